Context: an optimization exercise on an open-source flow, tuned for small area. The choices shown serve that exercise and are no tape-out recipe.
Only simulation tests tie the RTL to the original design; equivalence was not proved.
Runs are listed by start time; runs that overlapped did not see each other's results, and the first one shown may already differ from the original design.
Not every run is shown, and edits may drop behaviour that the tests do not exercise.
Power is estimated from default activity; no workload was simulated.

==> flow/design.v <==
module crcfr (
    input  wire        clk,
    input  wire        rst_n,     
    input  wire        sel,       
    input  wire        we,        
    input  wire [1:0]  size,      
    input  wire [5:0]  addr,      
    input  wire [31:0] wdata,
    output reg  [31:0] rdata,
    output wire        buserr,
    output wire        irq
);
    localparam [3:0] ST_IDLE = 4'd0, ST_RAW = 4'd1, ST_ENC = 4'd2, ST_DEC = 4'd3,
                     ST_SIGGEN = 4'd4, ST_SIGCHK = 4'd5, ST_ERROR = 4'd15;
    localparam [2:0] PH_NONE = 3'd0, PH_LEN = 3'd1, PH_TAG = 3'd2, PH_PAYLOAD = 3'd3,
                     PH_CRC = 3'd4, PH_SIG = 3'd5, PH_END = 3'd6;
    localparam [3:0] E_MALFORMED_TAG = 4'd1, E_TRUNCATED = 4'd2, E_CHECKSUM = 4'd3,
                     E_SIGNATURE = 4'd4, E_ILLEGAL_CMD = 4'd5, E_NOT_ALLOWED = 4'd6,
                     E_UNEXPECTED = 4'd7, E_OVERRUN = 4'd8, E_CONFIG = 4'd9;
    localparam [1:0] SRC_CMD = 2'd0, SRC_DIN = 2'd1, SRC_CONFIG = 2'd2;
    localparam [3:0] R_ID = 4'd0, R_CMD = 4'd1, R_STATUS = 4'd2, R_ERRINFO = 4'd3,
                     R_CRC_STATE = 4'd4, R_CRC_RESULT = 4'd5, R_LEN = 4'd6, R_TAG = 4'd7,
                     R_AVAIL = 4'd8, R_PCOUNT = 4'd9, R_STORED = 4'd10, R_TAGFLAGS = 4'd11,
                     R_DIN = 4'd12, R_DOUT = 4'd13, R_INTEN = 4'd14, R_INTSTAT = 4'd15;
    localparam [31:0] ID_VALUE = 32'h43524331;
    function [31:0] crc_byte;
        input [31:0] c;
        input [7:0]  b;
        integer k;
        reg [31:0] v;
        begin
            v = c ^ {24'd0, b};
            for (k = 0; k < 8; k = k + 1)
                v = v[0] ? ((v >> 1) ^ 32'hEDB88320) : (v >> 1);
            crc_byte = v;
        end
    endfunction
    function is_letter;
        input [7:0] b;
        begin
            is_letter = (b >= 8'h41 && b <= 8'h5A) || (b >= 8'h61 && b <= 8'h7A);
        end
    endfunction
    function all_letters;
        input [31:0] t;
        begin
            all_letters = is_letter(t[31:24]) && is_letter(t[23:16]) &&
                          is_letter(t[15:8])  && is_letter(t[7:0]);
        end
    endfunction
    function [7:0] be_byte;
        input [31:0] v;
        input [1:0]  i;
        begin
            case (i)
                2'd0: be_byte = v[31:24];
                2'd1: be_byte = v[23:16];
                2'd2: be_byte = v[15:8];
                default: be_byte = v[7:0];
            endcase
        end
    endfunction
    function [7:0] sig_byte;
        input [2:0] i;
        begin
            case (i)
                3'd0: sig_byte = 8'h89;
                3'd1: sig_byte = 8'h50;
                3'd2: sig_byte = 8'h4E;
                3'd3: sig_byte = 8'h47;
                3'd4: sig_byte = 8'h0D;
                3'd5: sig_byte = 8'h0A;
                3'd6: sig_byte = 8'h1A;
                default: sig_byte = 8'h0A;
            endcase
        end
    endfunction
    reg [3:0]  state;
    reg [2:0]  phase;
    reg [2:0]  idx;
    reg [3:0]  err;
    reg        done;
    reg        outv;
    reg [7:0]  outbuf;
    reg        pass;
    reg [3:0]  ei_state;
    reg [2:0]  ei_phase;
    reg [2:0]  ei_idx;
    reg [1:0]  ei_src;
    reg [31:0] crc;
    reg [31:0] len;
    reg [31:0] tag;
    reg [31:0] avail;
    reg [31:0] pcount;
    reg [31:0] stored;
    reg [1:0]  inten;
    reg [1:0]  intstat;
    reg [3:0]  n_state;
    reg [2:0]  n_phase;
    reg [2:0]  n_idx;
    reg [3:0]  n_err;
    reg        n_done;
    reg        n_outv;
    reg [7:0]  n_outbuf;
    reg        n_pass;
    reg [3:0]  n_ei_state;
    reg [2:0]  n_ei_phase;
    reg [2:0]  n_ei_idx;
    reg [1:0]  n_ei_src;
    reg [31:0] n_crc;
    reg [31:0] n_len;
    reg [31:0] n_tag;
    reg [31:0] n_avail;
    reg [31:0] n_pcount;
    reg [31:0] n_stored;
    reg [1:0]  n_inten;
    reg [1:0]  n_intstat;
    wire legal_acc = (size == 2'd2) && (addr[1:0] == 2'b00);
    wire [3:0] reg_sel = addr[5:2];
    assign buserr = sel && !legal_acc;
    wire do_write = sel && legal_acc && we;
    wire do_read  = sel && legal_acc && !we;
    wire [7:0] din = wdata[7:0];
    wire [3:0] cmd_op     = wdata[3:0];
    wire       cmd_nopass = wdata[8];
    wire       cmd_legal  = (wdata[31:9] == 23'd0) && (wdata[7:4] == 4'd0) &&
                            (cmd_op <= 4'd8) && (!cmd_nopass || cmd_op == 4'd6);
    wire [3:0] letter = {is_letter(tag[7:0]), is_letter(tag[15:8]),
                         is_letter(tag[23:16]), is_letter(tag[31:24])};
    wire all_let        = &letter;
    wire critical       = ~tag[29];
    wire public_f       = ~tag[21];
    wire reserved_valid = ~tag[13];
    wire safe_to_copy   = tag[5];
    wire [31:0] tagflags = {22'd0, all_let & reserved_valid, safe_to_copy, reserved_valid,
                            public_f, critical, all_let, letter};
    assign irq = |(intstat & inten);
    wire [31:0] status = {12'd0, irq, pass, outv, done, err, 1'b0, idx, 1'b0, phase, state};
    wire [31:0] errinfo = {18'd0, ei_src, 1'b0, ei_idx, 1'b0, ei_phase, ei_state};
    always @(*) begin
        case (reg_sel)
            R_ID:         rdata = ID_VALUE;
            R_STATUS:     rdata = status;
            R_ERRINFO:    rdata = errinfo;
            R_CRC_STATE:  rdata = crc;
            R_CRC_RESULT: rdata = crc ^ 32'hFFFFFFFF;
            R_LEN:        rdata = len;
            R_TAG:        rdata = tag;
            R_AVAIL:      rdata = avail;
            R_PCOUNT:     rdata = pcount;
            R_STORED:     rdata = stored;
            R_TAGFLAGS:   rdata = tagflags;
            R_DOUT:       rdata = {23'd0, outv, outbuf};
            R_INTEN:      rdata = {30'd0, inten};
            R_INTSTAT:    rdata = {30'd0, intstat};
            default:      rdata = 32'd0;    
        endcase
    end
    reg        raise;       
    reg [3:0]  raise_code;
    reg [1:0]  raise_src;
    reg        do_refill;   
    reg        soft_reset;
    reg [7:0]  rb;          
    always @(*) begin
        n_state    = state;
        n_phase    = phase;
        n_idx      = idx;
        n_err      = err;
        n_done     = done;
        n_outv     = outv;
        n_outbuf   = outbuf;
        n_pass     = pass;
        n_ei_state = ei_state;
        n_ei_phase = ei_phase;
        n_ei_idx   = ei_idx;
        n_ei_src   = ei_src;
        n_crc      = crc;
        n_len      = len;
        n_tag      = tag;
        n_avail    = avail;
        n_pcount   = pcount;
        n_stored   = stored;
        n_inten    = inten;
        n_intstat  = intstat;
        raise      = 1'b0;
        raise_code = 4'd0;
        raise_src  = SRC_CMD;
        do_refill  = 1'b0;
        soft_reset = 1'b0;
        rb         = 8'd0;
        if (do_write) begin
            case (reg_sel)
                R_CMD: begin
                    if (state == ST_ERROR) begin
                        if (cmd_legal && cmd_op == 4'd1) begin
                            soft_reset = 1'b1;
                        end else if (cmd_legal && cmd_op == 4'd2) begin
                            n_state = ST_IDLE; n_phase = PH_NONE; n_idx = 3'd0;
                            n_err = 4'd0;
                            n_ei_state = 4'd0; n_ei_phase = 3'd0; n_ei_idx = 3'd0; n_ei_src = 2'd0;
                            n_done = 1'b0; n_outv = 1'b0; n_outbuf = 8'd0;
                        end
                    end else if (!cmd_legal) begin
                        raise = 1'b1; raise_code = E_ILLEGAL_CMD; raise_src = SRC_CMD;
                    end else begin
                        case (cmd_op)
                            4'd0: ;  
                            4'd1: soft_reset = 1'b1;
                            4'd2: begin  
                                n_state = ST_IDLE; n_phase = PH_NONE; n_idx = 3'd0;
                                n_err = 4'd0;
                                n_ei_state = 4'd0; n_ei_phase = 3'd0; n_ei_idx = 3'd0; n_ei_src = 2'd0;
                                n_done = 1'b0; n_outv = 1'b0; n_outbuf = 8'd0;
                            end
                            4'd3, 4'd4: begin  
                                if (state != ST_IDLE && state != ST_RAW) begin
                                    raise = 1'b1; raise_code = E_NOT_ALLOWED; raise_src = SRC_CMD;
                                end else begin
                                    n_outv = 1'b0; n_outbuf = 8'd0; n_done = 1'b0; n_pass = 1'b0;
                                    n_state = ST_RAW; n_phase = PH_NONE; n_idx = 3'd0;
                                    if (cmd_op == 4'd3) begin
                                        n_crc = 32'hFFFFFFFF;
                                        n_pcount = 32'd0;
                                    end
                                end
                            end
                            4'd5: begin  
                                if (state != ST_IDLE) begin
                                    raise = 1'b1; raise_code = E_NOT_ALLOWED; raise_src = SRC_CMD;
                                end else begin
                                    n_outv = 1'b0; n_outbuf = 8'd0; n_done = 1'b0; n_pass = 1'b0;
                                    n_state = ST_ENC; n_phase = PH_LEN; n_idx = 3'd0;
                                    n_pcount = 32'd0;
                                    n_crc = 32'hFFFFFFFF;
                                    if (!all_letters(tag)) begin
                                        raise = 1'b1; raise_code = E_MALFORMED_TAG; raise_src = SRC_CMD;
                                    end else begin
                                        do_refill = 1'b1;
                                    end
                                end
                            end
                            4'd6: begin  
                                if (state != ST_IDLE) begin
                                    raise = 1'b1; raise_code = E_NOT_ALLOWED; raise_src = SRC_CMD;
                                end else begin
                                    n_outv = 1'b0; n_outbuf = 8'd0; n_done = 1'b0;
                                    n_state = ST_DEC; n_phase = PH_LEN; n_idx = 3'd0;
                                    n_pass = !cmd_nopass;
                                    n_len = 32'd0;
                                    n_tag = 32'd0;
                                    n_stored = 32'd0;
                                    n_pcount = 32'd0;
                                    n_crc = 32'hFFFFFFFF;
                                    if (avail < 32'd12) begin
                                        raise = 1'b1; raise_code = E_TRUNCATED; raise_src = SRC_CMD;
                                    end
                                end
                            end
                            4'd7: begin  
                                if (state != ST_IDLE) begin
                                    raise = 1'b1; raise_code = E_NOT_ALLOWED; raise_src = SRC_CMD;
                                end else begin
                                    n_outv = 1'b0; n_outbuf = 8'd0; n_done = 1'b0; n_pass = 1'b0;
                                    n_state = ST_SIGGEN; n_phase = PH_SIG; n_idx = 3'd0;
                                    do_refill = 1'b1;
                                end
                            end
                            default: begin  
                                if (state != ST_IDLE) begin
                                    raise = 1'b1; raise_code = E_NOT_ALLOWED; raise_src = SRC_CMD;
                                end else begin
                                    n_outv = 1'b0; n_outbuf = 8'd0; n_done = 1'b0; n_pass = 1'b0;
                                    n_state = ST_SIGCHK; n_phase = PH_SIG; n_idx = 3'd0;
                                    if (avail < 32'd8) begin
                                        raise = 1'b1; raise_code = E_SIGNATURE; raise_src = SRC_CMD;
                                    end
                                end
                            end
                        endcase
                    end
                end
                R_CRC_STATE, R_LEN, R_TAG, R_AVAIL: begin
                    if (state == ST_ERROR) begin
                    end else if (state != ST_IDLE) begin
                        raise = 1'b1; raise_code = E_CONFIG; raise_src = SRC_CONFIG;
                    end else begin
                        case (reg_sel)
                            R_CRC_STATE: n_crc   = wdata;
                            R_LEN:       n_len   = wdata;
                            R_TAG:       n_tag   = wdata;
                            default:     n_avail = wdata;
                        endcase
                    end
                end
                R_DIN: begin
                    case (state)
                        ST_ERROR: ;  
                        ST_RAW: begin
                            n_crc    = crc_byte(crc, din);
                            n_pcount = pcount + 32'd1;
                        end
                        ST_ENC: begin
                            if (phase != PH_PAYLOAD) begin
                                raise = 1'b1; raise_code = E_UNEXPECTED; raise_src = SRC_DIN;
                            end else if (outv) begin
                                raise = 1'b1; raise_code = E_OVERRUN; raise_src = SRC_DIN;
                            end else begin
                                n_crc    = crc_byte(crc, din);
                                n_pcount = pcount + 32'd1;
                                n_outbuf = din;
                                n_outv   = 1'b1;
                                if (pcount + 32'd1 == len) begin
                                    n_phase = PH_CRC; n_idx = 3'd0;
                                end
                            end
                        end
                        ST_DEC: begin
                            case (phase)
                                PH_LEN: begin
                                    n_len   = {len[23:0], din};
                                    n_avail = avail - 32'd1;
                                    if (idx == 3'd3) begin
                                        if ({1'b0, n_len} + 33'd8 > {1'b0, n_avail}) begin
                                            raise = 1'b1; raise_code = E_TRUNCATED; raise_src = SRC_DIN;
                                        end else begin
                                            n_phase = PH_TAG; n_idx = 3'd0;
                                        end
                                    end else begin
                                        n_idx = idx + 3'd1;
                                    end
                                end
                                PH_TAG: begin
                                    n_tag   = {tag[23:0], din};
                                    n_crc   = crc_byte(crc, din);
                                    n_avail = avail - 32'd1;
                                    if (idx == 3'd3) begin
                                        if (!all_letters(n_tag)) begin
                                            raise = 1'b1; raise_code = E_MALFORMED_TAG; raise_src = SRC_DIN;
                                        end else begin
                                            n_phase = (len != 32'd0) ? PH_PAYLOAD : PH_CRC;
                                            n_idx = 3'd0;
                                        end
                                    end else begin
                                        n_idx = idx + 3'd1;
                                    end
                                end
                                PH_PAYLOAD: begin
                                    if (pass && outv) begin
                                        raise = 1'b1; raise_code = E_OVERRUN; raise_src = SRC_DIN;
                                    end else begin
                                        n_crc    = crc_byte(crc, din);
                                        n_avail  = avail - 32'd1;
                                        n_pcount = pcount + 32'd1;
                                        if (pass) begin
                                            n_outbuf = din;
                                            n_outv   = 1'b1;
                                        end
                                        if (pcount + 32'd1 == len) begin
                                            n_phase = PH_CRC; n_idx = 3'd0;
                                        end
                                    end
                                end
                                default: begin  
                                    n_stored = {stored[23:0], din};
                                    n_avail  = avail - 32'd1;
                                    if (idx == 3'd3) begin
                                        if (n_stored != (crc ^ 32'hFFFFFFFF)) begin
                                            raise = 1'b1; raise_code = E_CHECKSUM; raise_src = SRC_DIN;
                                        end else begin
                                            n_state = ST_IDLE; n_phase = PH_NONE; n_idx = 3'd0;
                                            n_done = 1'b1;
                                            n_intstat = n_intstat | 2'b01;
                                        end
                                    end else begin
                                        n_idx = idx + 3'd1;
                                    end
                                end
                            endcase
                        end
                        ST_SIGCHK: begin
                            n_avail = avail - 32'd1;
                            if (din != sig_byte(idx)) begin
                                raise = 1'b1; raise_code = E_SIGNATURE; raise_src = SRC_DIN;
                            end else if (idx == 3'd7) begin
                                n_state = ST_IDLE; n_phase = PH_NONE; n_idx = 3'd0;
                                n_done = 1'b1;
                                n_intstat = n_intstat | 2'b01;
                            end else begin
                                n_idx = idx + 3'd1;
                            end
                        end
                        default: begin  
                            raise = 1'b1; raise_code = E_UNEXPECTED; raise_src = SRC_DIN;
                        end
                    endcase
                end
                R_INTEN:   n_inten   = wdata[1:0];
                R_INTSTAT: n_intstat = intstat & ~wdata[1:0];
                default: ;  
            endcase
        end else if (do_read && reg_sel == R_DOUT && outv) begin
            n_outv   = 1'b0;
            n_outbuf = 8'd0;
            if ((state == ST_ENC || state == ST_SIGGEN) && phase == PH_END) begin
                n_state = ST_IDLE; n_phase = PH_NONE; n_idx = 3'd0;
                n_done = 1'b1;
                n_intstat = n_intstat | 2'b01;
            end else begin
                do_refill = 1'b1;
            end
        end
        if (do_refill && !n_outv) begin
            if (n_state == ST_ENC) begin
                case (n_phase)
                    PH_LEN: begin
                        n_outbuf = be_byte(n_len, n_idx[1:0]);
                        n_outv   = 1'b1;
                        if (n_idx == 3'd3) begin
                            n_phase = PH_TAG; n_idx = 3'd0;
                        end else begin
                            n_idx = n_idx + 3'd1;
                        end
                    end
                    PH_TAG: begin
                        rb       = be_byte(n_tag, n_idx[1:0]);
                        n_outbuf = rb;
                        n_outv   = 1'b1;
                        n_crc    = crc_byte(n_crc, rb);
                        if (n_idx == 3'd3) begin
                            n_phase = (n_len != 32'd0) ? PH_PAYLOAD : PH_CRC;
                            n_idx = 3'd0;
                        end else begin
                            n_idx = n_idx + 3'd1;
                        end
                    end
                    PH_CRC: begin
                        n_outbuf = be_byte(n_crc ^ 32'hFFFFFFFF, n_idx[1:0]);
                        n_outv   = 1'b1;
                        if (n_idx == 3'd3) begin
                            n_phase = PH_END; n_idx = 3'd0;
                        end else begin
                            n_idx = n_idx + 3'd1;
                        end
                    end
                    default: ;
                endcase
            end else if (n_state == ST_SIGGEN && n_phase == PH_SIG) begin
                n_outbuf = sig_byte(n_idx);
                n_outv   = 1'b1;
                if (n_idx == 3'd7) begin
                    n_phase = PH_END; n_idx = 3'd0;
                end else begin
                    n_idx = n_idx + 3'd1;
                end
            end
        end
        if (raise) begin
            n_ei_state = n_state;
            n_ei_phase = n_phase;
            n_ei_idx   = n_idx;
            n_ei_src   = raise_src;
            n_err      = raise_code;
            n_state    = ST_ERROR;
            n_phase    = PH_NONE;
            n_idx      = 3'd0;
            n_outv     = 1'b0;
            n_outbuf   = 8'd0;
            n_done     = 1'b0;
            n_intstat  = n_intstat | 2'b10;
        end
    end
    always @(posedge clk) begin
        if (!rst_n || soft_reset) begin
            state    <= ST_IDLE;
            phase    <= PH_NONE;
            idx      <= 3'd0;
            err      <= 4'd0;
            done     <= 1'b0;
            outv     <= 1'b0;
            outbuf   <= 8'd0;
            pass     <= 1'b0;
            ei_state <= 4'd0;
            ei_phase <= 3'd0;
            ei_idx   <= 3'd0;
            ei_src   <= 2'd0;
            crc      <= 32'hFFFFFFFF;
            len      <= 32'd0;
            tag      <= 32'd0;
            avail    <= 32'd0;
            pcount   <= 32'd0;
            stored   <= 32'd0;
            inten    <= 2'd0;
            intstat  <= 2'd0;
        end else begin
            state    <= n_state;
            phase    <= n_phase;
            idx      <= n_idx;
            err      <= n_err;
            done     <= n_done;
            outv     <= n_outv;
            outbuf   <= n_outbuf;
            pass     <= n_pass;
            ei_state <= n_ei_state;
            ei_phase <= n_ei_phase;
            ei_idx   <= n_ei_idx;
            ei_src   <= n_ei_src;
            crc      <= n_crc;
            len      <= n_len;
            tag      <= n_tag;
            avail    <= n_avail;
            pcount   <= n_pcount;
            stored   <= n_stored;
            inten    <= n_inten;
            intstat  <= n_intstat;
        end
    end
endmodule
==> flow/run.sh <==
#!/bin/bash
# synth_recipe.tcl (not shown) runs the flow's synth.tcl, then flattens the netlist and writes it again
# the make line also repeats each setting of config.mk as NAME=value (left out here)
make -C /OpenROAD-flow-scripts/flow DESIGN_CONFIG=/design/flow/config.mk WORK_HOME=/design/flow/orfs CLKGATE_MAP_FILE= SYNTH_SCRIPT=/design/flow/synth_recipe.tcl finish
==> flow/config.mk <==
export PLATFORM = sky130hd
export DESIGN_NAME = crcfr
export DESIGN_NICKNAME = crcfr
export VERILOG_FILES = /design/flow/design.v
export SDC_FILE = /design/flow/constraint.sdc
export NUM_CORES = 4
export LEC_CHECK = 0
export CAP_MARGIN = 20
export CORE_MARGIN = 2
export CORE_UTILIZATION = 40
export SLEW_MARGIN = 20
==> flow/constraint.sdc <==
create_clock -name core_clock -period 12.0 [get_ports {clk}]
set_input_delay 2.4000 -clock core_clock [delete_from_list [all_inputs] [get_ports {clk}]]
set_output_delay 2.4000 -clock core_clock [all_outputs]
set_load 0.01 [all_outputs]
==> impl_metrics.json, run 1 <==
{
  "wl_met3_mm": 16.3,
  "synth_top_area_cell": "dfxtp_1",
  "ys_ff_latch": 233,
  "leakagePower_uw": 0.00875,
  "overflow": 0,
  "drtIter0Drc": 4066,
  "p_per_area_mw_per_mm2": 86.2,
  "routed_wl_mm": 129,
  "start_util": 0.403,
  "die_y_um": 239,
  "grt_max_degree": 76,
  "tns_ns": 0,
  "pin_count": 78,
  "crit_buf_inv": 3,
  "cts_root_buf": "clkbuf_16",
  "wire_per_inst_um": 34.8,
  "crit_path_frequent_cell": "xnor2_1",
  "critPathKind": "in -> reg",
  "detail-route-antenna-nets": 0,
  "dpl.hpwl_mm": 96.9,
  "syn_nets": 3159,
  "period_minus_slack_ns": 10.33,
  "rsz0062_at_grt": "no",
  "port_buffers": 77,
  "drv_slew": 0,
  "cts.path.max_buffers": 3,
  "cp_slowest_cell": "ha_1",
  "dp.cells": 3655,
  "synthTopCellsByArea": "dfxtp_1 21%, xnor2_1 6.7%, a21oi_1 6.0%",
  "maxCapViolCount": 0,
  "cts_inserted_buffers": 31,
  "final_hold_viol_count": 0,
  "synth_top_area_share": 0.211,
  "ctsHoldBuffers": 0,
  "vias": 26500,
  "grt_use_total": 0.441,
  "core_area_mm2": 0.0549,
  "slew_headroom": 0.225,
  "yosysUniqueCellTypes": 105,
  "rrSetupSlack_ns": 1.93,
  "drive_gt1_frac": 0.0795,
  "grt_pass1_vias": 24500,
  "syn_area_mm2": 0.0221,
  "cts_resized": 0,
  "period_share": 0.860,
  "clkTransAtPathRegs_ns": 0.05,
  "dr_wl_met2_mm": 52.4,
  "area_delta_synth_final_pct": 11.2,
  "status": "timing/DRC/antenna clean",
  "cp.required_ns": 12.47,
  "worstMarginPinSlew_ns": 1.16,
  "synth_area_per_cell_um2": 7.22,
  "fmax_ghz": 0.0969,
  "antenna_found_initial": 8,
  "clock_sinks": 233,
  "critical_path.max_fanout": 21,
  "ir_drop_v": 0.0000971,
  "synth-seq-area-share": 0.211,
  "synth-main-ff-cell": "dfxtp_1",
  "rows": 86,
  "highest_layer": "met5",
  "startpoint_type": "primary input",
  "cp-end-kind": "flip-flop",
  "cts_setup_buffers": 0,
  "drt_pass1_iterations": 9,
  "drt-vias-per-instance": 7.15,
  "finalSetupViolations": 0,
  "yosys_warnings": 1,
  "min_path_type": "reg -> reg",
  "grt_pass1_wl_mm": 183,
  "met1_length_mm": 48.6,
  "clk-insertion-delay-late_ns": 0.64,
  "fin_skew_ns": 0.0259,
  "htree_levels": 1,
  "synthCells": 3064,
  "async_reset_ff_frac": 0,
  "place_congestion": 1.08,
  "dieArea_mm2": 0.0572,
  "cts_tree": "built",
  "synth_most_common_cell": "nor2_1",
  "ys_top_cells_by_count": "322 x nor2_1, 267 x a21oi_1, 267 x nand2_1",
  "arrival_ns": 10.79,
  "cpPeakStageDelay_ns": 0.81,
  "fin_nets": 3079,
  "instances_no_fill": 3713,
  "die_w_um": 239,
  "synth_edf_count": 0,
  "drc_errors": 0,
  "path_delay_family": "simple AND/OR/NAND/NOR gates"
}
==> registers in the layout, indices dropped and copies added, names as in the netlist, 4 cells and up <==
signal / count
tag: 32
stored: 32
err: 4
ei_state: 4
pcount: 32
crc: 32
outbuf: 8
len: 32
avail: 32
state: 4
==> per-stage QoR <==
| stage | power, µW | utilization | setup WS [ns] | hold WS [ns] | cell area, µm² |
|---|---|---|---|---|---|
| CTS | 2110 | 0.448 | 1.93 | 0.477 | 24600 |
| detailed placement | 1090 | 0.428 | 1.32 | 0.468 | 23500 |
| finish | 2120 | 0.448 | 1.67 | 0.473 | 24600 |
| global placement | 1090 | 0.428 | 1.32 | 0.459 | 23500 |
| floorplan | 961 | - | 3.54 | 0.425 | 22100 |
| global route | 2160 | 0.448 | 1.06 | 0.485 | 24600 |
==> kinds of logic (layout without fill, tap and decap cells) <==
kind of cell | count (synthesis) | in the layout | share of synthesized area
AOI/OAI and AO/OA | 974 | 974 | 0.295
xor gates and xnor gates | 270 | 270 | 0.122
adders and majority gates | 52 | 52 | 0.0293
buffers and inverters | 334 | 275 | 0.0593
DFF | 233 | 233 | 0.211
muxes | 35 | 35 | 0.0158
other | 0 | 4 | 0
and+or+nand+nor | 1166 | 1166 | 0.268
==> layer usage <==
| metal | track usage | vias to the layer above |
|---|---|---|
| met4 | 0.311 | 6 |
| li1 | - | 11200 |
| met1 | 0.555 | 12700 |
| met2 | 0.643 | 2069 |
| met5 | 0 | - |
| met3 | 0.131 | 560 |
==> final timing paths <==
check                               start                      end  cells after the start
hold reg to reg   stored[29]$_SDFFE_PP0P_  stored[29]$_SDFFE_PP0P_                      2
setup reg to reg    avail[5]$_SDFFE_PP0P_       crc[29]$_SDFF_PP1_                     31
hold / removal    stored[29]$_SDFFE_PP0P_  stored[29]$_SDFFE_PP0P_                      2
setup / recovery                 wdata[4]       crc[29]$_SDFF_PP1_                     29
==> tightest hold or removal path, delay by kind of cell (launching register included) <==
kind	cells	cell delay (ns)
simple gates	1	0.05
compound gates	1	0.05
flops	1	0.32
==> layout make-up <==
type | instances | area, µm²
inverters | 47 | 176
well taps | 704 | 881
flip-flops and latches | 233 | 4660
repair buffers | 174 | 1480
multi-input cells | 2497 | 16300
diodes | 4 | 10.0
clock buffers | 41 | 873
fillers | 5632 | 30300
clock inverters | 13 | 213
==> cells in the final DEF (no fill, tap or decap), types with 29 or more instances in the layout <==
cell / synthesis / routed
o21ai_0: 141 / 141
inv_1: 45 / 45
buf_4: 0 / 97
a22o_1: 33 / 33
ha_1: 51 / 51
o211ai_1: 45 / 45
a221oi_1: 29 / 29
nand3_1: 120 / 120
and3_1: 46 / 45
clkbuf_16: 0 / 31
nor4_1: 37 / 37
dfxtp_1: 233 / 233
mux2i_1: 35 / 35
a211oi_1: 31 / 31
nor2_1: 322 / 320
nand2_1: 267 / 266
xor2_1: 73 / 73
nor3_1: 78 / 74
a21oi_1: 267 / 267
a22oi_1: 116 / 116
nand4_1: 61 / 61
a31oi_1: 50 / 50
and2_1: 33 / 33
xnor2_1: 168 / 168
clkdlybuf4s50_1: 0 / 74
==> where the power goes <==
group          internal [µW]  switching (µW)
clock                    615             415
combinational            105             207
sequential               775            5.74
total                   1490             628
==> run 2: changes to the inputs <==
==> flow/design.v (replaced) <==
module crcfr (
    input  wire        clk,
    input  wire        rst_n,     
    input  wire        sel,       
    input  wire        we,        
    input  wire [1:0]  size,      
    input  wire [5:0]  addr,      
    input  wire [31:0] wdata,
    output reg  [31:0] rdata,
    output wire        buserr,
    output wire        irq
);
    localparam [2:0] ST_IDLE = 3'd0, ST_RAW = 3'd1, ST_ENC = 3'd2, ST_DEC = 3'd3,
                     ST_SIGGEN = 3'd4, ST_SIGCHK = 3'd5;
    localparam [2:0] PH_NONE = 3'd0, PH_LEN = 3'd1, PH_TAG = 3'd2, PH_PAYLOAD = 3'd3,
                     PH_CRC = 3'd4, PH_SIG = 3'd5, PH_END = 3'd6;
    function [31:0] crc_byte;
        input [31:0] c;
        input [7:0]  b;
        integer k;
        reg [31:0] v;
        begin
            v = c ^ {24'd0, b};
            for (k = 0; k < 8; k = k + 1)
                v = v[0] ? ((v >> 1) ^ 32'hEDB88320) : (v >> 1);
            crc_byte = v;
        end
    endfunction
    function is_letter;
        input [7:0] b;
        begin
            is_letter = ~b[7] & b[6] & (|b[4:0]) & ~(b[4] & b[3] & (b[2] | (b[1] & b[0])));
        end
    endfunction
    function [7:0] sig_byte;
        input [2:0] i;
        begin
            case (i)
                3'd0: sig_byte = 8'h89;
                3'd1: sig_byte = 8'h50;
                3'd2: sig_byte = 8'h4E;
                3'd3: sig_byte = 8'h47;
                3'd4: sig_byte = 8'h0D;
                3'd5: sig_byte = 8'h0A;
                3'd6: sig_byte = 8'h1A;
                default: sig_byte = 8'h0A;
            endcase
        end
    endfunction
    reg [2:0]  st;
    reg [2:0]  phase;
    reg [2:0]  idx;
    reg [3:0]  err;
    reg        done;
    reg        outv;
    reg [7:0]  outbuf;
    reg        pass;
    reg [1:0]  ei_src;
    reg [31:0] crc;
    reg [31:0] len;
    reg [31:0] tag;
    reg [31:0] avail;
    reg [31:0] pcount;
    reg [31:0] stored;
    reg [1:0]  inten;
    reg [1:0]  intstat;
    wire legal_acc = (size == 2'd2) && (addr[1:0] == 2'b00);
    assign buserr = sel && !legal_acc;
    wire acc  = sel && legal_acc;
    wire wr   = acc && we;
    wire rd   = acc && !we;
    wire [3:0] ra = addr[5:2];
    wire w_cmd     = wr && ra == 4'd1;
    wire w_crc     = wr && ra == 4'd4;
    wire w_len     = wr && ra == 4'd6;
    wire w_tag     = wr && ra == 4'd7;
    wire w_avail   = wr && ra == 4'd8;
    wire w_cfg     = w_crc | w_len | w_tag | w_avail;
    wire w_din     = wr && ra == 4'd12;
    wire w_inten   = wr && ra == 4'd14;
    wire w_intstat = wr && ra == 4'd15;
    wire r_dout    = rd && ra == 4'd13;
    wire [7:0] din = wdata[7:0];
    wire eflag = |err;
    wire s_idle = !eflag && st == ST_IDLE;
    wire s_raw  = !eflag && st == ST_RAW;
    wire s_enc  = !eflag && st == ST_ENC;
    wire s_dec  = !eflag && st == ST_DEC;
    wire s_sgen = !eflag && st == ST_SIGGEN;
    wire s_schk = !eflag && st == ST_SIGCHK;
    wire p_len = phase == PH_LEN;
    wire p_tag = phase == PH_TAG;
    wire p_pay = phase == PH_PAYLOAD;
    wire p_crc = phase == PH_CRC;
    wire p_sig = phase == PH_SIG;
    wire p_end = phase == PH_END;
    wire idx3 = idx[1:0] == 2'd3;
    wire idx7 = idx == 3'd7;
    wire [3:0] op = wdata[3:0];
    wire cmd_legal = (wdata[31:9] == 23'd0) && (wdata[7:4] == 4'd0) &&
                     (op <= 4'd8) && (!wdata[8] || op == 4'd6);
    wire c_ok    = w_cmd && cmd_legal;
    wire c_soft  = c_ok && op == 4'd1;
    wire c_abort = c_ok && op == 4'd2;
    wire c_raw   = c_ok && !eflag && (op == 4'd3 || op == 4'd4);
    wire c_init  = op == 4'd3;
    wire c_enc   = c_ok && !eflag && op == 4'd5;
    wire c_dec   = c_ok && !eflag && op == 4'd6;
    wire c_sgen  = c_ok && !eflag && op == 4'd7;
    wire c_schk  = c_ok && !eflag && op == 4'd8;
    wire c_illegal = w_cmd && !eflag && !cmd_legal;
    wire c_raw_go  = c_raw && (s_idle || s_raw);
    wire c_enc_go  = c_enc && s_idle;
    wire c_dec_go  = c_dec && s_idle;
    wire c_sgen_go = c_sgen && s_idle;
    wire c_schk_go = c_schk && s_idle;
    wire c_start   = c_raw_go | c_enc_go | c_dec_go | c_sgen_go | c_schk_go;
    wire c_notallowed = (c_raw && !(s_idle || s_raw)) ||
                        ((c_enc || c_dec || c_sgen || c_schk) && !s_idle);
    wire [3:0] letter = {is_letter(tag[7:0]), is_letter(tag[15:8]),
                         is_letter(tag[23:16]), is_letter(tag[31:24])};
    wire all_let  = &letter;
    wire din_let  = is_letter(din);
    wire ntag_let = letter[1] & letter[2] & letter[3] & din_let;
    wire len_nz = |len;
    wire [31:0] avail_dec  = avail - 32'd1;
    wire [31:0] pcount_inc = pcount + 32'd1;
    wire pcnt_eq = pcount_inc == len;
    wire [31:0] n_len_sh = {len[23:0], din};
    wire trunc_len = ({1'b0, n_len_sh} + 33'd8) > {1'b0, avail_dec};
    wire [7:0] sigb = sig_byte(idx);
    wire d_raw     = w_din && s_raw;
    wire d_enc     = w_din && s_enc;
    wire d_enc_pay = d_enc && p_pay && !outv;
    wire d_dec     = w_din && s_dec;
    wire d_dec_len = d_dec && p_len;
    wire d_dec_tag = d_dec && p_tag;
    wire d_dec_pay = d_dec && p_pay && !(pass && outv);
    wire d_dec_crc = d_dec && !p_len && !p_tag && !p_pay;
    wire d_schk    = w_din && s_schk;
    wire d_unexp   = w_din && (s_idle || s_sgen || (s_enc && !p_pay));
    wire d_overrun = (d_enc && p_pay && outv) || (d_dec && p_pay && pass && outv);
    wire d_pay     = d_enc_pay | d_dec_pay;
    wire stored_ok = ({stored[23:0], din} == ~crc);
    wire e_trunc_d = d_dec_len && idx3 && trunc_len;
    wire e_tag_d   = d_dec_tag && idx3 && !ntag_let;
    wire e_crc_d   = d_dec_crc && idx3 && !stored_ok;
    wire e_sig_d   = d_schk && (din != sigb);
    wire cmpl_dec  = d_dec_crc && idx3 && stored_ok;
    wire cmpl_sig  = d_schk && idx7 && (din == sigb);
    wire consume   = r_dout && outv;
    wire cmpl_dout = consume && (s_enc || s_sgen) && p_end;
    wire rf_len = (consume && s_enc && p_len) || (c_enc_go && all_let);
    wire rf_tag = consume && s_enc && p_tag;
    wire rf_crc = consume && s_enc && p_crc;
    wire rf_sig = (consume && s_sgen && p_sig) || c_sgen_go;
    wire refill = rf_len | rf_tag | rf_crc | rf_sig;
    reg [7:0] rf_byte;
    always @(*) begin
        case (idx[1:0])
            2'd0: rf_byte = ({8{rf_len}} & len[31:24]) | ({8{rf_tag}} & tag[31:24]) |
                            ({8{rf_crc}} & ~crc[31:24]);
            2'd1: rf_byte = ({8{rf_len}} & len[23:16]) | ({8{rf_tag}} & tag[23:16]) |
                            ({8{rf_crc}} & ~crc[23:16]);
            2'd2: rf_byte = ({8{rf_len}} & len[15:8]) | ({8{rf_tag}} & tag[15:8]) |
                            ({8{rf_crc}} & ~crc[15:8]);
            default: rf_byte = ({8{rf_len}} & len[7:0]) | ({8{rf_tag}} & tag[7:0]) |
                               ({8{rf_crc}} & ~crc[7:0]);
        endcase
        if (rf_sig) rf_byte = sigb;
    end
    wire [7:0] nbyte = w_din ? din : rf_byte;
    wire e_cmd_tag = c_enc_go && !all_let;
    wire e_cmd_dec = c_dec_go && (avail < 32'd12);
    wire e_cmd_sig = c_schk_go && (avail < 32'd8);
    wire e_cfg     = w_cfg && !eflag && !s_idle;
    wire raise = c_illegal | c_notallowed | e_cmd_tag | e_cmd_dec | e_cmd_sig | e_cfg |
                 d_unexp | d_overrun | e_trunc_d | e_tag_d | e_crc_d | e_sig_d;
    reg [3:0] raise_code;
    always @(*) begin
        raise_code = 4'd0;
        if (e_tag_d | e_cmd_tag)   raise_code = 4'd1;
        if (e_trunc_d | e_cmd_dec) raise_code = 4'd2;
        if (e_crc_d)               raise_code = 4'd3;
        if (e_sig_d | e_cmd_sig)   raise_code = 4'd4;
        if (c_illegal)             raise_code = 4'd5;
        if (c_notallowed)          raise_code = 4'd6;
        if (d_unexp)               raise_code = 4'd7;
        if (d_overrun)             raise_code = 4'd8;
        if (e_cfg)                 raise_code = 4'd9;
    end
    wire [1:0] raise_src = w_cmd ? 2'd0 : w_din ? 2'd1 : 2'd2;
    wire complete = cmpl_dec | cmpl_sig | cmpl_dout;
    wire dec_tag_end_ok = d_dec_tag && idx3 && ntag_let;
    wire to_idle = c_abort | complete;
    reg [2:0] n_st, n_phase, n_idx;
    always @(*) begin
        n_st = st; n_phase = phase; n_idx = idx;
        if (to_idle) begin
            n_st = ST_IDLE; n_phase = PH_NONE; n_idx = 3'd0;
        end else if (c_start) begin
            n_idx = 3'd0;
            if (c_raw_go)  begin n_st = ST_RAW;    n_phase = PH_NONE; end
            if (c_enc_go)  begin n_st = ST_ENC;    n_phase = PH_LEN;  end
            if (c_dec_go)  begin n_st = ST_DEC;    n_phase = PH_LEN;  end
            if (c_sgen_go) begin n_st = ST_SIGGEN; n_phase = PH_SIG;  end
            if (c_schk_go) begin n_st = ST_SIGCHK; n_phase = PH_SIG;  end
            if (refill) n_idx = 3'd1;
        end else if (refill) begin
            if (rf_sig ? idx7 : idx3) begin
                n_idx = 3'd0;
                if (rf_len) n_phase = PH_TAG;
                if (rf_tag) n_phase = len_nz ? PH_PAYLOAD : PH_CRC;
                if (rf_crc || rf_sig) n_phase = PH_END;
            end else begin
                n_idx = idx + 3'd1;
            end
        end else if (d_pay) begin
            if (pcnt_eq) begin n_phase = PH_CRC; n_idx = 3'd0; end
        end else if (d_dec_len | d_dec_tag | d_dec_crc) begin
            if (!idx3) begin
                n_idx = idx + 3'd1;
            end else if (d_dec_len && !trunc_len) begin
                n_phase = PH_TAG; n_idx = 3'd0;
            end else if (dec_tag_end_ok) begin
                n_phase = len_nz ? PH_PAYLOAD : PH_CRC; n_idx = 3'd0;
            end
        end else if (d_schk && din == sigb) begin
            n_idx = idx + 3'd1;
        end
    end
    wire srst = !rst_n || c_soft;
    wire c_init_go_w = c_raw_go && c_init;
    wire crc_set = c_init_go_w | c_enc_go | c_dec_go;
    wire crc_upd = d_raw | d_pay | d_dec_tag | rf_tag;
    wire pc_clr  = c_init_go_w | c_enc_go | c_dec_go;
    wire pc_inc  = d_raw | d_pay;
    wire av_dec  = d_dec_len | d_dec_tag | d_dec_pay | d_dec_crc | d_schk;
    wire cfg_ok  = s_idle;
    wire [31:0] crc_nx = crc_byte(crc, nbyte);
    always @(posedge clk) begin
        if (srst) begin
            st      <= ST_IDLE;
            phase   <= PH_NONE;
            idx     <= 3'd0;
            err     <= 4'd0;
            done    <= 1'b0;
            outv    <= 1'b0;
            pass    <= 1'b0;
            crc     <= 32'hFFFFFFFF;
            len     <= 32'd0;
            tag     <= 32'd0;
            avail   <= 32'd0;
            pcount  <= 32'd0;
            stored  <= 32'd0;
            inten   <= 2'd0;
            intstat <= 2'd0;
        end else begin
            st    <= n_st;
            phase <= n_phase;
            idx   <= n_idx;
            if (raise) err <= raise_code;
            else if (c_abort) err <= 4'd0;
            if (raise || c_start || c_abort) done <= 1'b0;
            else if (complete) done <= 1'b1;
            if (raise || c_start || c_abort || consume) outv <= 1'b0;
            if (refill || d_enc_pay || (d_dec_pay && pass)) outv <= 1'b1;
            if (raise) outv <= 1'b0;
            if (c_start) pass <= c_dec_go && !wdata[8];
            if (crc_set) crc <= 32'hFFFFFFFF;
            else if (w_crc && cfg_ok) crc <= wdata;
            else if (crc_upd) crc <= crc_nx;
            if (c_dec_go) len <= 32'd0;
            else if (w_len && cfg_ok) len <= wdata;
            else if (d_dec_len) len <= n_len_sh;
            if (c_dec_go) tag <= 32'd0;
            else if (w_tag && cfg_ok) tag <= wdata;
            else if (d_dec_tag) tag <= {tag[23:0], din};
            if (c_dec_go) stored <= 32'd0;
            else if (d_dec_crc) stored <= {stored[23:0], din};
            if (w_avail && cfg_ok) avail <= wdata;
            else if (av_dec) avail <= avail_dec;
            if (pc_clr) pcount <= 32'd0;
            else if (pc_inc) pcount <= pcount_inc;
            if (w_inten) inten <= wdata[1:0];
            intstat <= (intstat & ~(w_intstat ? wdata[1:0] : 2'b00)) | {raise, complete};
        end
    end
    always @(posedge clk) begin
        if (raise) ei_src <= raise_src;
        if (refill || d_pay) outbuf <= nbyte;
    end
    assign irq = |(intstat & inten);
    wire [3:0]  st4 = eflag ? 4'hF : {1'b0, st};
    wire [2:0]  ph3 = eflag ? 3'd0 : phase;
    wire [2:0]  ix3 = eflag ? 3'd0 : idx;
    wire [31:0] status  = {12'd0, irq, pass, outv, done, err, 1'b0, ix3, 1'b0, ph3, st4};
    wire [31:0] errinfo = eflag ? {18'd0, ei_src, 1'b0, idx, 1'b0, phase, 1'b0, st} : 32'd0;
    wire [31:0] tagflags = {22'd0, all_let & ~tag[13], tag[5], ~tag[13], ~tag[21], ~tag[29],
                            all_let, letter};
    always @(*) begin
        case (ra)
            4'd0:  rdata = 32'h43524331;
            4'd2:  rdata = status;
            4'd3:  rdata = errinfo;
            4'd4:  rdata = crc;
            4'd5:  rdata = ~crc;
            4'd6:  rdata = len;
            4'd7:  rdata = tag;
            4'd8:  rdata = avail;
            4'd9:  rdata = pcount;
            4'd10: rdata = stored;
            4'd11: rdata = tagflags;
            4'd13: rdata = {23'd0, outv, outv ? outbuf : 8'd0};
            4'd14: rdata = {30'd0, inten};
            4'd15: rdata = {30'd0, intstat};
            default: rdata = 32'd0;
        endcase
    end
endmodule
==> impl_metrics.json, run 2 <==
{
  "drt_pass1_iterations": 9,
  "htree_levels": 1,
  "place_area_mm2": 0.0184,
  "cp_slowest_cell": "nand2_1",
  "detail-route-antenna-nets": 0,
  "place_congestion": 1.04,
  "drtIter0Drc": 3031,
  "synth_top_area_share": 0.247,
  "antenna_found_initial": 4,
  "syn_area_mm2": 0.0172,
  "synth-seq-area-share": 0.264,
  "tns_ns": 0,
  "synthTopCellsByArea": "dfxtp_1 25%, xnor2_1 7.1%, nand2_1 7.0%",
  "wire_per_inst_um": 31.8,
  "period_share": 0.691,
  "synthCells": 2311,
  "pin_count": 78,
  "grt_pass1_wl_mm": 127,
  "synth_edf_count": 10,
  "synth_simple_gate_area_frac": 0.253,
  "final_hold_viol_count": 0,
  "cts.path.max_buffers": 3,
  "die_w_um": 211,
  "crit_buf_inv": 4,
  "grt_pass1_vias": 17400,
  "worstMarginPinSlew_ns": 1.07,
  "yosysUniqueCellTypes": 90,
  "synthAdderAreaFrac": 0.0298,
  "drt-vias-per-instance": 6.67,
  "final_cell_mix": "319 x nand2_1, 266 x nor2_1, 212 x dfxtp_1, 155 x a21oi_1, 139 x xnor2_1",
  "rows": 75,
  "arrival_ns": 5.89,
  "critPathKind": "in -> out",
  "cts_root_buf": "clkbuf_16",
  "cts_setup_buffers": 0,
  "synth_comb_area_leader": "simple AND/OR/NAND/NOR gates",
  "cts_inserted_buffers": 28,
  "clk-insertion-delay-late_ns": 0.60,
  "synth-xor-area-share": 0.137,
  "min_path_type": "reg -> reg",
  "rsz0062_at_grt": "no",
  "clock_sinks": 222,
  "startpoint_type": "primary input",
  "maxCapViolCount": 0,
  "fmax_ghz": 0.121,
  "dieArea_mm2": 0.0446,
  "leakagePower_uw": 0.00739,
  "cp.required_ns": 9.60,
  "finalSetupViolations": 0,
  "drv_slew": 0,
  "p_sw_uw": 458,
  "start_util": 0.407,
  "period_minus_slack_ns": 8.29,
  "cts_resized": 0,
  "vias": 19000,
  "die_y_um": 211,
  "status": "timing/DRC/antenna clean",
  "fin_skew_ns": 0.0333,
  "yosys_warnings": 1,
  "clkPwrFrac": 0.492,
  "syn_nets": 2396,
  "drive_gt1_frac": 0.0663,
  "port_buffers": 77,
  "ir_drop_v": 0.000117,
  "overflow": 0,
  "routed_wl_mm": 90.7,
  "slew_headroom": 0.280,
  "path_delay_family": "buffers and inverters",
  "path_cells": "clkdlybuf4s50_1, buf_4, inv_1, nor2_1, nand2_1, o21ai_0, a221oi_1, nand3_1, a221oi_1, o31ai_1, clkdlybuf4s50_1",
  "ys_ff_latch": 222,
  "fin_nets": 2370,
  "final_common_cell": "nand2_1",
  "cts_tree": "built",
  "drc_errors": 0,
  "cp-end-kind": "output pin",
  "synth_most_common_cell": "nand2_1",
  "synth_top_area_cell": "dfxtp_1",
  "dpl.hpwl_mm": 68.2,
  "ys_top_cells_by_count": "319 x nand2_1, 271 x nor2_1, 212 x dfxtp_1",
  "core_area_mm2": 0.0422,
  "design_power_total_uw": 1740,
  "postLayoutCellArea_mm2": 0.0193,
  "p_int_uw": 1280,
  "async_reset_ff_frac": 0,
  "p_sw_frac": 0.263,
  "critical_path.max_fanout": 22,
  "synth-main-ff-cell": "dfxtp_1",
  "synth_compound_area_frac": 0.234,
  "grt_max_degree": 81,
  "area_delta_synth_final_pct": 12.5,
  "synthMuxAreaShare": 0.0332,
  "cpPeakStageDelay_ns": 0.74,
  "ctsHoldBuffers": 0,
  "combPwrFrac": 0.081,
  "synth_area_per_cell_um2": 7.44,
  "grt_use_total": 0.398,
  "clkTransAtPathRegs_ns": 0.06,
  "power_frac_seq": 0.427,
  "p_per_area_mw_per_mm2": 90.1
}
==> run 2: kinds of logic (layout without fill, tap and decap cells) <==
kind of cell	after synthesis	after routing
flops	222	222
buf+inv	217	213
fa+ha+maj	41	41
xor+xnor	250	250
compound gates	590	590
simple gates	934	934
other cells	0	2
mux	57	57
==> run 2: power groups by stage <==
stage | sequential [µW] | clock, µW | combinational [µW]
CTS | 744 | 861 | 136
floorplan | 759 | 0 | 60.8
global route | 743 | 892 | 145
finish | 744 | 856 | 142
detailed placement | 760 | 0 | 136
global placement | 760 | 0 | 136
==> run 2: routing by layer <==
layer / routed length (µm) / track usage
met5: 0 / 0
met4: 5910 / 0.203
met3: 10600 / 0.0954
met2: 37800 / 0.593
met1: 36300 / 0.533
==> run 2: worst paths after layout <==
check        cells past startpoint               startpoint  slack [ns]                      end
max                             11                  addr[4]        3.71                 rdata[2]
min                              2  stored[24]$_SDFFE_PP0P_        0.46  stored[24]$_SDFFE_PP0P_
min reg2reg                      2  stored[24]$_SDFFE_PP0P_        0.46  stored[24]$_SDFFE_PP0P_
max reg2reg                     23    avail[0]$_SDFFE_PP0P_        5.29    intstat[1]$_SDFF_PP0_
==> run 2: area by class of cell <==
type	instances	area, µm²
clock inverters	7	51.3
multi-input cells	1872	11900
fillers	4283	22900
well taps	539	674
repair buffers	132	1180
diodes	2	5.00
inverters	29	109
clock buffers	45	875
flip-flops and latches	222	4540
==> run 2: metrics by stage <==
| step | std cells | hold WS [ns] | worst slack [ns] | util |
|---|---|---|---|---|
| detailed placement | 2794 | 0.452 | 3.83 | 0.436 |
| global route | 2846 | 0.483 | 3.67 | 0.458 |
| floorplan | 2311 | 0.431 | 5.71 | - |
| CTS | 2846 | 0.460 | 3.79 | 0.458 |
| global placement | 2794 | 0.440 | 3.85 | 0.436 |
| finish | 2848 | 0.461 | 3.71 | 0.458 |
==> run 2: worst min-delay path, stage by stage (launching register included) <==
cell and delay (ns):
dfxtp_1 0.31, nand2_1 0.05, a21oi_1 0.05
==> run 3: changes to the inputs <==
==> flow/design.v (replaced) <==
module crcfr (
    input  wire        clk,
    input  wire        rst_n,     
    input  wire        sel,       
    input  wire        we,        
    input  wire [1:0]  size,      
    input  wire [5:0]  addr,      
    input  wire [31:0] wdata,
    output reg  [31:0] rdata,
    output wire        buserr,
    output wire        irq
);
    localparam [2:0] ST_IDLE = 3'd0, ST_RAW = 3'd1, ST_ENC = 3'd2, ST_DEC = 3'd3,
                     ST_SIGGEN = 3'd4, ST_SIGCHK = 3'd5;
    localparam [2:0] PH_NONE = 3'd0, PH_LEN = 3'd1, PH_TAG = 3'd2, PH_PAYLOAD = 3'd3,
                     PH_CRC = 3'd4, PH_SIG = 3'd5, PH_END = 3'd6;
    function [31:0] crc_byte;
        input [31:0] c;
        input [7:0]  b;
        integer k;
        reg [31:0] v;
        begin
            v = c ^ {24'd0, b};
            for (k = 0; k < 8; k = k + 1)
                v = v[0] ? ((v >> 1) ^ 32'hEDB88320) : (v >> 1);
            crc_byte = v;
        end
    endfunction
    function is_letter;
        input [7:0] b;
        begin
            is_letter = ~b[7] & b[6] & (|b[4:0]) & ~(b[4] & b[3] & (b[2] | (b[1] & b[0])));
        end
    endfunction
    function [7:0] sig_byte;
        input [2:0] i;
        begin
            case (i)
                3'd0: sig_byte = 8'h89;
                3'd1: sig_byte = 8'h50;
                3'd2: sig_byte = 8'h4E;
                3'd3: sig_byte = 8'h47;
                3'd4: sig_byte = 8'h0D;
                3'd5: sig_byte = 8'h0A;
                3'd6: sig_byte = 8'h1A;
                default: sig_byte = 8'h0A;
            endcase
        end
    endfunction
    reg [2:0]  st;
    reg [2:0]  phase;
    reg [2:0]  idx;
    reg [3:0]  err;
    reg        done;
    reg        outv;
    reg [7:0]  outbuf;
    reg        pass;
    reg        cok;         
    reg [1:0]  ei_src;
    reg [31:0] crc;
    reg [31:0] len;
    reg [31:0] tag;
    reg [31:0] avail;
    reg [31:0] pcount;
    reg [31:0] stored;
    reg [1:0]  inten;
    reg [1:0]  intstat;
    wire legal_acc = (size == 2'd2) && (addr[1:0] == 2'b00);
    assign buserr = sel && !legal_acc;
    wire wr = sel && legal_acc && we;
    wire rd = sel && legal_acc && !we;
    wire [3:0] ra = addr[5:2];
    wire w_cmd     = wr && ra == 4'd1;
    wire w_crc     = wr && ra == 4'd4;
    wire w_len     = wr && ra == 4'd6;
    wire w_tag     = wr && ra == 4'd7;
    wire w_avail   = wr && ra == 4'd8;
    wire w_cfg     = w_crc | w_len | w_tag | w_avail;
    wire w_din     = wr && ra == 4'd12;
    wire w_inten   = wr && ra == 4'd14;
    wire w_intstat = wr && ra == 4'd15;
    wire r_dout    = rd && ra == 4'd13;
    wire [7:0] din = wdata[7:0];
    wire eflag = |err;
    wire e_idle = st == ST_IDLE;
    wire e_raw  = st == ST_RAW;
    wire e_enc  = st == ST_ENC;
    wire e_dec  = st == ST_DEC;
    wire e_sgen = st == ST_SIGGEN;
    wire e_schk = st == ST_SIGCHK;
    wire s_idle = !eflag && e_idle;
    wire p_none = phase == PH_NONE;
    wire p_len  = phase == PH_LEN;
    wire p_tag  = phase == PH_TAG;
    wire p_pay  = phase == PH_PAYLOAD;
    wire p_crc  = phase == PH_CRC;
    wire p_sig  = phase == PH_SIG;
    wire p_end  = phase == PH_END;
    wire idx3 = idx[1] & idx[0];
    wire idx7 = idx3 & idx[2];
    wire [3:0] op = wdata[3:0];
    wire cmd_legal = (wdata[31:9] == 23'd0) && (wdata[7:4] == 4'd0) &&
                     (op <= 4'd8) && (!wdata[8] || op == 4'd6);
    wire c_ok    = w_cmd && cmd_legal;
    wire c_act   = c_ok && !eflag;
    wire c_soft  = c_ok && op == 4'd1;
    wire c_abort = c_ok && op == 4'd2;
    wire c_raw   = c_act && (op == 4'd3 || op == 4'd4);
    wire c_enc   = c_act && op == 4'd5;
    wire c_dec   = c_act && op == 4'd6;
    wire c_sgen  = c_act && op == 4'd7;
    wire c_schk  = c_act && op == 4'd8;
    wire c_illegal = w_cmd && !eflag && !cmd_legal;
    wire c_raw_go  = c_raw && (e_idle || e_raw);
    wire c_init_go = c_raw_go && op == 4'd3;
    wire c_enc_go  = c_enc && e_idle;
    wire c_dec_go  = c_dec && e_idle;
    wire c_sgen_go = c_sgen && e_idle;
    wire c_schk_go = c_schk && e_idle;
    wire c_start   = c_raw_go | c_enc_go | c_dec_go | c_sgen_go | c_schk_go;
    wire c_notallowed = (c_raw && !(e_idle || e_raw)) ||
                        ((c_enc || c_dec || c_sgen || c_schk) && !e_idle);
    wire [3:0] letter = {is_letter(tag[7:0]), is_letter(tag[15:8]),
                         is_letter(tag[23:16]), is_letter(tag[31:24])};
    wire all_let  = &letter;
    wire ntag_let = letter[1] & letter[2] & letter[3] & is_letter(din);
    wire len_nz = |len;
    wire wsel_len = p_len | (p_none & ~wdata[1]);
    wire wsel_tag = p_tag;
    wire wsel_crc = p_crc;
    wire wsel_sig = p_sig | (p_none & wdata[1]);
    wire [3:0] ioh = {idx3, idx[1] & ~idx[0], ~idx[1] & idx[0], ~idx[1] & ~idx[0]};
    wire [7:0] sigb = sig_byte(idx);
    reg [7:0] mbyte;
    integer k;
    always @(*) begin
        mbyte = {8{wsel_sig}} & sigb;
        for (k = 0; k < 4; k = k + 1) begin
            mbyte = mbyte | ({8{wsel_len & ioh[k]}} & len[31 - 8 * k -: 8])
                          | ({8{wsel_tag & ioh[k]}} & tag[31 - 8 * k -: 8])
                          | ({8{wsel_crc & ioh[k]}} & ~crc[31 - 8 * k -: 8]);
        end
    end
    wire [7:0] nbyte = w_din ? din : mbyte;
    wire match = din == mbyte;
    wire pc_inc;
    wire av_dec;
    wire [32:0] pc_c;
    wire [32:0] av_b;
    wire [31:0] pc_s;      
    wire [31:0] av_s;      
    assign pc_c[0] = pc_inc;
    assign av_b[0] = av_dec;
    genvar gi;
    generate
        for (gi = 0; gi < 32; gi = gi + 1) begin : g_cnt
            assign pc_s[gi]    = pcount[gi] ^ pc_c[gi];
            assign pc_c[gi+1]  = pcount[gi] & pc_c[gi];
            assign av_s[gi]    = avail[gi] ^ av_b[gi];
            assign av_b[gi+1]  = ~avail[gi] & av_b[gi];
        end
    endgenerate
    wire pcnt_eq = pc_s == len;
    wire [31:0] nl = {len[23:0], din};
    wire [29:0] x8_c;
    wire [32:0] x8;
    assign x8_c[0] = 1'b1;
    assign x8[2:0] = nl[2:0];
    generate
        for (gi = 0; gi < 29; gi = gi + 1) begin : g_x8
            assign x8[gi+3]     = nl[gi+3] ^ x8_c[gi];
            assign x8_c[gi+1]   = nl[gi+3] & x8_c[gi];
        end
    endgenerate
    assign x8[32] = x8_c[29];
    wire [33:0] gt;
    assign gt[0] = 1'b0;
    generate
        for (gi = 0; gi < 32; gi = gi + 1) begin : g_gt
            assign gt[gi+1] = (x8[gi] & ~av_s[gi]) | (~(x8[gi] ^ av_s[gi]) & gt[gi]);
        end
    endgenerate
    assign gt[33] = x8[32] | gt[32];
    wire trunc_len = gt[33];
    wire din_ok    = w_din && !eflag;
    wire d_raw     = din_ok && e_raw;
    wire d_enc_pay = din_ok && e_enc && p_pay && !outv;
    wire d_dec     = din_ok && e_dec;
    wire d_dec_len = d_dec && p_len;
    wire d_dec_tag = d_dec && p_tag;
    wire d_dec_pay = d_dec && p_pay && !(pass && outv);
    wire d_dec_crc = d_dec && p_crc;
    wire d_schk    = din_ok && e_schk;
    wire d_unexp   = din_ok && (e_idle || e_sgen || (e_enc && !p_pay));
    wire d_overrun = din_ok && p_pay && outv && (e_enc || (e_dec && pass));
    wire d_pay     = d_enc_pay | d_dec_pay;
    assign pc_inc = d_raw | d_pay;
    assign av_dec = d_dec_len | d_dec_tag | d_dec_pay | d_dec_crc | d_schk;
    wire crc_good = cok & match;
    wire e_trunc_d = d_dec_len && idx3 && trunc_len;
    wire e_tag_d   = d_dec_tag && idx3 && !ntag_let;
    wire e_crc_d   = d_dec_crc && idx3 && !crc_good;
    wire e_sig_d   = d_schk && !match;
    wire cmpl_dec  = d_dec_crc && idx3 && crc_good;
    wire cmpl_sig  = d_schk && idx7 && match;
    wire consume    = r_dout && outv;      
    wire cmpl_dout  = consume && (e_enc || e_sgen) && p_end;
    wire rf_dout    = consume && (e_enc || e_sgen) && !p_end && !p_pay;
    wire rf_tag     = consume && e_enc && p_tag;
    wire refill     = rf_dout | (c_enc_go && all_let) | c_sgen_go;
    wire rf_last    = idx3 && (idx[2] || !p_sig);
    wire e_cmd_tag = c_enc_go && !all_let;
    wire e_cmd_dec = c_dec_go && (avail[31:4] == 28'd0) && !(avail[3] && avail[2]);
    wire e_cmd_sig = c_schk_go && (avail[31:3] == 29'd0);
    wire e_cfg     = w_cfg && !eflag && !e_idle;
    wire raise = c_illegal | c_notallowed | e_cmd_tag | e_cmd_dec | e_cmd_sig | e_cfg |
                 d_unexp | d_overrun | e_trunc_d | e_tag_d | e_crc_d | e_sig_d;
    wire [3:0] raise_code;
    assign raise_code[0] = e_tag_d | e_cmd_tag | e_crc_d | c_illegal | d_unexp | e_cfg;
    assign raise_code[1] = e_trunc_d | e_cmd_dec | e_crc_d | c_notallowed | d_unexp;
    assign raise_code[2] = e_sig_d | e_cmd_sig | c_illegal | c_notallowed | d_unexp;
    assign raise_code[3] = d_overrun | e_cfg;
    wire [1:0] raise_src = {ra[3] ^ ra[2], ra[3] & ra[2]};
    wire complete = cmpl_dec | cmpl_sig | cmpl_dout;
    wire [2:0] idx_p1 = idx + 3'd1;
    reg [2:0] n_st, n_phase, n_idx;
    always @(*) begin
        n_st = st; n_phase = phase; n_idx = idx;
        if (c_abort | complete) begin
            n_st = ST_IDLE; n_phase = PH_NONE; n_idx = 3'd0;
        end else if (c_start) begin
            n_idx = refill ? 3'd1 : 3'd0;
            if (c_raw_go)  begin n_st = ST_RAW;    n_phase = PH_NONE; end
            if (c_enc_go)  begin n_st = ST_ENC;    n_phase = PH_LEN;  end
            if (c_dec_go)  begin n_st = ST_DEC;    n_phase = PH_LEN;  end
            if (c_sgen_go) begin n_st = ST_SIGGEN; n_phase = PH_SIG;  end
            if (c_schk_go) begin n_st = ST_SIGCHK; n_phase = PH_SIG;  end
        end else if (rf_dout) begin
            if (rf_last) begin
                n_idx = 3'd0;
                if (p_len) n_phase = PH_TAG;
                if (p_tag) n_phase = len_nz ? PH_PAYLOAD : PH_CRC;
                if (p_crc || p_sig) n_phase = PH_END;
            end else begin
                n_idx = idx_p1;
            end
        end else if (d_pay) begin
            if (pcnt_eq) begin n_phase = PH_CRC; n_idx = 3'd0; end
        end else if (d_dec_len | d_dec_tag | d_dec_crc) begin
            if (!idx3) begin
                n_idx = idx_p1;
            end else if (d_dec_len && !trunc_len) begin
                n_phase = PH_TAG; n_idx = 3'd0;
            end else if (d_dec_tag && ntag_let) begin
                n_phase = len_nz ? PH_PAYLOAD : PH_CRC; n_idx = 3'd0;
            end
        end else if (d_schk && match) begin
            n_idx = idx_p1;
        end
    end
    wire srst    = !rst_n || c_soft;
    wire crc_set = c_init_go | c_enc_go | c_dec_go;
    wire crc_upd = d_raw | d_pay | d_dec_tag | rf_tag;
    wire dec_clr = srst | c_dec_go;
    wire pc_clr  = srst | c_init_go | c_enc_go | c_dec_go;
    wire [31:0] crc_nx = crc_byte(crc, nbyte);
    always @(posedge clk) begin
        if (srst) begin
            st      <= ST_IDLE;
            phase   <= PH_NONE;
            idx     <= 3'd0;
            err     <= 4'd0;
            done    <= 1'b0;
            outv    <= 1'b0;
            pass    <= 1'b0;
            inten   <= 2'd0;
            intstat <= 2'd0;
        end else begin
            st    <= n_st;
            phase <= n_phase;
            idx   <= n_idx;
            if (raise) err <= raise_code;
            else if (c_abort) err <= 4'd0;
            done <= complete | (done & ~(raise | c_start | c_abort));
            outv <= refill | d_enc_pay | (d_dec_pay & pass) |
                    (outv & ~(raise | c_start | c_abort | consume));
            if (c_start) pass <= c_dec_go & ~wdata[8];
            if (w_inten) inten <= wdata[1:0];
            intstat <= (intstat & ~(w_intstat ? wdata[1:0] : 2'b00)) | {raise, complete};
        end
    end
    always @(posedge clk) begin
        if (srst | crc_set)            crc <= 32'hFFFFFFFF;
        else if (w_crc && s_idle)      crc <= wdata;
        else if (crc_upd)              crc <= crc_nx;
    end
    always @(posedge clk) begin
        if (dec_clr)                   len <= 32'd0;
        else if (w_len && s_idle)      len <= wdata;
        else if (d_dec_len)            len <= nl;
    end
    always @(posedge clk) begin
        if (dec_clr)                   tag <= 32'd0;
        else if (w_tag && s_idle)      tag <= wdata;
        else if (d_dec_tag)            tag <= {tag[23:0], din};
    end
    always @(posedge clk) begin
        if (dec_clr)                   stored <= 32'd0;
        else if (d_dec_crc)            stored <= {stored[23:0], din};
    end
    always @(posedge clk) begin
        if (srst)                      avail <= 32'd0;
        else if (w_avail && s_idle)    avail <= wdata;
        else                           avail <= av_s;
    end
    always @(posedge clk) begin
        if (pc_clr)                    pcount <= 32'd0;
        else                           pcount <= pc_s;
    end
    always @(posedge clk) begin
        if (raise) ei_src <= raise_src;
        if (refill | d_pay) outbuf <= nbyte;
        if (d_dec_crc) cok <= match & (cok | ~(idx[1] | idx[0]));
    end
    assign irq = |(intstat & inten);
    wire [15:0] rs;
    generate
        for (gi = 0; gi < 16; gi = gi + 1) begin : g_rs
            assign rs[gi] = ra == gi;
        end
    endgenerate
    wire live   = rs[2] & ~eflag;            
    wire errst  = rs[2] & eflag;             
    wire einfo  = rs[3] & eflag;             
    wire pos    = live | einfo;              
    wire [31:0] tagflags = {22'd0, all_let & ~tag[13], tag[5], ~tag[13], ~tag[21], ~tag[29],
                            all_let, letter};
    always @(*) begin
        rdata = ({32{rs[0]}} & 32'h43524331)
              | ({32{rs[4]}} & crc)
              | ({32{rs[5]}} & ~crc)
              | ({32{rs[6]}} & len)
              | ({32{rs[7]}} & tag)
              | ({32{rs[8]}} & avail)
              | ({32{rs[9]}} & pcount)
              | ({32{rs[10]}} & stored)
              | ({32{rs[11]}} & tagflags)
              | ({32{rs[13]}} & {23'd0, outv, {8{outv}} & outbuf})
              | ({32{rs[14]}} & {30'd0, inten})
              | ({32{rs[15]}} & {30'd0, intstat})
              | ({32{rs[2]}} & {12'd0, irq, pass, outv, done, err, 12'd0})
              | ({32{errst}} & 32'h0000000F)
              | ({32{pos}} & {21'd0, idx, 1'b0, phase, 1'b0, st})
              | ({32{einfo}} & {18'd0, ei_src, 12'd0});
    end
endmodule
==> flow/flow/run.sh (new file) <==
#!/bin/bash
# Own layout flow: the standard flow, except that
#  * synthesis maps the logic with an area-oriented ABC script (abc_area.script
#    here, no delay-driven buffering or upsizing) and without the full-adder
#    extraction; everything up to the flip-flop mapping is ORFS's synth.tcl as
#    the standard synthesis runs it, so the registers keep their names and cells;
#  * the port buffers are buf_1 cells and CTS inserts no dummy loads.
# Each tool's full output goes to a log file in the work folder.
set -euo pipefail
W=$PWD
F=$W/flow

# ORFS's synth.tcl with the ABC call replaced.
sed -e "s#log_cmd abc {\*}\$abc_args#log_cmd abc -script $F/abc_area.script {*}\$lib_args {*}\$lib_dont_use_args#" \
    "$FLOW_HOME/scripts/synth.tcl" > "$W/synth_own.tcl"
grep -q "abc -script $F/abc_area.script" "$W/synth_own.tcl"
# The standard flow's synthesis wrapper, sourcing that copy.
sed -e "s#source \$::env(SCRIPTS_DIR)/synth.tcl#source $W/synth_own.tcl#" \
    "$W/synth_recipe.tcl" > "$W/synth_recipe_own.tcl"
grep -q "source $W/synth_own.tcl" "$W/synth_recipe_own.tcl"
# standard.sh with that synthesis script.
sed -e "s#SYNTH_SCRIPT=[^ ]*#SYNTH_SCRIPT=$W/synth_recipe_own.tcl#" "$W/standard.sh" > "$W/standard_own.sh"
grep -q "synth_recipe_own.tcl" "$W/standard_own.sh"

EXTRA=(ADDER_MAP_FILE=
       "BUFFER_PORTS_ARGS=-buffer_cell sky130_fd_sc_hd__buf_1"
       "CTS_ARGS=-sink_clustering_enable -repair_clock_nets -dont_use_dummy_load")

bash "$W/standard_own.sh" "${EXTRA[@]}" synth > "$W/synth.log" 2>&1
bash "$W/standard.sh" "${EXTRA[@]}" finish > "$W/layout.log" 2>&1
==> flow/flow/abc_area.script (new file) <==
strash
&get -n
&st
&dch
&nf -R 1000
&put
topo
==> flow/standard.sh (new file) <==
#!/bin/bash
# synth_recipe.tcl (not shown) runs the flow's synth.tcl, then flattens the netlist and writes it again
# the make line also repeats each setting of config.mk as NAME=value (left out here)
make -C /OpenROAD-flow-scripts/flow DESIGN_CONFIG=/design/flow/config.mk WORK_HOME=/design/flow/orfs CLKGATE_MAP_FILE= SYNTH_SCRIPT=/design/flow/synth_recipe.tcl "${@:-finish}"
removed: flow/run.sh
==> impl_metrics.json, run 3 <==
{
  "drv_slew": 0,
  "hold_path_depth": 2,
  "cp-end-kind": "flip-flop",
  "drc_errors": 0,
  "clkTransAtPathRegs_ns": 0.05,
  "arrival_ns": 11.37,
  "period_minus_slack_ns": 10.96,
  "p_sw_uw": 405,
  "ir_drop_v": 0.000108,
  "hold_start": "stored[21]$_SDFFE_PP0P_",
  "crit_path_frequent_cell": "or3_1",
  "antenna-diode-count": 0,
  "rsz0062_at_grt": "no",
  "overflow": 0,
  "power_frac_seq": 0.475,
  "final_hold_viol_count": 0,
  "worstRegToRegCells": 31,
  "area_delta_synth_final_pct": 13.9,
  "dieArea_mm2": 0.0355,
  "leakagePower_uw": 0.00500,
  "hold_end": "stored[21]$_SDFFE_PP0P_",
  "worstMarginPinSlew_ns": 1.13,
  "startpoint_type": "primary input",
  "port_buffers": 77,
  "p_sw_frac": 0.257,
  "nFillCells": 3492,
  "yosys_warnings": 1,
  "r2r_end": "idx[1]$_SDFFE_PP0P_",
  "multi_input_area_mm2": 0.00902,
  "critical_path.max_fanout": 17,
  "final_cell_mix": "284 x nand2_1, 241 x nor2_1, 235 x a21oi_1, 212 x dfxtp_1, 135 x o21ai_0",
  "cpPeakStageDelay_ns": 0.72,
  "grt_pass1_wl_mm": 95.2,
  "core_area_mm2": 0.0335,
  "combPwrFrac": 0.076,
  "syn_nets": 1861,
  "dpl.hpwl_mm": 48.6,
  "cts_resized": 0,
  "critPathKind": "in -> reg",
  "die_y_um": 188,
  "vias": 15800,
  "synth_top_area_share": 0.312,
  "place_congestion": 1.02,
  "synth-main-ff-cell": "dfxtp_1",
  "fin_skew_ns": 0.0278,
  "rows": 67,
  "cts_tree": "built",
  "reg2reg_from": "err[0]$_SDFFE_PP0P_",
  "ys_ff_latch": 223,
  "synth_edf_count": 11,
  "p_int_uw": 1170,
  "synthTopCellsByArea": "dfxtp_1 31%, a21oi_1 8.7%, nand2_1 7.9%",
  "cp.required_ns": 12.41,
  "cts.path.max_buffers": 3,
  "cp_slowest_cell": "a21boi_0",
  "rrSetupSlack_ns": 2.86,
  "start_util": 0.406,
  "drtIter0Drc": 2513,
  "min_path_type": "reg -> reg",
  "synth-seq-area-share": 0.336,
  "syn_area_mm2": 0.0136,
  "maxCapViolCount": 0,
  "cts_setup_buffers": 0,
  "finalSetupViolations": 0,
  "design_power_total_uw": 1570,
  "synthCells": 1817,
  "ys_top_cells_by_count": "285 x nand2_1, 245 x nor2_1, 237 x a21oi_1",
  "wire_per_inst_um": 27.2,
  "synth_most_common_cell": "nand2_1",
  "fin_nets": 2006,
  "detail-route-antenna-nets": 0,
  "grt_max_degree": 65,
  "drive_gt1_frac": 0.0408,
  "ctsHoldBuffers": 0,
  "synth_area_per_cell_um2": 7.49,
  "clock_sinks": 223,
  "clk-insertion-delay-late_ns": 0.56,
  "pin_count": 78,
  "die_w_um": 188,
  "htree_levels": 1,
  "p_per_area_mw_per_mm2": 102,
  "antenna_found_initial": 1,
  "clkPwrFrac": 0.449,
  "drt_pass1_iterations": 7,
  "async_reset_ff_frac": 0,
  "cts_inserted_buffers": 27,
  "grt_pass1_vias": 14300,
  "synth_top_area_cell": "dfxtp_1",
  "grt_use_total": 0.358,
  "worstSetupStartpoint": "size[0]",
  "tns_ns": 0,
  "routed_wl_mm": 65.6,
  "slew_headroom": 0.247,
  "drt-vias-per-instance": 6.57,
  "final_common_cell": "nand2_1",
  "status": "timing/DRC/antenna clean",
  "regArea_mm2": 0.00457,
  "period_share": 0.913,
  "fmax_ghz": 0.0912,
  "cts_root_buf": "clkbuf_16",
  "yosysUniqueCellTypes": 53
}
run 3: cell count changes after synthesis, moves of 34 or more:
| cell | before | now |
|---|---|---|
| a21oi_1 | 155 | 237 |
| nand2_1 | 319 | 285 |
| o21ai_0 | 94 | 135 |
| mux2i_1 | 57 | 0 |
| ha_1 | 41 | 0 |
| a211oi_1 | 87 | 18 |
| xor2_1 | 97 | 53 |
| clkbuf_1 | 156 | 0 |
run 3: cell type report:
class / count / area share
Inverter: 21 / 0.00509
Sequential cell: 223 / 0.295
Tap cell: 448 / 0.0362
Timing Repair Buffer: 116 / 0.0376
Clock buffer: 27 / 0.0436
Multi-Input combinational cell: 1573 / 0.582
run 3: cell families (layout without fill, tap and decap cells):
family,count (synthesis),count (layout),synth area share
AO/OA/AOI/OAI,629,629,0.292
XOR/XNOR,173,173,0.111
buffers and inverters,21,164,0.00580
flip-flops,223,223,0.336
multiplexers,1,1,0.000828
AND/OR/NAND/NOR,770,770,0.254
run 3: power by group through the flow:
| stage | Combinational (µW) | Sequential, µW | Clock (µW) |
|---|---|---|---|
| after global placement | 116 | 763 | 0 |
| after CTS | 115 | 747 | 712 |
| final | 120 | 747 | 707 |
| after detailed placement | 115 | 763 | 0 |
| after global routing | 125 | 747 | 738 |
| after floorplan | 55.5 | 763 | 0 |
run 3: critical path: cells and delay by family:
kind	cells	cell delay (ns)
xor+xnor	1	0.27
buf+inv	3	0.50
compound gates	10	2.43
simple gates	20	5.76
run 3: worst max path at each step:
stage and endpoint:
6_report idx[1]$_SDFFE_PP0P_, 3_5_place_dp idx[1]$_SDFFE_PP0P_, 4_1_cts idx[1]$_SDFFE_PP0P_, 3_3_place_gp idx[1]$_SDFFE_PP0P_, 5_1_grt idx[0]$_SDFFE_PP0P_, 2_1_floorplan idx[1]$_SDFFE_PP0P_
run 3: metal layers:
layer	GRT usage	up-vias	share of wire
met5	0	-	0.00020
met4	0.119	2	0.040
met3	0.0982	152	0.13
met2	0.523	1028	0.42
met1	0.506	7553	0.41
li1	-	7084	-
run 3: metrics by stage:
stage | utilization | instance area [µm²] | hold WS (ns) | setup slack [ns] | instances
6_report | 0.462 | 15500 | 0.480 | 1.04 | 2408
5_1_grt | 0.462 | 15500 | 0.495 | 0.264 | 2408
4_1_cts | 0.462 | 15500 | 0.477 | 1.23 | 2408
3_5_place_dp | 0.442 | 14800 | 0.472 | 0.669 | 2381
3_3_place_gp | 0.442 | 14800 | 0.466 | 0.976 | 2381
2_1_floorplan | - | 13600 | 0.431 | 2.00 | 1817
==> run 4: changes to the inputs <==
--- a/flow/flow/run.sh
+++ b/flow/flow/run.sh
@@ -4,7 +4,8 @@
 #    here, no delay-driven buffering or upsizing) and without the full-adder
 #    extraction; everything up to the flip-flop mapping is ORFS's synth.tcl as
 #    the standard synthesis runs it, so the registers keep their names and cells;
-#  * the port buffers are buf_1 cells and CTS inserts no dummy loads.
+#  * the port buffers are buf_1 cells; CTS builds the tree from clkbuf_4 cells
+#    and inserts no dummy loads.
 # Each tool's full output goes to a log file in the work folder.
 set -euo pipefail
 W=$PWD
@@ -24,7 +25,7 @@
 
 EXTRA=(ADDER_MAP_FILE=
        "BUFFER_PORTS_ARGS=-buffer_cell sky130_fd_sc_hd__buf_1"
-       "CTS_ARGS=-sink_clustering_enable -repair_clock_nets -dont_use_dummy_load")
+       "CTS_ARGS=-sink_clustering_enable -repair_clock_nets -dont_use_dummy_load -buf_list sky130_fd_sc_hd__clkbuf_4 -root_buf sky130_fd_sc_hd__clkbuf_4")
 
 bash "$W/standard_own.sh" "${EXTRA[@]}" synth > "$W/synth.log" 2>&1
 bash "$W/standard.sh" "${EXTRA[@]}" finish > "$W/layout.log" 2>&1
==> flow/flow/abc_area.script (replaced) <==
strash
&get -n
&st
&deepsyn -T 60 -S 7
&dch
&nf -p -R 1000
&put
topo
==> impl_metrics.json, run 4 <==
{
  "status": "timing/DRC/antenna clean",
  "cts_inserted_buffers": 67,
  "routed_wl_mm": 67.0,
  "combPwrFrac": 0.091,
  "synth_top_area_cell": "dfxtp_1",
  "synth_top_area_share": 0.327,
  "clk-insertion-delay-late_ns": 0.76,
  "core_area_mm2": 0.0323,
  "p_per_area_mw_per_mm2": 99.5,
  "ys_ff_latch": 223,
  "antenna_found_initial": 2,
  "final_hold_viol_count": 0,
  "syn_area_mm2": 0.0130,
  "port_buffers": 77,
  "period_minus_slack_ns": 10.54,
  "hold_start": "intstat[0]$_SDFF_PP0_",
  "synthMuxAreaShare": 0.00520,
  "yosysUniqueCellTypes": 54,
  "pin_count": 78,
  "rows": 66,
  "arrival_ns": 11.15,
  "maxCapViolCount": 0,
  "cp-end-kind": "flip-flop",
  "dp.cells": 2164,
  "synth-seq-area-share": 0.352,
  "drc_errors": 0,
  "cts_tree": "built",
  "slew_headroom": 0.150,
  "synthCells": 1611,
  "synth_compound_area_frac": 0.298,
  "period_share": 0.879,
  "p_int_uw": 1040,
  "synth_most_common_cell": "nand2_1",
  "critPathKind": "in -> reg",
  "htree_levels": 3,
  "synth_edf_count": 11,
  "synth-main-ff-cell": "dfxtp_1",
  "synthAdderAreaFrac": 0,
  "grt_use_total": 0.392,
  "synthTopCellsByArea": "dfxtp_1 33%, nand2_1 7.1%, xnor2_1 6.4%",
  "ctsHoldBuffers": 0,
  "async_reset_ff_frac": 0,
  "crit_end": "outv$_SDFF_PP0_",
  "overflow": 0,
  "min_path_type": "reg -> reg",
  "critical_path.max_fanout": 8,
  "cpPeakStageDelay_ns": 0.67,
  "final_cell_mix": "245 x nand2_1, 212 x dfxtp_1, 130 x nor2_1, 112 x o21ai_0, 95 x xnor2_1",
  "reg2reg_from": "err[0]$_SDFFE_PP0P_",
  "worstMarginPinSlew_ns": 1.26,
  "startpoint_type": "primary input",
  "detail-route-antenna-nets": 0,
  "cts.path.max_buffers": 3,
  "yosys_warnings": 1,
  "drt-vias-per-instance": 6.75,
  "grt_max_degree": 53,
  "clkTransAtPathRegs_ns": 0.05,
  "synth_area_per_cell_um2": 8.07,
  "worstRegToRegCells": 36,
  "ir_drop_v": 0.0000485,
  "area_delta_synth_final_pct": 12.9,
  "tns_ns": 0,
  "clkPwrFrac": 0.383,
  "ys_top_cells_by_count": "245 x nand2_1, 212 x dfxtp_1, 139 x nor2_1",
  "dp_slack_ns": 1.06,
  "clock_sinks": 223,
  "wire_per_inst_um": 30.0,
  "drive_gt1_frac": 0.0660,
  "place_congestion": 1.03,
  "cts_setup_buffers": 0,
  "p_sw_frac": 0.287,
  "cts_resized": 0,
  "cp_slowest_cell": "o21ai_0",
  "fmax_ghz": 0.0949,
  "start_util": 0.403,
  "synth_comb_area_leader": "compound AO/OA/AOI/OAI gates",
  "r2r_end": "outv$_SDFF_PP0_",
  "worstSetupStartpoint": "size[0]",
  "leakagePower_uw": 0.00516,
  "final_common_cell": "nand2_1",
  "die_w_um": 184,
  "fin_ws_ns": 1.46,
  "synth-xor-area-share": 0.0984,
  "instances_no_fill": 2234,
  "dpl.hpwl_mm": 49.0,
  "fin_nets": 1835,
  "syn_nets": 1655,
  "whs_ns": 0.488,
  "synth_simple_gate_area_frac": 0.242,
  "vias": 15100,
  "p_sw_uw": 420,
  "place_area_mm2": 0.0142,
  "drv_slew": 0,
  "rrSetupSlack_ns": 3.26,
  "rsz0062_at_grt": "no",
  "drtIter0Drc": 2424,
  "drt_pass1_iterations": 9,
  "die_y_um": 184,
  "grt_pass1_wl_mm": 96.6,
  "postLayoutCellArea_mm2": 0.0147,
  "finalSetupViolations": 0,
  "cts_root_buf": "clkbuf_4",
  "cp.required_ns": 12.61,
  "grt_pass1_vias": 14000,
  "dieArea_mm2": 0.0339,
  "fin_skew_ns": 0.0795,
  "power_frac_seq": 0.526
}
==> run 4: changes by cell type in the layout (fill, tap and decap cells not counted), moves of 23 or more <==
| cell | change |
|---|---|
| a21oi_1 | -142 |
| xnor2_1 | -25 |
| clkbuf_4 | +67 |
| nor2b_1 | +29 |
| o21ai_0 | -23 |
| a22oi_1 | +36 |
| a211o_1 | -23 |
| a22o_1 | +61 |
| nor2_1 | -111 |
| clkbuf_16 | -27 |
| nand2_1 | -39 |
==> run 4: worst min-delay path by stage <==
stage               depth (start not counted)  slack, ns                       to
finish                                      2       0.49    intstat[0]$_SDFF_PP0_
global route                                1       0.50  stored[26]$_SDFFE_PP0P_
CTS                                         1       0.49  stored[30]$_SDFFE_PP0P_
detailed placement                          1       0.47  stored[30]$_SDFFE_PP0P_
global placement                            1       0.46  stored[26]$_SDFFE_PP0P_
floorplan                                   2       0.43          done$_SDFF_PP0_
==> run 4: worst max-delay path: cells and delay by family <==
family	cells	cell delay, ns
AO/OA/AOI/OAI	14	3.07
AND/OR/NAND/NOR	23	5.38
buffers and inverters	2	0.28
==> run 4: cells by family after synthesis <==
kind of cell,after synthesis
xor gates and xnor gates,146
muxes,6
buffers and inverters,16
AOI/OAI and AO/OA,553
DFF,223
and+or+nand+nor,667
==> run 4: metal layers <==
metal / vias up / wire (µm) / track usage
met5: - / 0 / 0
met4: 0 / 5720 / 0.288
met3: 297 / 7440 / 0.103
met2: 1055 / 28300 / 0.590
met1: 7139 / 25600 / 0.483
li1: 6593 / - / -
==> run 4: final cells by class <==
class / count / area [µm²]
clock buffers: 67 / 503
fillers: 3359 / 17600
flip-flops and latches: 223 / 4570
well taps: 442 / 553
inverters: 16 / 60.1
diodes: 3 / 7.51
repair buffers: 111 / 544
multi-input cells: 1372 / 8430
==> run 4: power groups by stage <==
stage / Combinational [µW] / Clock [µW] / Sequential [µW]
6_report: 134 / 559 / 768
5_1_grt: 139 / 601 / 766
4_1_cts: 128 / 568 / 766
3_5_place_dp: 128 / 0 / 782
3_3_place_gp: 127 / 0 / 782
2_1_floorplan: 62.7 / 0 / 773
==> run 4: through the flow <==
step / util / total power (µW)
final: 0.454 / 1460
after detailed placement: 0.438 / 909
after floorplan: - / 836
after global placement: 0.438 / 910
after CTS: 0.454 / 1460
after global routing: 0.454 / 1510
==> run 5: changes to the inputs <==
==> flow/config.mk (replaced) <==
export PLATFORM = sky130hd
export DESIGN_NAME = crcfr
export DESIGN_NICKNAME = crcfr
export VERILOG_FILES = /design/flow/design.v
export SDC_FILE = /design/flow/constraint.sdc
export NUM_CORES = 4
export LEC_CHECK = 0
export CAP_MARGIN = 5
export CORE_MARGIN = 2
export CORE_UTILIZATION = 55
export SLEW_MARGIN = 5
==> impl_metrics.json, run 5 <==
{
  "drt_pass1_iterations": 10,
  "p_per_area_mw_per_mm2": 98.4,
  "synth-seq-area-share": 0.352,
  "area_delta_synth_final_pct": 11.4,
  "rrSetupSlack_ns": 3.00,
  "status": "timing/DRC/antenna clean",
  "grt_use_total": 0.512,
  "min_path_type": "reg -> reg",
  "drv_slew": 0,
  "maxCapViolCount": 0,
  "htree_levels": 2,
  "fin_skew_ns": 0.0711,
  "grt_pass1_wl_mm": 93.2,
  "synthCells": 1611,
  "async_reset_ff_frac": 0,
  "whs_ns": 0.485,
  "fmax_ghz": 0.0924,
  "tns_ns": 0,
  "critical_path.max_fanout": 8,
  "core_area_mm2": 0.0233,
  "rsz0062_at_grt": "no",
  "yosys_warnings": 1,
  "drc_errors": 0,
  "crit_buf_inv": 2,
  "dp.cells": 2045,
  "clock_sinks": 223,
  "final_hold_viol_count": 0,
  "port_buffers": 77,
  "startpoint_type": "primary input",
  "syn_nets": 1655,
  "synth_most_common_cell": "nand2_1",
  "cts_root_buf": "clkbuf_4",
  "finalSetupViolations": 0,
  "worstMarginPinSlew_ns": 1.32,
  "grt_max_degree": 53,
  "drtIter0Drc": 2651,
  "wire_per_inst_um": 30.6,
  "leakagePower_uw": 0.00514,
  "antenna_found_initial": 2,
  "postLayoutCellArea_mm2": 0.0145,
  "period_minus_slack_ns": 10.82,
  "drt-vias-per-instance": 7.40,
  "cp_slowest_cell": "o21ai_0",
  "final_common_cell": "nand2_1",
  "grt_pass1_vias": 14200,
  "ys_top_cells_by_count": "245 x nand2_1, 212 x dfxtp_1, 139 x nor2_1",
  "ctsHoldBuffers": 0,
  "synthTopCellsByArea": "dfxtp_1 33%, nand2_1 7.1%, xnor2_1 6.4%",
  "synth_top_area_share": 0.327,
  "ys_ff_latch": 223,
  "place_area_mm2": 0.0140,
  "start_util": 0.557,
  "yosysUniqueCellTypes": 54,
  "cts_tree": "built",
  "fin_nets": 1832,
  "synth_edf_count": 11,
  "dieArea_mm2": 0.0249,
  "clk-insertion-delay-late_ns": 0.73,
  "synth_area_per_cell_um2": 8.07,
  "slew_headroom": 0.114,
  "cts.path.max_buffers": 3,
  "routed_wl_mm": 64.5,
  "period_share": 0.902,
  "instances_no_fill": 2107,
  "dpl.hpwl_mm": 46.4,
  "cts_inserted_buffers": 60,
  "syn_area_mm2": 0.0130,
  "clkTransAtPathRegs_ns": 0.06,
  "vias": 15600,
  "synth-main-ff-cell": "dfxtp_1",
  "rows": 56,
  "die_y_um": 158,
  "place_congestion": 1.12,
  "cpPeakStageDelay_ns": 0.76,
  "pin_count": 78,
  "cts_setup_buffers": 0,
  "cp-end-kind": "flip-flop",
  "overflow": 0,
  "die_w_um": 158,
  "ir_drop_v": 0.0000836,
  "detail-route-antenna-nets": 0,
  "final_cell_mix": "245 x nand2_1, 212 x dfxtp_1, 131 x nor2_1, 114 x o21ai_0, 95 x xnor2_1",
  "synth_top_area_cell": "dfxtp_1",
  "path_delay_family": "simple AND/OR/NAND/NOR gates",
  "critPathKind": "in -> reg",
  "arrival_ns": 11.44,
  "cp.required_ns": 12.61,
  "drive_gt1_frac": 0.0627,
  "cts_resized": 0
}
[run 5: cell counts after synthesis]
Identical to the previous run, type by type.
[run 5: final timing paths]
kind	startpoint	endpoint	depth (start not counted)
min reg2reg	err[0]$_SDFFE_PP0P_	err[0]$_SDFFE_PP0P_	2
min	err[0]$_SDFFE_PP0P_	err[0]$_SDFFE_PP0P_	2
max	size[0]	err[1]$_SDFFE_PP0P_	38
max reg2reg	err[2]$_SDFFE_PP0P_	err[1]$_SDFFE_PP0P_	35
[run 5: cells by family (layout without fill, tap and decap cells)]
kind of cell	count (synthesis)	after routing	share of synthesized area
simple gates	667	667	0.242
buf+inv	16	191	0.00462
other cells	0	2	0
mux	6	6	0.00520
compound gates	553	553	0.298
flops	223	223	0.352
xor+xnor	146	146	0.0984
[run 5: cell type report]
type,instances,area (µm²)
flip-flops and latches,223,4570
diodes,2,5.00
fillers,2165,8850
repair buffers,115,574
inverters,16,60.1
clock buffers,60,450
well taps,319,399
multi-input cells,1372,8410
[run 5: through the flow]
step           worst slack, ns  utilization  total power [µW]
5_1_grt                  0.707        0.620              1460
3_3_place_gp              1.28        0.601               906
6_report                  1.18        0.620              1420
2_1_floorplan             2.37            -               836
4_1_cts                   1.58        0.620              1420
3_5_place_dp             0.954        0.601               908
[run 5: where the power goes]
part           total, µW  leakage (µW)  switching (µW)  internal [µW]
logic                134       0.00304            96.2           37.6
registers            767       0.00182            16.8            751
clock network        524      0.000276             299            225
[run 5: worst min-delay path, cell delays in order (launching register included)]
cell,delay (ns)
dfxtp_1,0.34
nand2_1,0.06
nand2_1,0.04
[run 5: per-layer routing]
metal  vias up  share of wire  global-route usage
met3       406           0.14               0.158
met5         -        0.00017                   0
li1       6567              -                   -
met4         2           0.10               0.399
met1      7209           0.36               0.632
met2      1407           0.40               0.740
==> run 6: changes to the inputs <==
--- a/flow/design.v
+++ b/flow/design.v
@@ -125,10 +125,10 @@
     wire all_let  = &letter;
     wire ntag_let = letter[1] & letter[2] & letter[3] & is_letter(din);
     wire len_nz = |len;
-    wire wsel_len = p_len | (p_none & ~wdata[1]);
-    wire wsel_tag = p_tag;
+    wire wsel_len = p_len | (p_none & w_cmd & ~wdata[1]);
+    wire wsel_tag = p_tag & ~w_din;
     wire wsel_crc = p_crc;
-    wire wsel_sig = p_sig | (p_none & wdata[1]);
+    wire wsel_sig = p_sig | (p_none & w_cmd & wdata[1]);
     wire [3:0] ioh = {idx3, idx[1] & ~idx[0], ~idx[1] & idx[0], ~idx[1] & ~idx[0]};
     wire [7:0] sigb = sig_byte(idx);
     reg [7:0] mbyte;
@@ -141,7 +141,7 @@
                           | ({8{wsel_crc & ioh[k]}} & ~crc[31 - 8 * k -: 8]);
         end
     end
-    wire [7:0] nbyte = w_din ? din : mbyte;
+    wire [7:0] nbyte = ({8{w_din}} & din) | mbyte;
     wire match = din == mbyte;
     wire pc_inc;
     wire av_dec;
==> flow/flow/run.sh (replaced) <==
#!/bin/bash
# Own layout flow: the standard flow, except that
#  * synthesis maps the logic with an area-oriented ABC script (abc_area.script:
#    deepsyn, then area-recovering mapping; no delay-driven buffering or
#    upsizing), once per deepsyn seed, and keeps the smallest mapping
#    (abc_pick.tcl); it skips the full-adder extraction. Everything up to the
#    flip-flop mapping is ORFS's synth.tcl as the standard synthesis runs it, so
#    the registers keep their names and cells;
#  * the port buffers are buf_1 cells; CTS builds the tree from clkbuf_4 cells
#    (clkbuf_8 root) in clusters of up to 8 sinks and inserts no dummy loads.
# Each tool's full output goes to a log file in the work folder.
set -euo pipefail
W=$PWD
F=$W/flow
SEEDS="1 2 3 4 5 6 7 8"

for s in $SEEDS; do
  sed -e "s#@SEED@#$s#" "$F/abc_area.script" > "$W/abc_area_$s.script"
done
{ echo "set own_work {$W}"; echo "set own_seeds {$SEEDS}"; cat "$F/abc_pick.tcl"; } > "$W/abc_pick_own.tcl"

# ORFS's synth.tcl with the ABC call replaced.
sed -e "s#log_cmd abc {\*}\$abc_args#source $W/abc_pick_own.tcl#" \
    "$FLOW_HOME/scripts/synth.tcl" > "$W/synth_own.tcl"
grep -q "source $W/abc_pick_own.tcl" "$W/synth_own.tcl"
# The standard flow's synthesis wrapper, sourcing that copy.
sed -e "s#source \$::env(SCRIPTS_DIR)/synth.tcl#source $W/synth_own.tcl#" \
    "$W/synth_recipe.tcl" > "$W/synth_recipe_own.tcl"
grep -q "source $W/synth_own.tcl" "$W/synth_recipe_own.tcl"
# standard.sh with that synthesis script.
sed -e "s#SYNTH_SCRIPT=[^ ]*#SYNTH_SCRIPT=$W/synth_recipe_own.tcl#" "$W/standard.sh" > "$W/standard_own.sh"
grep -q "synth_recipe_own.tcl" "$W/standard_own.sh"

EXTRA=(ADDER_MAP_FILE=
       "BUFFER_PORTS_ARGS=-buffer_cell sky130_fd_sc_hd__buf_1"
       "CTS_ARGS=-sink_clustering_enable -repair_clock_nets -dont_use_dummy_load -buf_list sky130_fd_sc_hd__clkbuf_4 -root_buf sky130_fd_sc_hd__clkbuf_8 -sink_clustering_size 8 -sink_clustering_max_diameter 40")

bash "$W/standard_own.sh" "${EXTRA[@]}" synth > "$W/synth.log" 2>&1
bash "$W/standard.sh" "${EXTRA[@]}" finish > "$W/layout.log" 2>&1
==> flow/flow/abc_area.script (replaced) <==
strash
&get -n
&st
&deepsyn -T 15 -S @SEED@
&dch
&nf -p -R 1000
&put
topo
==> flow/flow/abc_pick.tcl (new file) <==
# Maps the logic once per deepsyn seed and keeps the smallest mapping.
# Sourced by synth_own.tcl in place of ORFS's single abc call.
design -save own_pre_abc
set own_best_area 1e18
foreach own_seed $own_seeds {
  design -load own_pre_abc
  set own_script $own_work/abc_area_$own_seed.script
  log_cmd abc -script $own_script {*}$lib_args {*}$lib_dont_use_args
  tee -q -o $own_work/abc_stat_$own_seed.txt stat {*}$lib_args
  set own_fh [open $own_work/abc_stat_$own_seed.txt]
  set own_txt [read $own_fh]
  close $own_fh
  if { ![regexp {Chip area for module '[^']*': ([0-9.]+)} $own_txt -> own_area] } {
    error "no area for seed $own_seed"
  }
  puts "OWN abc seed $own_seed: area $own_area"
  if { $own_area < $own_best_area } {
    set own_best_area $own_area
    set own_best_seed $own_seed
    design -save own_best_abc
  }
}
design -load own_best_abc
puts "OWN abc picked seed $own_best_seed: area $own_best_area"
==> impl_metrics.json, run 6 <==
{
  "status": "timing/DRC/antenna clean",
  "syn_nets": 1652,
  "synth_edf_count": 11,
  "startpoint_type": "primary input",
  "place_area_mm2": 0.0139,
  "synth_most_common_cell": "dfxtp_1",
  "cpPeakStageDelay_ns": 0.59,
  "core_area_mm2": 0.0233,
  "clk-insertion-delay-late_ns": 0.55,
  "slew_headroom": 0.144,
  "drt_pass1_iterations": 12,
  "grtUsageMet1": 0.667,
  "antenna-diode-count": 0,
  "tns_ns": 0,
  "grt_max_degree": 33,
  "p_sw_uw": 361,
  "fin_skew_ns": 0.0524,
  "synth_top_area_cell": "dfxtp_1",
  "cts.path.max_buffers": 3,
  "clkTransAtPathRegs_ns": 0.09,
  "ir_drop_v": 0.0000755,
  "drive_gt1_frac": 0.0511,
  "synth-seq-area-share": 0.355,
  "final_cell_mix": "212 x dfxtp_1, 200 x nand2_1, 139 x nor2_1, 120 x a21oi_1, 109 x o21ai_0",
  "drv_slew": 0,
  "period_minus_slack_ns": 10.48,
  "wire_per_inst_um": 29.8,
  "routed_wl_mm": 62.1,
  "grt-busiest-layer": "met2",
  "cts_tree": "built",
  "grt_use_total": 0.494,
  "yosysUniqueCellTypes": 55,
  "finish.utilization": 0.612,
  "grt_pass1_wl_mm": 90.0,
  "cp.required_ns": 12.44,
  "antenna_found_initial": 1,
  "synth-main-ff-cell": "dfxtp_1",
  "drt-vias-per-instance": 7.42,
  "design_power_total_uw": 1300,
  "clkPwrFrac": 0.350,
  "area_delta_synth_final_pct": 10.4,
  "cp_slowest_cell": "o21ai_0",
  "fmax_ghz": 0.0954,
  "cts_setup_buffers": 0,
  "final_common_cell": "dfxtp_1",
  "vias": 15400,
  "place_congestion": 1.13,
  "grtUsageMet3": 0.199,
  "port_buffers": 77,
  "die_w_um": 157,
  "cts_resized": 0,
  "postLayoutCellArea_mm2": 0.0142,
  "min_path_type": "reg -> reg",
  "synth_area_per_cell_um2": 8.01,
  "dpl.hpwl_mm": 45.6,
  "start_util": 0.554,
  "path_delay_family": "compound AO/OA/AOI/OAI gates",
  "ctsHoldBuffers": 0,
  "p_sw_frac": 0.277,
  "maxCapViolCount": 0,
  "async_reset_ff_frac": 0,
  "p_int_uw": 941,
  "ys_top_cells_by_count": "212 x dfxtp_1, 200 x nand2_1, 149 x nor2_1",
  "die_y_um": 157,
  "combPwrFrac": 0.077,
  "cts_root_buf": "clkbuf_8",
  "critPathKind": "in -> reg",
  "syn_area_mm2": 0.0129,
  "leakagePower_uw": 0.00506,
  "pin_count": 78,
  "synthTopCellsByArea": "dfxtp_1 33%, nand2_1 5.8%, a222oi_1 4.8%",
  "power_frac_seq": 0.573,
  "crit_path_frequent_cell": "a21oi_1",
  "detail-route-antenna-nets": 0,
  "drtIter0Drc": 3135,
  "fin_nets": 1808,
  "htree_levels": 2,
  "finalSetupViolations": 0,
  "ys_ff_latch": 223,
  "final_hold_viol_count": 0,
  "dieArea_mm2": 0.0247,
  "crit_buf_inv": 2,
  "drc_errors": 0,
  "synthCells": 1608,
  "synth_top_area_share": 0.329,
  "clock_sinks": 223,
  "overflow": 0,
  "p_per_area_mw_per_mm2": 91.5,
  "arrival_ns": 10.92,
  "period_share": 0.873,
  "worstMarginPinSlew_ns": 1.28,
  "rsz0062_at_grt": "no",
  "cp-end-kind": "flip-flop",
  "critical_path.max_fanout": 5,
  "yosys_warnings": 1,
  "grt_pass1_vias": 14000,
  "grtUsageMet2": 0.679,
  "rows": 56,
  "cts_inserted_buffers": 40
}
==> run 6: changes by cell type in the layout (fill, tap and decap cells not counted), moves of 19 or more <==
cell,delta
nand2_1,-45
a222oi_1,+33
a22oi_1,-31
xnor2_1,-30
o22ai_1,+28
a21oi_1,+27
clkbuf_4,-25
clkinv_1,+25
a221oi_1,-19
==> run 6: cell families after synthesis <==
family | count (synthesis) | share of synthesized area
AO/OA/AOI/OAI | 563 | 0.304
flip-flops | 223 | 0.355
AND/OR/NAND/NOR | 656 | 0.244
buffers and inverters | 41 | 0.0119
multiplexers | 2 | 0.00155
XOR/XNOR | 123 | 0.0836
==> run 6: per-stage QoR <==
stage               setup WS (ns)  std cells  hold WS, ns
finish                       1.52       2081        0.487
global route                0.745       2081        0.505
CTS                          1.80       2081        0.488
detailed placement           1.32       2041        0.468
global placement             1.56       2041        0.464
floorplan                    3.01       1608        0.432
==> run 6: worst register-to-register path, delay by kind of cell (launching register included) <==
| kind | cells | cell delay [ns] |
|---|---|---|
| compound gates | 24 | 4.54 |
| xor+xnor | 1 | 0.13 |
| buf+inv | 1 | 0.21 |
| flops | 1 | 0.37 |
| simple gates | 11 | 3.44 |
==> run 6: final timing paths <==
kind | from | end | slack [ns] | depth (start not counted)
worst min-delay path | stored[1]$_SDFFE_PP0P_ | stored[9]$_SDFFE_PP0P_ | 0.49 | 1
worst max register to register | err[0]$_SDFFE_PP0P_ | outv$_SDFF_PP0_ | 3.23 | 37
worst max-delay path | size[0] | outv$_SDFF_PP0_ | 1.52 | 39
worst min register to register | stored[1]$_SDFFE_PP0P_ | stored[9]$_SDFFE_PP0P_ | 0.49 | 1
==> run 6: layer usage <==
layer / up-vias / share of wire
li1: 6526 / -
met1: 7210 / 0.37
met2: 1415 / 0.39
met3: 284 / 0.18
met4: 2 / 0.062
met5: - / 0.00011
==> run 6: area by class of cell <==
type                            count  area, µm²
Fill cell                        2215       9040
Multi-Input combinational cell   1344       8200
Sequential cell                   223       4570
Timing Repair Buffer              114        567
Tap cell                          319        399
Clock buffer                       40        332
Inverter                           41        154
==> run 6: power by group through the flow <==
stage,clock network (µW),registers [µW],logic [µW]
after floorplan,0,763,38.1
after global placement,0,763,93.3
after detailed placement,0,763,93.3
after CTS,450,746,93.6
after global routing,479,746,102
final,455,746,101
==> run 7: changes to the inputs <==
--- a/flow/flow/run.sh
+++ b/flow/flow/run.sh
@@ -6,8 +6,8 @@
 #    (abc_pick.tcl); it skips the full-adder extraction. Everything up to the
 #    flip-flop mapping is ORFS's synth.tcl as the standard synthesis runs it, so
 #    the registers keep their names and cells;
-#  * the port buffers are buf_1 cells; CTS builds the tree from clkbuf_4 cells
-#    (clkbuf_8 root) in clusters of up to 8 sinks and inserts no dummy loads.
+#  * the port buffers are buf_1 cells; CTS builds the tree from clkbuf_8 cells
+#    in clusters of up to 16 sinks and inserts no dummy loads.
 # Each tool's full output goes to a log file in the work folder.
 set -euo pipefail
 W=$PWD
@@ -33,7 +33,7 @@
 
 EXTRA=(ADDER_MAP_FILE=
        "BUFFER_PORTS_ARGS=-buffer_cell sky130_fd_sc_hd__buf_1"
-       "CTS_ARGS=-sink_clustering_enable -repair_clock_nets -dont_use_dummy_load -buf_list sky130_fd_sc_hd__clkbuf_4 -root_buf sky130_fd_sc_hd__clkbuf_8 -sink_clustering_size 8 -sink_clustering_max_diameter 40")
+       "CTS_ARGS=-sink_clustering_enable -repair_clock_nets -dont_use_dummy_load -buf_list sky130_fd_sc_hd__clkbuf_8 -root_buf sky130_fd_sc_hd__clkbuf_8 -sink_clustering_size 16 -sink_clustering_max_diameter 50")
 
 bash "$W/standard_own.sh" "${EXTRA[@]}" synth > "$W/synth.log" 2>&1
 bash "$W/standard.sh" "${EXTRA[@]}" finish > "$W/layout.log" 2>&1
==> impl_metrics.json, run 7 <==
{
  "status": "timing/DRC/antenna clean",
  "final_common_cell": "dfxtp_1",
  "dieArea_mm2": 0.0247,
  "worstMarginPinSlew_ns": 1.31,
  "synth_area_per_cell_um2": 8.01,
  "synthCells": 1608,
  "maxCapViolCount": 0,
  "start_util": 0.554,
  "finalSetupViolations": 0,
  "place_congestion": 1.13,
  "die_y_um": 157,
  "p_per_area_mw_per_mm2": 92.3,
  "grt_use_total": 0.489,
  "hold_start": "intstat[0]$_SDFF_PP0_",
  "rsz0062_at_grt": "no",
  "final_hold_viol_count": 0,
  "startpoint_type": "primary input",
  "cts_tree": "built",
  "leakagePower_uw": 0.00505,
  "dpl.hpwl_mm": 45.6,
  "cts_setup_buffers": 0,
  "drv_slew": 0,
  "antenna-diode-count": 0,
  "cts_root_buf": "clkbuf_8",
  "arrival_ns": 11.01,
  "nFillCells": 2182,
  "drt_pass1_iterations": 13,
  "vias": 15200,
  "critPathKind": "in -> reg",
  "overflow": 0,
  "synth_top_area_share": 0.329,
  "min_path_type": "reg -> reg",
  "cp.required_ns": 12.49,
  "fmax_ghz": 0.0951,
  "final_cell_mix": "212 x dfxtp_1, 200 x nand2_1, 139 x nor2_1, 120 x a21oi_1, 109 x o21ai_0",
  "grt_max_degree": 33,
  "instances_no_fill": 2067,
  "detail-route-antenna-nets": 0,
  "ir_drop_v": 0.0000862,
  "clk-insertion-delay-late_ns": 0.62,
  "cts_inserted_buffers": 26,
  "regArea_mm2": 0.00457,
  "synth_most_common_cell": "dfxtp_1",
  "yosysUniqueCellTypes": 55,
  "grt_pass1_vias": 13800,
  "synth-seq-area-share": 0.355,
  "ctsHoldBuffers": 0,
  "ys_top_cells_by_count": "212 x dfxtp_1, 200 x nand2_1, 149 x nor2_1",
  "synth_top_area_cell": "dfxtp_1",
  "dp.cells": 2041,
  "multi_input_area_mm2": 0.00820,
  "drc_errors": 0,
  "synth_edf_count": 11,
  "cp-end-kind": "flip-flop",
  "critical_path.max_fanout": 5,
  "cp_slowest_cell": "o21ai_0",
  "antenna_found_initial": 1,
  "syn_nets": 1652,
  "grt_pass1_wl_mm": 89.5,
  "yosys_warnings": 1,
  "slew_headroom": 0.124,
  "clock_sinks": 223,
  "ys_ff_latch": 223,
  "design_power_total_uw": 1320,
  "rows": 56,
  "drt-vias-per-instance": 7.37,
  "cpPeakStageDelay_ns": 0.63,
  "clkTransAtPathRegs_ns": 0.07,
  "syn_area_mm2": 0.0129,
  "synth-main-ff-cell": "dfxtp_1",
  "routed_wl_mm": 61.7,
  "reg2reg_from": "err[1]$_SDFFE_PP0P_",
  "tns_ns": 0,
  "fin_nets": 1794,
  "pin_count": 78,
  "drive_gt1_frac": 0.0435,
  "period_share": 0.876,
  "async_reset_ff_frac": 0,
  "cts.path.max_buffers": 3,
  "drtIter0Drc": 3155,
  "area_delta_synth_final_pct": 10.6,
  "core_area_mm2": 0.0233,
  "htree_levels": 1,
  "crit_path_frequent_cell": "a21oi_1",
  "worstSetupStartpoint": "size[0]",
  "die_w_um": 157,
  "period_minus_slack_ns": 10.52,
  "cts_resized": 0,
  "fin_skew_ns": 0.0685,
  "place_area_mm2": 0.0139,
  "port_buffers": 77,
  "synthTopCellsByArea": "dfxtp_1 33%, nand2_1 5.8%, a222oi_1 4.8%",
  "wire_per_inst_um": 29.8,
  "postLayoutCellArea_mm2": 0.0143
}
==> run 7: cell families after synthesis <==
| logic type | synth area share |
|---|---|
| AOI/OAI and AO/OA | 0.304 |
| and+or+nand+nor | 0.244 |
| xor gates and xnor gates | 0.0836 |
| DFF | 0.355 |
| muxes | 0.00155 |
| buffers and inverters | 0.0119 |
==> run 7: report_power, final <==
part           switching (µW)  total (µW)  leakage (µW)  internal (µW)
Sequential               1.01         746       0.00180            745
Clock                     277         468      0.000187            191
Combinational            77.7         101       0.00306           23.1
Total                     356        1320       0.00505            959
==> run 7: through the flow <==
step / hold WS (ns) / utilization / worst slack (ns)
after global routing: 0.503 / 0.613 / 0.767
after global placement: 0.464 / 0.597 / 1.56
final: 0.492 / 0.613 / 1.48
after detailed placement: 0.468 / 0.597 / 1.32
after floorplan: 0.432 / - / 3.01
after CTS: 0.487 / 0.613 / 1.85
==> run 7: cell type report <==
cell class,instances,share of cell area
sequential,223,0.321
clock buffer,26,0.0251
tap,319,0.0280
timing repair buffer,114,0.0398
inverter,41,0.0108
multi-input combinational,1344,0.575
==> run 7: final timing paths <==
path,end,slack (ns),cells after the start
worst min-delay path,intstat[0]$_SDFF_PP0_,0.49,2
worst max-delay path,outv$_SDFF_PP0_,1.48,39
worst max register to register,outv$_SDFF_PP0_,3.15,37
worst min register to register,intstat[0]$_SDFF_PP0_,0.49,2
==> run 7: routing by layer <==
metal  vias up  global-route usage  routed length (µm)
li1       6495                   -                   -
met1      7094               0.677               23400
met2      1374               0.669               23600
met3       272               0.178               10600
met4         0               0.236                4110
met5         -                   0                   0
==> run 7: worst max-delay path: cells and delay by family <==
kind / cells / cell delay (ns)
AOI/OAI and AO/OA: 24 / 4.67
and+or+nand+nor: 12 / 3.54
buffers and inverters: 2 / 0.28
xor gates and xnor gates: 1 / 0.13
==> run 8: changes to the inputs <==
--- a/flow/design.v
+++ b/flow/design.v
@@ -120,10 +120,15 @@
     wire c_start   = c_raw_go | c_enc_go | c_dec_go | c_sgen_go | c_schk_go;
     wire c_notallowed = (c_raw && !(e_idle || e_raw)) ||
                         ((c_enc || c_dec || c_sgen || c_schk) && !e_idle);
-    wire [3:0] letter = {is_letter(tag[7:0]), is_letter(tag[15:8]),
-                         is_letter(tag[23:16]), is_letter(tag[31:24])};
+    wire [3:0] letter;
+    wire din_let;
+    crcfr_letter u_let0 (.b(tag[31:24]), .y(letter[0]));
+    crcfr_letter u_let1 (.b(tag[23:16]), .y(letter[1]));
+    crcfr_letter u_let2 (.b(tag[15:8]),  .y(letter[2]));
+    crcfr_letter u_let3 (.b(tag[7:0]),   .y(letter[3]));
+    crcfr_letter u_letd (.b(din),        .y(din_let));
     wire all_let  = &letter;
-    wire ntag_let = letter[1] & letter[2] & letter[3] & is_letter(din);
+    wire ntag_let = letter[1] & letter[2] & letter[3] & din_let;
     wire len_nz = |len;
     wire wsel_len = p_len | (p_none & w_cmd & ~wdata[1]);
     wire wsel_tag = p_tag & ~w_din;
@@ -163,7 +168,7 @@
     wire pcnt_eq = pc_s == len;
     wire [31:0] nl = {len[23:0], din};
     wire [29:0] x8_c;
-    wire [32:0] x8;
+    wire [32:0] x8;        
     assign x8_c[0] = 1'b1;
     assign x8[2:0] = nl[2:0];
     generate
@@ -173,15 +178,14 @@
         end
     endgenerate
     assign x8[32] = x8_c[29];
-    wire [33:0] gt;
-    assign gt[0] = 1'b0;
+    wire [32:0] ge;        
+    assign ge[0] = 1'b1;
     generate
-        for (gi = 0; gi < 32; gi = gi + 1) begin : g_gt
-            assign gt[gi+1] = (x8[gi] & ~av_s[gi]) | (~(x8[gi] ^ av_s[gi]) & gt[gi]);
+        for (gi = 0; gi < 32; gi = gi + 1) begin : g_ge
+            assign ge[gi+1] = (x8[gi] & ~avail[gi]) | (x8[gi] & ge[gi]) | (~avail[gi] & ge[gi]);
         end
     endgenerate
-    assign gt[33] = x8[32] | gt[32];
-    wire trunc_len = gt[33];
+    wire trunc_len = x8[32] | ge[32];
     wire din_ok    = w_din && !eflag;
     wire d_raw     = din_ok && e_raw;
     wire d_enc_pay = din_ok && e_enc && p_pay && !outv;
@@ -354,3 +358,9 @@
               | ({32{einfo}} & {18'd0, ei_src, 12'd0});
     end
 endmodule
+module crcfr_letter (
+    input  wire [7:0] b,
+    output wire       y
+);
+    assign y = ~b[7] & b[6] & (|b[4:0]) & ~(b[4] & b[3] & (b[2] | (b[1] & b[0])));
+endmodule
--- a/flow/flow/run.sh
+++ b/flow/flow/run.sh
@@ -1,13 +1,7 @@
 #!/bin/bash
 # Own layout flow: the standard flow, except that
-#  * synthesis maps the logic with an area-oriented ABC script (abc_area.script:
-#    deepsyn, then area-recovering mapping; no delay-driven buffering or
-#    upsizing), once per deepsyn seed, and keeps the smallest mapping
-#    (abc_pick.tcl); it skips the full-adder extraction. Everything up to the
-#    flip-flop mapping is ORFS's synth.tcl as the standard synthesis runs it, so
-#    the registers keep their names and cells;
-#  * the port buffers are buf_1 cells; CTS builds the tree from clkbuf_8 cells
-#    in clusters of up to 16 sinks and inserts no dummy loads.
+#  * the port buffers are buf_1 cells; CTS builds the tree from clkbuf_4 cells
+#    (clkbuf_8 root) in clusters of up to 8 sinks and inserts no dummy loads.
 # Each tool's full output goes to a log file in the work folder.
 set -euo pipefail
 W=$PWD
@@ -33,7 +27,7 @@
 
 EXTRA=(ADDER_MAP_FILE=
        "BUFFER_PORTS_ARGS=-buffer_cell sky130_fd_sc_hd__buf_1"
-       "CTS_ARGS=-sink_clustering_enable -repair_clock_nets -dont_use_dummy_load -buf_list sky130_fd_sc_hd__clkbuf_8 -root_buf sky130_fd_sc_hd__clkbuf_8 -sink_clustering_size 16 -sink_clustering_max_diameter 50")
+       "CTS_ARGS=-sink_clustering_enable -repair_clock_nets -dont_use_dummy_load -buf_list sky130_fd_sc_hd__clkbuf_4 -root_buf sky130_fd_sc_hd__clkbuf_8 -sink_clustering_size 8 -sink_clustering_max_diameter 40")
 
 bash "$W/standard_own.sh" "${EXTRA[@]}" synth > "$W/synth.log" 2>&1
 bash "$W/standard.sh" "${EXTRA[@]}" finish > "$W/layout.log" 2>&1
--- a/flow/flow/abc_pick.tcl
+++ b/flow/flow/abc_pick.tcl
@@ -10,7 +10,8 @@
   set own_fh [open $own_work/abc_stat_$own_seed.txt]
   set own_txt [read $own_fh]
   close $own_fh
-  if { ![regexp {Chip area for module '[^']*': ([0-9.]+)} $own_txt -> own_area] } {
+  if { ![regexp {Chip area for top module '[^']*': ([0-9.]+)} $own_txt -> own_area] &&
+       ![regexp {Chip area for module '[^']*': ([0-9.]+)} $own_txt -> own_area] } {
     error "no area for seed $own_seed"
   }
   puts "OWN abc seed $own_seed: area $own_area"
--- a/flow/config.mk
+++ b/flow/config.mk
@@ -9,3 +9,4 @@
 export CORE_MARGIN = 2
 export CORE_UTILIZATION = 55
 export SLEW_MARGIN = 5
+export SYNTH_HIERARCHICAL = 1
==> impl_metrics.json, run 8 <==
{
  "grt_pass1_wl_mm": 89.2,
  "grtUsageMet2": 0.698,
  "synth_top_area_share": 0.334,
  "grt_max_degree": 58,
  "grtUsageMet1": 0.682,
  "place_area_mm2": 0.0137,
  "crit_buf_inv": 3,
  "wire_per_inst_um": 31.6,
  "drv_slew": 0,
  "yosysUniqueCellTypes": 49,
  "yosys_warnings": 7,
  "rrSetupSlack_ns": 3.72,
  "startpoint_type": "primary input",
  "hold_start": "inten[1]$_SDFFE_PP0P_",
  "drt-vias-per-instance": 7.66,
  "fin_nets": 1734,
  "synthTopCellsByArea": "dfxtp_1 33%, a222oi_1 6.6%, xnor2_1 5.9%",
  "cts_inserted_buffers": 39,
  "cts.path.max_buffers": 3,
  "area_delta_synth_final_pct": 10.7,
  "hold_path_depth": 2,
  "maxCapViolCount": 0,
  "final_common_cell": "dfxtp_1",
  "detail-route-antenna-nets": 0,
  "ys_ff_latch": 223,
  "rows": 55,
  "crit_path_frequent_cell": "nor4_1",
  "drc_errors": 0,
  "synth_most_common_cell": "dfxtp_1",
  "nFillCells": 2059,
  "grt-busiest-layer": "met2",
  "period_share": 0.849,
  "vias": 15100,
  "clkTransAtPathRegs_ns": 0.08,
  "worstRegToRegCells": 26,
  "antenna_found_initial": 2,
  "synth_top_area_cell": "dfxtp_1",
  "reg2reg_from": "err[0]$_SDFFE_PP0P_",
  "leakagePower_uw": 0.00487,
  "port_buffers": 77,
  "synth_area_per_cell_um2": 8.30,
  "slew_headroom": 0.179,
  "syn_nets": 1575,
  "core_area_mm2": 0.0226,
  "dieArea_mm2": 0.0243,
  "pin_count": 78,
  "grt_use_total": 0.499,
  "cp_slowest_cell": "nor4_1",
  "synth_edf_count": 11,
  "fin_skew_ns": 0.0591,
  "whs_ns": 0.494,
  "dpl.hpwl_mm": 45.3,
  "overflow": 0,
  "min_path_type": "reg -> reg",
  "finalSetupViolations": 0,
  "fin_ws_ns": 1.82,
  "cpPeakStageDelay_ns": 0.94,
  "cts_tree": "built",
  "drt_pass1_iterations": 13,
  "arrival_ns": 10.63,
  "critical_path.max_fanout": 10,
  "final_cell_mix": "212 x dfxtp_1, 167 x nand2_1, 127 x nor2_1, 98 x o21ai_0, 86 x xnor2_1",
  "cp-end-kind": "flip-flop",
  "grt_pass1_vias": 13500,
  "final_hold_viol_count": 0,
  "path_delay_family": "simple AND/OR/NAND/NOR gates",
  "die_w_um": 156,
  "ctsHoldBuffers": 0,
  "drtIter0Drc": 3636,
  "postLayoutCellArea_mm2": 0.0141,
  "cp.required_ns": 12.45,
  "grtUsageMet3": 0.180,
  "dp_slack_ns": 1.47,
  "synth-seq-area-share": 0.360,
  "tns_ns": 0,
  "cts_root_buf": "clkbuf_8",
  "synth-main-ff-cell": "dfxtp_1",
  "routed_wl_mm": 62.4,
  "drive_gt1_frac": 0.0581,
  "clk-insertion-delay-late_ns": 0.57,
  "p_per_area_mw_per_mm2": 95.0,
  "worstMarginPinSlew_ns": 1.21,
  "period_minus_slack_ns": 10.18,
  "ys_top_cells_by_count": "212 x dfxtp_1, 167 x nand2_1, 134 x nor2_1",
  "place_congestion": 1.10,
  "clock_sinks": 223,
  "fmax_ghz": 0.0982,
  "synthCells": 1531,
  "syn_area_mm2": 0.0127,
  "ir_drop_v": 0.0000729,
  "htree_levels": 2,
  "cts_resized": 0,
  "start_util": 0.561,
  "critPathKind": "in -> reg",
  "cts_setup_buffers": 0,
  "status": "timing/DRC/antenna clean",
  "rsz0062_at_grt": "no",
  "async_reset_ff_frac": 0,
  "r2r_end": "avail[31]$_SDFF_PP0_",
  "die_y_um": 156,
  "hold_end": "inten[1]$_SDFFE_PP0P_"
}
## run 8: changes by cell type in the layout (fill, tap and decap cells not counted), moves of 13 or more
cell	previous run	this run
o22ai_1	54	38
nor3_1	50	26
xnor2_1	65	86
nand2_1	200	167
a22oi_1	47	34
a21o_1	11	25
a21oi_1	120	76
a221oi_1	44	61
clkinv_1	41	61
a222oi_1	62	84
clkbuf_8	26	5
clkbuf_4	0	34
## run 8: layout make-up
cell class              instances  area, µm²  area share
multi-input cells            1247       7990       0.568
inverters                      61        229      0.0163
flip-flops and latches        223       4570       0.325
clock buffers                  39        324      0.0230
diodes                          1       2.50    0.000178
repair buffers                118        597      0.0424
well taps                     285        357      0.0253
## run 8: how the worst max path moves through the flow
stage | start | endpoint | slack [ns] | depth (start not counted)
after floorplan | size[0] | phase[2]$_SDFFE_PP0P_ | 2.56 | 31
after global placement | size[0] | avail[31]$_SDFF_PP0_ | 1.84 | 30
after detailed placement | size[0] | avail[31]$_SDFF_PP0_ | 1.47 | 30
after CTS | size[0] | avail[31]$_SDFF_PP0_ | 2.00 | 30
after global routing | size[0] | avail[31]$_SDFF_PP0_ | 0.99 | 30
final | size[0] | avail[31]$_SDFF_PP0_ | 1.82 | 30
## run 8: tightest hold or removal path, delay by kind of cell (launching register included)
kind	cells	cell delay, ns
flops	1	0.33
simple gates	1	0.06
compound gates	1	0.05
## run 8: logic make-up after synthesis
kind of cell,Yosys count,share of synthesized area
simple gates,566,0.213
mux,1,0.000788
flops,223,0.360
buf+inv,61,0.0180
compound gates,526,0.302
xor+xnor,154,0.106
## run 8: modules after synthesis, one instance, submodules excluded
| module | flip-flops and latches | cell area [µm²] |
|---|---|---|
| crcfr | 223 | 12500 |
| crcfr_letter | 0 | 32.5 |
## run 8: where the power goes
part / internal, µW / total, µW / switching [µW]
Clock: 169 / 455 / 285
Sequential: 749 / 766 / 16.5
Combinational: 30.4 / 116 / 85.6
Total: 949 / 1340 / 388
## run 8: stage by stage
stage,total power [µW],util,cells
floorplan,820,-,1531
global placement,886,0.607,1934
detailed placement,888,0.607,1934
CTS,1310,0.621,1973
global route,1350,0.621,1973
finish,1340,0.621,1974
## run 8: per-layer routing
layer | share of wire | up-vias
met5 | 0.000064 | -
met4 | 0.068 | 2
met3 | 0.18 | 357
met2 | 0.39 | 1480
met1 | 0.37 | 6996
li1 | - | 6288
==> run 9: changes to the inputs <==
--- a/flow/flow/run.sh
+++ b/flow/flow/run.sh
@@ -1,5 +1,11 @@
 #!/bin/bash
 # Own layout flow: the standard flow, except that
+#  * synthesis (flat) maps the logic with an area-oriented ABC
+#    script (abc_area.script: deepsyn, then area-recovering mapping; no
+#    delay-driven buffering or upsizing), once per deepsyn seed, and keeps the
+#    smallest mapping (abc_pick.tcl); it skips the full-adder extraction. Everything up to the
+#    flip-flop mapping is ORFS's synth.tcl as the standard synthesis runs it, so
+#    the registers keep their names and cells;
 #  * the port buffers are buf_1 cells; CTS builds the tree from clkbuf_4 cells
 #    (clkbuf_8 root) in clusters of up to 8 sinks and inserts no dummy loads.
 # Each tool's full output goes to a log file in the work folder.
--- a/flow/config.mk
+++ b/flow/config.mk
@@ -9,4 +9,3 @@
 export CORE_MARGIN = 2
 export CORE_UTILIZATION = 55
 export SLEW_MARGIN = 5
-export SYNTH_HIERARCHICAL = 1
==> impl_metrics.json, run 9 <==
{
  "overflow": 0,
  "final_cell_mix": "212 x dfxtp_1, 209 x nand2_1, 124 x nor2_1, 99 x o21ai_0, 89 x xnor2_1",
  "fmax_ghz": 0.0919,
  "path_delay_family": "simple AND/OR/NAND/NOR gates",
  "clkPwrFrac": 0.349,
  "grt_max_degree": 36,
  "p_sw_frac": 0.274,
  "antenna_found_initial": 2,
  "crit_end": "phase[1]$_SDFFE_PP0P_",
  "syn_nets": 1611,
  "wire_per_inst_um": 28.9,
  "fin_nets": 1774,
  "dieArea_mm2": 0.0245,
  "synthCells": 1567,
  "worstRegToRegCells": 31,
  "port_buffers": 77,
  "rsz0062_at_grt": "no",
  "critPathKind": "in -> reg",
  "drtIter0Drc": 2869,
  "crit_buf_inv": 2,
  "fin_skew_ns": 0.0818,
  "min_path_type": "reg -> reg",
  "synth-seq-area-share": 0.357,
  "detail-route-antenna-nets": 0,
  "yosys_warnings": 1,
  "final_hold_viol_count": 0,
  "synth_top_area_cell": "dfxtp_1",
  "syn_area_mm2": 0.0128,
  "clkTransAtPathRegs_ns": 0.08,
  "pin_count": 78,
  "drt_pass1_iterations": 9,
  "drc_errors": 0,
  "yosysUniqueCellTypes": 53,
  "cp_slowest_cell": "nor4_1",
  "cts.path.max_buffers": 3,
  "dpl.hpwl_mm": 43.2,
  "synth_most_common_cell": "dfxtp_1",
  "cp.required_ns": 12.43,
  "synth_top_area_share": 0.331,
  "arrival_ns": 11.31,
  "grt_pass1_wl_mm": 86.3,
  "worstMarginPinSlew_ns": 1.36,
  "cpPeakStageDelay_ns": 0.74,
  "ir_drop_v": 0.0000651,
  "finalSetupViolations": 0,
  "worstSetupStartpoint": "size[0]",
  "rows": 55,
  "routed_wl_mm": 59.0,
  "p_sw_uw": 354,
  "ys_ff_latch": 223,
  "htree_levels": 2,
  "place_congestion": 1.05,
  "die_y_um": 157,
  "clk-insertion-delay-late_ns": 0.57,
  "period_share": 0.907,
  "synth_edf_count": 11,
  "start_util": 0.562,
  "status": "timing/DRC/antenna clean",
  "reg2reg_from": "err[3]$_SDFFE_PP0P_",
  "startpoint_type": "primary input",
  "synth-main-ff-cell": "dfxtp_1",
  "combPwrFrac": 0.073,
  "clock_sinks": 223,
  "vias": 15000,
  "whs_ns": 0.498,
  "p_int_uw": 936,
  "fin_ws_ns": 1.11,
  "drive_gt1_frac": 0.0573,
  "async_reset_ff_frac": 0,
  "finish.utilization": 0.624,
  "grt_use_total": 0.473,
  "r2r_end": "phase[1]$_SDFFE_PP0P_",
  "area_delta_synth_final_pct": 11.0,
  "maxCapViolCount": 0,
  "worstSetupPathDepth": 37,
  "drv_slew": 0,
  "grt_pass1_vias": 13500,
  "period_minus_slack_ns": 10.89,
  "rrSetupSlack_ns": 3.26,
  "core_area_mm2": 0.0228,
  "cts_tree": "built",
  "synth_area_per_cell_um2": 8.18,
  "leakagePower_uw": 0.00491,
  "power_frac_seq": 0.578,
  "ys_top_cells_by_count": "212 x dfxtp_1, 210 x nand2_1, 131 x nor2_1",
  "synthTopCellsByArea": "dfxtp_1 33%, nand2_1 6.2%, xnor2_1 6.1%",
  "final_common_cell": "dfxtp_1",
  "die_w_um": 157,
  "cts_setup_buffers": 0,
  "cts_root_buf": "clkbuf_8",
  "slew_headroom": 0.0923,
  "dp_slack_ns": 0.900,
  "critical_path.max_fanout": 10,
  "cp-end-kind": "flip-flop",
  "cts_resized": 0,
  "cts_inserted_buffers": 39,
  "tns_ns": 0,
  "p_per_area_mw_per_mm2": 90.8,
  "ctsHoldBuffers": 0,
  "drt-vias-per-instance": 7.35
}
## run 9: worst min path at each step
stage | start | end | slack (ns) | depth (start not counted)
floorplan | tag[29]$_SDFFE_PP0P_ | tag[29]$_SDFFE_PP0P_ | 0.44 | 2
global placement | intstat[1]$_SDFF_PP0_ | intstat[1]$_SDFF_PP0_ | 0.47 | 2
detailed placement | stored[31]$_SDFFE_PP0P_ | stored[31]$_SDFFE_PP0P_ | 0.47 | 1
CTS | intstat[0]$_SDFF_PP0_ | intstat[0]$_SDFF_PP0_ | 0.49 | 2
global route | intstat[1]$_SDFF_PP0_ | intstat[1]$_SDFF_PP0_ | 0.51 | 2
finish | intstat[0]$_SDFF_PP0_ | intstat[0]$_SDFF_PP0_ | 0.50 | 2
## run 9: routing by layer
metal,track usage,part of all wire,vias to the layer above
li1,-,-,6390
met1,0.644,0.37,7011
met2,0.674,0.40,1364
met3,0.150,0.17,238
met4,0.233,0.058,0
met5,0,0,-
## run 9: worst min-delay path, delay by kind of cell, from the launching register on
| kind | cells | cell delay [ns] |
|---|---|---|
| simple gates | 1 | 0.06 |
| flops | 1 | 0.33 |
| compound gates | 1 | 0.05 |
## run 9: cell families after synthesis
kind of cell | count (synthesis) | share of synthesized area
AO/OA/AOI/OAI | 533 | 0.297
buffers and inverters | 38 | 0.0111
AND/OR/NAND/NOR | 617 | 0.228
flip-flops | 223 | 0.357
XOR/XNOR | 156 | 0.107
## run 9: layout make-up
class | count | area [µm²]
antenna | 1 | 2.50
clock buffer | 39 | 324
fill | 2121 | 8560
inverter | 38 | 143
multi-input combinational | 1306 | 8160
sequential | 223 | 4570
tap | 313 | 392
timing repair buffer | 122 | 627
## run 9: power groups by stage
stage	Clock [µW]	Sequential, µW	Combinational, µW
CTS	445	746	88.7
finish	450	746	94.4
global placement	0	763	88.2
detailed placement	0	763	88.5
floorplan	0	763	34.1
global route	473	746	95.8
## run 9: per-stage QoR
step	instances	total power, µW	instance area, µm²
after floorplan	1567	797	12800
after global placement	2002	851	13900
after global routing	2042	1310	14200
after detailed placement	2002	852	13900
after CTS	2041	1280	14200
final	2042	1290	14200

[re-timing with driven ports]
The results above use ideal ports. As a check the final layouts listed here were re-extracted and re-timed, cells and wires unchanged. Step 1, drivers: a clkbuf_16 drives clk and a buf_2 each remaining input, both assumed. Step 2, shift: input delay + t, output delay - t, t = (earliest + latest rising clock arrival at the registers) / 2. This alone moves slack from input paths to output paths. Slacks: no drivers / after step 1 / after step 2; pairs: no drivers / after step 1.
| run | t, ns | setup slack, ns | worst setup path after step 2 |
|---|---|---|---|
| run 1 | 0.687 | 1.675 / 1.698 / 1.011 | input to register |
| run 2 | 0.640 | 3.708 / 3.677 / 3.677 | input to output |
| run 3 | 0.603 | 1.040 / 1.074 / 0.471 | input to register |
| run 4 | 0.771 | 1.457 / 1.485 / 0.714 | input to register |
| run 5 | 0.738 | 1.175 / 1.199 / 0.460 | input to register |
| run 6 | 0.574 | 1.518 / 1.547 / 0.973 | input to register |
| run 7 | 0.629 | 1.484 / 1.511 / 0.883 | input to register |
| run 8 | 0.586 | 1.815 / 1.839 / 1.253 | input to register |
| run 9 | 0.577 | 1.114 / 1.137 / 0.560 | input to register |
After both steps setup and hold are still met in every run listed. The setup slack of run 4, which loses most, moves by +0.028 ns with the drivers and by -0.743 ns with both steps.
